Context: an optimization exercise on an open-source flow, tuned for small area, a short achievable clock period and few clock cycles. The choices shown serve that exercise and are no tape-out recipe.
The RTL was checked by simulation tests, not by an equivalence proof against the original design.
The runs stand in the order in which they began. Some may have run side by side, so a run need not build on the results above it, and the first need not be the original design.
Not every run is shown, and edits may drop behaviour that the tests do not exercise.
Power and IR drop assume default switching activity.

File: flow/design.v
module mexp_core #(
    parameter W = 128
) (
    input  wire         clk,
    input  wire         rst,
    input  wire         start,
    input  wire [3:0]   cmd,
    input  wire [W-1:0] a,
    input  wire [W-1:0] b,
    input  wire [W-1:0] e,
    input  wire [W-1:0] n,
    output wire         busy,
    output reg          done,
    output reg  [W-1:0] res,
    output reg  [2:0]   errcode
);
    localparam CMD_NOP      = 4'd0;
    localparam CMD_MODEXP   = 4'd1;
    localparam CMD_MODMUL   = 4'd2;
    localparam CMD_MONTMUL  = 4'd3;
    localparam CMD_TOMONT   = 4'd4;
    localparam CMD_FROMMONT = 4'd5;
    localparam ERR_NONE          = 3'd0;
    localparam ERR_BAD_CMD       = 3'd1;
    localparam ERR_MOD_ZERO      = 3'd2;
    localparam ERR_EVEN_MOD      = 3'd3;
    localparam ERR_OPERAND_RANGE = 3'd4;
    localparam S_IDLE     = 4'd0;
    localparam S_MM_RED   = 4'd1;    
    localparam S_MM_MUL   = 4'd2;    
    localparam S_MT_MUL   = 4'd3;    
    localparam S_HALVE    = 4'd4;    
    localparam S_TM_RED   = 4'd5;    
    localparam S_FM_RED   = 4'd6;    
    localparam S_ME_RED   = 4'd7;    
    localparam S_ME_BIT   = 4'd8;    
    localparam S_ME_MUL   = 4'd9;    
    localparam S_ME_SQ    = 4'd10;   
    localparam CW = $clog2(2*W);
    reg [3:0]    state;
    reg [CW-1:0] cnt;       
    reg [W-1:0]  r;         
    reg [W-1:0]  x;         
    reg [W-1:0]  p;         
    reg [W-1:0]  v;         
    reg [W-1:0]  ex;        
    assign busy = (state != S_IDLE);
    wire is_mul = (state == S_MM_MUL) || (state == S_MT_MUL) ||
                  (state == S_ME_MUL) || (state == S_ME_SQ);
    wire [W+1:0] addend = is_mul ? (x[W-1] ? {2'b00, p} : {(W+2){1'b0}})
                                 : {{(W+1){1'b0}}, x[W-1]};
    wire [W+1:0] dbl    = {1'b0, r, 1'b0} + addend;        
    wire [W+2:0] sub1   = {1'b0, dbl} - {3'b000, n};
    wire [W+2:0] sub2   = {1'b0, dbl} - {2'b00, n, 1'b0};
    wire [W-1:0] step_r = !sub2[W+2] ? sub2[W-1:0] :
                          !sub1[W+2] ? sub1[W-1:0] : dbl[W-1:0];
    wire [W:0]   hsum    = {1'b0, r} + (r[0] ? {1'b0, n} : {(W+1){1'b0}});
    wire [W-1:0] halve_r = hsum[W:1];
    wire n_zero = (n == {W{1'b0}});
    wire n_one  = (n == {{(W-1){1'b0}}, 1'b1});
    wire n_even = !n[0];
    wire a_ge_n = (a >= n);
    wire b_ge_n = (b >= n);
    wire last = (cnt == {CW{1'b0}});
    always @(posedge clk) begin
        if (rst) begin
            state   <= S_IDLE;
            done    <= 1'b0;
            res     <= {W{1'b0}};
            errcode <= ERR_NONE;
        end else begin
            done <= 1'b0;
            case (state)
            S_IDLE: begin
                if (start) begin
                    cnt <= W - 1;
                    r   <= {W{1'b0}};
                    case (cmd)
                    CMD_NOP: begin
                        errcode <= ERR_NONE;
                        done    <= 1'b1;
                    end
                    CMD_MODEXP: begin
                        if (n_zero) begin
                            errcode <= ERR_MOD_ZERO;
                            done    <= 1'b1;
                        end else if (n_one) begin
                            errcode <= ERR_NONE;
                            res     <= {W{1'b0}};
                            done    <= 1'b1;
                        end else begin
                            x     <= a;
                            state <= S_ME_RED;
                        end
                    end
                    CMD_MODMUL: begin
                        if (n_zero) begin
                            errcode <= ERR_MOD_ZERO;
                            done    <= 1'b1;
                        end else begin
                            x     <= b;
                            state <= S_MM_RED;
                        end
                    end
                    CMD_MONTMUL: begin
                        if (n_zero) begin
                            errcode <= ERR_MOD_ZERO;
                            done    <= 1'b1;
                        end else if (n_even) begin
                            errcode <= ERR_EVEN_MOD;
                            done    <= 1'b1;
                        end else if (a_ge_n || b_ge_n) begin
                            errcode <= ERR_OPERAND_RANGE;
                            done    <= 1'b1;
                        end else begin
                            x     <= a;
                            p     <= b;
                            state <= S_MT_MUL;
                        end
                    end
                    CMD_TOMONT, CMD_FROMMONT: begin
                        if (n_zero) begin
                            errcode <= ERR_MOD_ZERO;
                            done    <= 1'b1;
                        end else if (n_even) begin
                            errcode <= ERR_EVEN_MOD;
                            done    <= 1'b1;
                        end else begin
                            x <= a;
                            if (cmd == CMD_TOMONT) begin
                                cnt   <= 2*W - 1;
                                state <= S_TM_RED;
                            end else begin
                                state <= S_FM_RED;
                            end
                        end
                    end
                    default: begin
                        errcode <= ERR_BAD_CMD;
                        done    <= 1'b1;
                    end
                    endcase
                end
            end
            S_MM_RED, S_TM_RED, S_FM_RED, S_ME_RED: begin
                r   <= step_r;
                x   <= {x[W-2:0], 1'b0};
                cnt <= cnt - 1'b1;
                if (last) begin
                    cnt <= W - 1;
                    case (state)
                    S_MM_RED: begin
                        p     <= step_r;
                        x     <= a;
                        r     <= {W{1'b0}};
                        state <= S_MM_MUL;
                    end
                    S_TM_RED: begin
                        res     <= step_r;
                        errcode <= ERR_NONE;
                        done    <= 1'b1;
                        state   <= S_IDLE;
                    end
                    S_FM_RED: begin
                        state <= S_HALVE;
                    end
                    default: begin   
                        p     <= step_r;
                        v     <= {{(W-1){1'b0}}, 1'b1};
                        ex    <= e;
                        state <= S_ME_BIT;
                    end
                    endcase
                end
            end
            S_MM_MUL, S_MT_MUL: begin
                r   <= step_r;
                x   <= {x[W-2:0], 1'b0};
                cnt <= cnt - 1'b1;
                if (last) begin
                    if (state == S_MM_MUL) begin
                        res     <= step_r;
                        errcode <= ERR_NONE;
                        done    <= 1'b1;
                        state   <= S_IDLE;
                    end else begin
                        cnt   <= W - 1;
                        state <= S_HALVE;
                    end
                end
            end
            S_HALVE: begin
                r   <= halve_r;
                cnt <= cnt - 1'b1;
                if (last) begin
                    res     <= halve_r;
                    errcode <= ERR_NONE;
                    done    <= 1'b1;
                    state   <= S_IDLE;
                end
            end
            S_ME_BIT: begin
                cnt <= W - 1;
                r   <= {W{1'b0}};
                if (ex == {W{1'b0}}) begin
                    res     <= v;
                    errcode <= ERR_NONE;
                    done    <= 1'b1;
                    state   <= S_IDLE;
                end else if (ex[0]) begin
                    x     <= v;
                    state <= S_ME_MUL;
                end else begin
                    x     <= p;
                    state <= S_ME_SQ;
                end
            end
            S_ME_MUL: begin
                r   <= step_r;
                x   <= {x[W-2:0], 1'b0};
                cnt <= cnt - 1'b1;
                if (last) begin
                    v     <= step_r;
                    x     <= p;
                    r     <= {W{1'b0}};
                    cnt   <= W - 1;
                    state <= S_ME_SQ;
                end
            end
            S_ME_SQ: begin
                r   <= step_r;
                x   <= {x[W-2:0], 1'b0};
                cnt <= cnt - 1'b1;
                if (last) begin
                    p     <= step_r;
                    ex    <= {1'b0, ex[W-1:1]};
                    state <= S_ME_BIT;
                end
            end
            default: state <= S_IDLE;
            endcase
        end
    end
endmodule
File: flow/run.sh
#!/bin/bash
# synth_recipe.tcl (not shown) runs the flow's synth.tcl, then flattens the netlist and writes it again
# the make line also repeats each setting of config.mk as NAME=value (left out here)
make -C /OpenROAD-flow-scripts/flow DESIGN_CONFIG=/design/flow/config.mk WORK_HOME=/design/flow/orfs CLKGATE_MAP_FILE= SYNTH_SCRIPT=/design/flow/synth_recipe.tcl finish
File: flow/config.mk
export PLATFORM = sky130hd
export DESIGN_NAME = mexp_core
export DESIGN_NICKNAME = mexp_core
export VERILOG_FILES = /design/flow/design.v
export SDC_FILE = /design/flow/constraint.sdc
export NUM_CORES = 4
export LEC_CHECK = 0
export CAP_MARGIN = 20
export CORE_MARGIN = 2
export CORE_UTILIZATION = 40
export PLACE_DENSITY = 0.6
export SLEW_MARGIN = 20
File: flow/constraint.sdc
create_clock -name core_clock -period 12.0 [get_ports {clk}]
set_input_delay 2.4000 -clock core_clock [delete_from_list [all_inputs] [get_ports {clk}]]
set_output_delay 2.4000 -clock core_clock [all_outputs]
set_load 0.01 [all_outputs]
==> impl_metrics.py, run 1 <==
metrics = {
    "sta": {
        "setup_tns_ps": 0,
        "slew_headroom": 0.176,
        "tightestPinTransition_ps": 1240,
        "fin_crit_ps": 11700,
        "rsz0062_at_grt": "no",
        "skew_ps": 74.7,
        "setup_viol": 0,
        "maxSlewViolCount": 0,
        "max_freq_ghz": 0.0855,
        "worst_slack_ps": 304,
        "post-route-period-util": 0.975,
        "hold_viol": 0,
        "fin_hold_ws_ps": 474,
    },
    "global_routing": {
        "grt_overflow": 0,
        "grt_pass1_vias": 81500,
        "grt.total_usage": 0.404,
        "grt_start_max_net_pins": 106,
        "grt_busiest_layer": "met2",
        "antenna_found_initial": 47,
        "gr-usage-met2": 0.599,
        "grt_pass1_wl_um": 603000,
        "met1_usage": 0.548,
        "met3_usage": 0.0978,
    },
    "place": {
        "dpl.hpwl_um": 346000,
        "gpl.final_weighted_congestion": 1.07,
        "pre_cts_ws_ps": 986,
        "port_buffers": 651,
    },
    "min_path": {
        "hp-start": "res[102]",
        "hold-path-cell-count": 2,
        "hold-path-endpoint": "res[102]",
        "hp-class": "reg2reg",
    },
    "logic_synthesis": {
        "synth-edff-count": 648,
        "yosysTopAreaCellShare": 0.243,
        "ys_seq_elements": 784,
        "postSynthAreaPerCell_um2": 8.13,
        "synthArstFlopShare": 0,
        "synth_cell_types": 121,
        "syn-num-nets": 11100,
        "yosysTopAreaCell": "edfxtp_1",
        "ys_top_cells_by_area": "edfxtp_1, ha_1, a21oi_1",
        "syn-cell-area_um2": 80100,
        "yosysWarningCount": 1,
        "synthCells": 9851,
        "yosysSeqAreaShare": 0.277,
        "synth_ff_type": "edfxtp_1",
    },
    "die": {
        "rows": 164,
        "core_um2": 199000,
        "die_y_um": 452,
        "die_w_um": 452,
        "die-area_um2": 204000,
        "ios": 652,
        "start_util": 0.402,
    },
    "routing": {
        "drcViolationCount": 0,
        "vias": 86000,
        "via_per_inst": 6.65,
        "final_antenna_net_count": 0,
        "drt_first_pass_iters": 9,
        "avgRoutedWirePerCell_um": 33.3,
        "routed_wl_um": 430000,
        "initialDrtViolationCount": 11500,
    },
    "power": {
        "power.internal_uw": 9590,
        "seqPwrFrac": 0.178,
        "power.share.clock": 0.151,
        "switching_share": 0.539,
        "power.switching_uw": 11200,
        "power_leakage_uw": 0.0364,
        "ir_worst_vdd_mv": 0.177,
        "power_density_nw_per_um2": 225,
        "total_power_uw": 20800,
        "p_comb_frac": 0.671,
    },
    "worst_setup_path": {
        "reg2reg_slack_ps": 300,
        "cpMaxStageDelayCell": "a21oi_1",
        "crit_required_ps": 12720,
        "critPathCaptureType": "flip-flop",
        "worst_r2r_endpoint": "res[75]",
        "crit_type": "reg2reg",
        "rr_worst_depth": 33,
        "cp_data_arrival_time_ps": 12410,
        "cp_slowest_stage_delay_ps": 970,
        "start_kind": "flip-flop",
        "r2r-start": "state[1]",
        "crit_fanout": 67,
    },
    "final_layout": {
        "fillers": 20000,
        "utilization": 0.465,
        "area_growth_syn_to_layout_pct": 15.7,
        "drive_gt1_frac": 0.0675,
        "layout.nets": 11500,
    },
    "cts": {
        "clk_pin_slew_ps": 70,
        "postCtsSetupBuffers": 0,
        "cts_sinks": 784,
        "cts_root_buf": "clkbuf_16",
        "cts_buffer_depth": 3,
        "cts_tree": "built",
        "cts_buffers": 97,
        "clk_latency_ps": 840,
        "cts_hold_buf": 0,
        "cts_resized": 0,
        "htreeDepth": 3,
    },
    "run_status": {
        "status": "no timing/DRC/antenna violations",
    },
    "run": {
        "cap_violations": 0,
    },
}
==> through the flow <==
| step | area (um^2) | instances |
|---|---|---|
| after detailed placement | 89300 | 12700 |
| after CTS | 92600 | 12900 |
| after global routing | 92600 | 12900 |
| after floorplan | 80100 | 9851 |
| final | 92700 | 12900 |
| after global placement | 89300 | 12700 |
==> synth_stat cells, types with 21 or more instances <==
cell type  count
a21o_1       335
nor4_1       108
and3_1        53
mux2_2       167
a211oi_1      66
nand4_1      283
o21ai_1      176
and2_1       312
nand2_1     1238
o211ai_1      81
buf_2         69
or3_1         36
nor2_1       697
o22ai_1       21
a221oi_1     154
dfxtp_1      136
mux2i_1       47
clkbuf_1     487
a2111oi_0     21
a221o_1      161
inv_1        320
o21a_1        81
nor2b_1       52
xor2_1       186
o21ai_2       22
o31ai_1       54
a22o_1        27
o221ai_1      28
xnor2_1      288
o21bai_1     154
o211ai_2      29
nand2b_1      47
a22oi_1       37
a21oi_1     1052
or2_2         23
nand3_1      119
edfxtp_1     648
nor3_1       125
o21ai_0      558
a21boi_0      30
a31oi_1      190
ha_1         767
==> power by group through the flow <==
stage	combinational [uW]	sequential [uW]	clock, uW
2_1_floorplan	8560	3660	0
3_3_place_gp	13400	3750	0
3_5_place_dp	13400	3740	0
4_1_cts	13500	3690	3150
5_1_grt	14700	3720	3240
6_report	14000	3710	3140
==> flip-flops by register name (all words and copies together) (netlist names) <==
name,count
state,4
v,128
ex,128
p,128
x,128
errcode,3
cnt,8
r,128
done,1
res,128
==> layout by cell type (no fill, tap or decap), types with 283 or more instances in the layout <==
master,n
nand2_1,1238
a21oi_1,1050
ha_1,767
nor2_1,687
clkdlybuf4s50_1,650
edfxtp_1,648
o21ai_0,554
a21o_1,334
inv_1,320
and2_1,311
xnor2_1,288
nand4_1,283
==> worst max-delay path, delay by kind of cell, from the launching register on <==
kind                       cells  cell delay [ps]
buffers and inverters          4              910
and+or+nand+nor               11             2760
DFF                            1              660
xor gates and xnor gates       2              440
AOI/OAI and AO/OA             13             5380
adders and majority gates      3             1100
==> cell type report <==
| cell class | instances | area (um^2) | share of cell area |
|---|---|---|---|
| flip-flops and latches | 784 | 22200 | 0.239 |
| diodes | 20 | 50.0 | 0.000540 |
| repair buffers | 825 | 8020 | 0.0865 |
| multi-input cells | 8151 | 54600 | 0.589 |
| well taps | 2656 | 3320 | 0.0359 |
| clock buffers | 138 | 2660 | 0.0287 |
| inverters | 320 | 1200 | 0.0130 |
| clock inverters | 43 | 623 | 0.00672 |
==> kinds of logic after synthesis <==
family | after synthesis | synth area share
DFF | 784 | 0.277
muxes | 217 | 0.0299
and+or+nand+nor | 3178 | 0.187
AOI/OAI and AO/OA | 3509 | 0.288
adders and majority gates | 771 | 0.121
buffers and inverters | 916 | 0.0457
xor gates and xnor gates | 476 | 0.0522
==> how the worst max path moves through the flow <==
stage	start	to	slack [ps]	cells past startpoint
floorplan	n[25]	p[0]	1350	15
global placement	state[1]	res[75]	610	31
detailed placement	state[1]	r[41]	990	32
CTS	state[1]	r[41]	880	32
global route	state[1]	r[41]	110	32
finish	state[1]	res[75]	300	33
==> per-layer routing <==
layer  part of all wire  vias up
met3               0.10      856
met4              0.058       50
met2               0.42     5106
met5            0.00075        -
met1               0.42    42200
li1                   -    37700
Testbench counts, summed over its fixed seeds: cycles 1,192,260.
==> inputs of run 2 (changes only) <==
==> flow/design.v (replaced) <==
module mexp_core #(
    parameter W = 128
) (
    input  wire         clk,
    input  wire         rst,
    input  wire         start,
    input  wire [3:0]   cmd,
    input  wire [W-1:0] a,
    input  wire [W-1:0] b,
    input  wire [W-1:0] e,
    input  wire [W-1:0] n,
    output reg          busy,
    output reg          done,
    output wire [W-1:0] res,
    output reg  [2:0]   errcode
);
    localparam CMD_NOP      = 4'd0;
    localparam CMD_MODEXP   = 4'd1;
    localparam CMD_MODMUL   = 4'd2;
    localparam CMD_MONTMUL  = 4'd3;
    localparam CMD_TOMONT   = 4'd4;
    localparam CMD_FROMMONT = 4'd5;
    localparam ERR_NONE          = 3'd0;
    localparam ERR_BAD_CMD       = 3'd1;
    localparam ERR_MOD_ZERO      = 3'd2;
    localparam ERR_EVEN_MOD      = 3'd3;
    localparam ERR_OPERAND_RANGE = 3'd4;
    localparam PH_IDLE = 5'd0;
    localparam PH_CHK  = 5'd1;    
    localparam PH_NORM = 5'd2;    
    localparam PH_PRE  = 5'd3;    
    localparam PH_ITER = 5'd4;    
    localparam PH_CPA  = 5'd5;    
    localparam PH_COPY = 5'd6;    
    localparam PH_DEC  = 5'd7;    
    localparam PH_CMP  = 5'd8;    
    localparam PH_CMP2 = 5'd9;    
    localparam PH_CMP3 = 5'd10;   
    localparam PH_NRM  = 5'd11;   
    localparam PH_NRM2 = 5'd12;   
    localparam PH_NRM3 = 5'd13;   
    localparam PH_F1   = 5'd14;   
    localparam PH_M1   = 5'd15;   
    localparam PH_M2   = 5'd16;   
    localparam PH_MM2  = 5'd17;   
    localparam PH_CHK0 = 5'd18;   
    localparam PH_B1   = 5'd19;   
    localparam PH_SET0 = 5'd20;   
    localparam PH_SET1 = 5'd21;   
    localparam PH_CMPB = 5'd22;   
    localparam ST_CONV = 4'd0;    
    localparam ST_UNSA = 4'd1;    
    localparam ST_SQ   = 4'd2;
    localparam ST_MUL  = 4'd3;
    localparam ST_FIN  = 4'd4;    
    localparam ST_UNSF = 4'd5;    
    localparam ST_MM1  = 4'd6;    
    localparam ST_MM2  = 4'd7;    
    localparam ST_PASS = 4'd8;    
    localparam ST_MONT = 4'd9;    
    localparam SW = 136;          
    localparam VW = 130;          
    reg [4:0]    ph, phn;
    reg          f_iter, f_ld, f_cpa, f_cmpl;    
    reg [3:0]    stp;
    reg [SW-1:0] S, C;
    reg [VW-1:0] X;
    reg [VW-1:0] V;               
    reg [VW-1:0] Breg;
    reg [W-1:0]  NN;
    reg [6:0]    s;
    reg [8:0]    cnt;
    reg          opm;             
    reg          ysel;            
    reg          q0;              
    reg          cmpb;            
    reg          tneg;            
    reg          rstq;
    reg          c_exp, c_mm, c_mont, c_tm, c_fm, oddr;
    reg          d0, d1, d2, dn;      
    reg          qa, qb, qc, qn;      
    reg [3:0]    p1x, p2x;            
    reg [1:0]    h1, h2;              
    reg [9:0]    rpy;                 
    reg [4:0]    v1, v2;              
    reg          nz_r, n1_r;          
    reg [9:0]    nqv;                 
    reg [10:0]   yhi;                 
    reg [6:0]    kp, kp1, kp2;
    reg [31:0]   eg;
    reg          ebit;
    reg          escan, ezero;
    assign res = V[W-1:0];
    wire n_zero = (NN == {W{1'b0}});
    wire n_one  = (NN == {{(W-1){1'b0}}, 1'b1});
    wire [VW-1:0] Y  = ysel ? Breg : V;
    wire [SW-1:0] Ye = {{(SW-VW){Y[VW-1]}}, Y};
    wire [SW-1:0] p1b = ({SW{d0}} & Ye) | ({SW{d1}} & {Ye[SW-2:0], 1'b0}) |
                        ({SW{d2}} & {Ye[SW-3:0], 2'b00});
    wire [SW-1:0] P1  = p1b ^ {SW{dn}};
    wire [SW-1:0] NNe = {{(SW-W){1'b0}}, NN};
    wire [SW-1:0] p2b = ({SW{qc}} & NNe) | ({SW{qa}} & {NNe[SW-2:0], 1'b0}) |
                        ({SW{qb}} & {NNe[SW-3:0], 2'b00});
    wire [SW-1:0] P2  = p2b ^ {SW{qn}};
    wire [4:0] lsum = {2'b00, S[2:0]} + {2'b00, C[2:0]} + {1'b0, p1x} + {1'b0, p2x};
    wire [1:0] co   = lsum[4:3];
    wire sa = |co;
    wire sb = co[1];
    wire u3 = &co;
    localparam HW = SW - 3;
    wire [HW-1:0] sh  = S[SW-1:3];
    wire [HW-1:0] ch  = C[SW-1:3];
    wire [HW-1:0] p1h = P1[SW-1:3];
    wire [HW-1:0] p2h = P2[SW-1:3];
    wire [HW-1:0] s1 = sh ^ ch ^ p1h;
    wire [HW-1:0] k1 = (sh & ch) | (sh & p1h) | (ch & p1h);
    wire [HW-1:0] c1 = {k1[HW-2:0], sa};
    wire [HW-1:0] s2 = s1 ^ c1 ^ p2h;
    wire [HW-1:0] k2 = (s1 & c1) | (s1 & p2h) | (c1 & p2h);
    wire [HW-1:0] c2 = {k2[HW-2:0], sb};
    wire [SW-1:0] S_M = {s2[HW-1], s2[HW-1], s2, u3};
    wire [SW-1:0] C_M = {c2[HW-1], c2[HW-1], c2, u3};
    wire [SW-1:0] S_L = {s2[HW-2:0], lsum[2:0], 1'b0};
    wire [SW-1:0] C_L = {c2[HW-2:0], 4'b0000};
    wire nd1 = X[2] ^ X[1];
    wire nd2 = (X[3] & ~X[2] & ~X[1]) | (~X[3] & X[2] & X[1]);
    wire ndn = X[3] & ~(X[2] & X[1]);
    wire [4:0] u32 = S[4:0] + C[4:0] + v1 + v2;
    wire [2:0] np1 = (({3{nd1}} & {Y[1:0], 1'b0}) | ({3{nd2}} & {Y[0], 2'b00})) ^ {3{ndn}};
    wire [2:0] lon = u32[4:2] + np1 + {2'b00, ndn};
    wire [1:0] unx = lon[2:1];
    wire [1:0] q4n = NN[1] ? unx : (2'd0 - unx);
    wire [9:0] tl   = S[129:120] + C[129:120] + rpy + nqv;
    wire signed [9:0] tls = tl;
    wire l2 = NN[126] ? (tls >= 10'sd160)  : (tls >= 10'sd104);
    wire l1 = (tls >= 10'sd32);
    wire l0 = (tls >= -10'sd32);
    wire lm = NN[126] ? (tls >= -10'sd160) : (tls >= -10'sd112);
    wire nqc = ~q0 & ((l1 & ~l2) | (lm & ~l0));    
    wire nqa = ~q0 & (l2 | ~lm);                   
    wire nqn = ~q0 & l1;                           
    reg [1:0] fdy;
    always @* begin
        case (X[1:0])
        2'b00:   fdy = 2'd0;
        2'b01:   fdy = Y[1:0];
        2'b10:   fdy = 2'd0 - {Y[0], 1'b0};
        default: fdy = 2'd0 - Y[1:0];
        endcase
    end
    wire [1:0] fq4 = NN[1] ? fdy : (2'd0 - fdy);
    wire iter = f_iter;
    wire n_d0 = opm ? 1'b0 : (iter ? X[127] : X[128]);
    wire n_d1 = opm & (iter ? nd1 : X[0]);
    wire n_d2 = opm & (iter ? nd2 : (X[1] & ~X[0]));
    wire n_dn = opm ? (iter ? ndn : X[1]) : (~iter & X[128]);
    wire [1:0] mq  = iter ? q4n : fq4;
    wire mq_p1 = (mq == 2'd1);
    wire mq_p2 = (mq == 2'd2);
    wire mq_m1 = (mq == 2'd3);
    wire lq_p1 = iter & nqc & nqn;
    wire lq_p2 = iter & nqa & nqn;
    wire lq_m1 = iter & nqc & ~nqn;
    wire lq_m2 = iter & nqa & ~nqn;
    wire n_qa = opm ? (mq_p1 | mq_m1) : (lq_p2 | lq_m2);
    wire n_qb = opm & mq_p2;
    wire n_qc = ~opm & (lq_p1 | lq_m1);
    wire n_qn = opm ? mq_m1 : (lq_p1 | lq_p2);
    function [10:0] pk;
        input [4:0] v;
        input       ng;
        pk = {v[4:3], {1'b0, v[2:0]} + {3'b000, ng}, v + {4'b0000, ng}};
    endfunction
    wire [4:0] y5 = Y[4:0];
    wire [10:0] k1p1 = pk(y5, 1'b0);
    wire [10:0] k1m1 = pk(~y5, 1'b1);
    wire [10:0] k1p2 = pk({y5[3:0], 1'b0}, 1'b0);
    wire [10:0] k1m2 = pk(~{y5[3:0], 1'b0}, 1'b1);
    wire [10:0] k1p4 = pk({y5[2:0], 2'b00}, 1'b0);
    wire [10:0] k1m4 = pk(~{y5[2:0], 2'b00}, 1'b1);
    wire [4:0] n5 = NN[4:0];
    wire [10:0] k2p1 = pk(n5, 1'b0);
    wire [10:0] k2m1 = pk(~n5, 1'b1);
    wire [10:0] k2p2 = pk({n5[3:0], 1'b0}, 1'b0);
    wire [10:0] k2m2 = pk(~{n5[3:0], 1'b0}, 1'b1);
    wire [10:0] k2p4 = pk({n5[2:0], 2'b00}, 1'b0);
    wire [9:0] nnt  = {3'b000, NN[127:121]};
    wire [9:0] kq2  = {nnt[8:0], 1'b0};
    wire [9:0] kq4  = {nnt[7:0], 2'b00};
    wire [9:0] kq2m = 10'd0 - kq2;
    wire [9:0] kq4m = 10'd0 - kq4;
    wire [10:0] n_k1 = ({11{n_d0 & ~n_dn}} & k1p1) | ({11{n_d0 & n_dn}} & k1m1) |
                       ({11{n_d1 & ~n_dn}} & k1p2) | ({11{n_d1 & n_dn}} & k1m2) |
                       ({11{n_d2 & ~n_dn}} & k1p4) | ({11{n_d2 & n_dn}} & k1m4);
    wire [10:0] n_k2m = ({11{mq_p1}} & k2p2) | ({11{mq_p2}} & k2p4) | ({11{mq_m1}} & k2m2);
    wire [10:0] n_k2l = ({11{lq_p1}} & k2m1) | ({11{lq_p2}} & k2m2) |
                        ({11{lq_m1}} & k2p1) | ({11{lq_m2}} & k2p2);
    wire [10:0] n_k2  = opm ? n_k2m : n_k2l;
    wire [9:0] n_nq = ({10{lq_m1}} & kq2) | ({10{lq_p1}} & kq2m) |
                      ({10{lq_m2}} & kq4) | ({10{lq_p2}} & kq4m);
    wire [9:0] n_rpy = iter ? (({10{X[127]}} & yhi[9:0]) + ({10{X[126]}} & yhi[10:1])) :
                              (((({10{X[128]}} & Ye[129:120]) ^ {10{X[128]}})) +
                               ({10{X[127]}} & Ye[130:121]));
    always @(posedge clk) begin
        {d0, d1, d2, dn} <= {n_d0, n_d1, n_d2, n_dn};
        {qa, qb, qc, qn} <= {n_qa, n_qb, n_qc, n_qn};
        {h1, p1x, v1} <= n_k1;
        {h2, p2x, v2} <= n_k2;
        rpy <= n_rpy;
        nz_r <= n_zero;
        n1_r <= n_one;
        nqv <= n_nq;
        if (!iter)
            yhi <= Ye[130:120];
    end
    wire [SW-1:0] cpa  = S + C;
    wire [VW-1:0] cpav = cpa[VW:1];
    wire          cneg = cpa[SW-1];
    wire          subn = ~X[VW-1] | f_cmpl;
    wire [SW-1:0] NNd  = {{(SW-W-1){1'b0}}, NN, 1'b0};
    integer g;
    always @(posedge clk) begin
        for (g = 0; g < 32; g = g + 1)
            eg[g] <= e[4*g + kp[1:0]];
        kp1  <= kp;
        ebit <= eg[kp1[6:2]];
        kp2  <= kp1;
    end
    wire esettled = (kp2 == kp);
    wire [8:0] lcnt  = 9'd129 - {2'b00, s};
    wire [8:0] opcnt = oddr ? 9'd65 : lcnt;
    wire ld = f_ld;
    always @(posedge clk) begin
        if (iter) begin
            S <= opm ? S_M : S_L;
            C <= opm ? C_M : C_L;
        end else if (ld) begin
            S <= {{(SW-VW-1){X[VW-1]}}, X, subn};
            C <= subn ? ~NNd : NNd;
        end else begin
            S <= {SW{1'b0}};
            C <= {SW{1'b0}};
        end
    end
    reg f_idle, f_xa, f_xb, f_xl, f_xm, f_xc, f_set0, f_set1;
    reg f_b1, f_bv, f_bl, f_norm;
    wire nn_sh = f_norm & ~NN[W-1];
    always @(posedge clk) begin
        if (f_xa)
            X <= {2'b00, a};
        else if (f_xb)
            X <= {2'b00, b};
        else if (f_xc)
            X <= cpav;
        else if (f_xm)
            X <= {X[VW-1], X[VW-1], X[VW-1:2]};
        else if (f_xl)
            X <= {X[VW-2:0], 1'b0};
        if (rstq || f_set0)
            V <= {VW{1'b0}};
        else if (f_set1)
            V <= {{(VW-1){1'b0}}, 1'b1};
        else if (f_xc)
            V <= cpav;
        if (f_b1)
            Breg <= {{(VW-1){1'b0}}, 1'b1};
        else if (f_bv)
            Breg <= V;
        else if (f_bl || nn_sh)
            Breg <= {Breg[VW-2:0], 1'b0};
        if (f_idle || (f_cpa && (stp == ST_UNSA || stp == ST_UNSF)))
            NN <= n;
        else if (nn_sh)
            NN <= {NN[W-2:0], 1'b0};
    end
    always @(posedge clk) begin
        phn = ph;
        rstq <= rst;
        done <= 1'b0;
        if (escan && ph != PH_CHK && esettled) begin
            if (ebit)
                escan <= 1'b0;
            else if (kp == 7'd0) begin
                escan <= 1'b0;
                ezero <= 1'b1;
            end else
                kp <= kp - 1'b1;
        end
        case (ph)
        PH_IDLE: begin
            s      <= 7'd0;
            cmpb   <= 1'b0;
            kp     <= 7'd127;
            ezero  <= 1'b0;
            c_exp  <= (cmd == CMD_MODEXP);
            c_mm   <= (cmd == CMD_MODMUL);
            c_mont <= (cmd == CMD_MONTMUL);
            c_tm   <= (cmd == CMD_TOMONT);
            c_fm   <= (cmd == CMD_FROMMONT);
            oddr   <= n[0];
            if (start) begin
                case (cmd)
                CMD_MODEXP, CMD_MODMUL, CMD_MONTMUL, CMD_TOMONT, CMD_FROMMONT: begin
                    phn = PH_CHK0;
                end
                CMD_NOP: begin
                    errcode <= ERR_NONE;
                    done    <= 1'b1;
                end
                default: begin
                    errcode <= ERR_BAD_CMD;
                    done    <= 1'b1;
                end
                endcase
            end
        end
        PH_CHK0: begin
            phn = PH_CHK;
        end
        PH_CHK: begin
            if (nz_r) begin
                errcode <= ERR_MOD_ZERO;
                done    <= 1'b1;
                phn      = PH_IDLE;
            end else if (!NN[0] && (c_mont || c_tm || c_fm)) begin
                errcode <= ERR_EVEN_MOD;
                done    <= 1'b1;
                phn      = PH_IDLE;
            end else if (c_mont) begin
                phn = PH_CMP;
            end else if (n1_r) begin
                phn = PH_SET0;
            end else if (c_fm) begin
                phn = PH_F1;
            end else begin
                escan <= c_exp;
                phn    = PH_NORM;
            end
        end
        PH_NORM: begin
            if (!NN[W-1]) begin
                s <= s + 1'b1;
            end else begin
                opm  <= 1'b0;
                ysel <= 1'b1;
                q0   <= 1'b0;
                phn   = PH_PRE;
                if (c_exp) begin
                    cnt <= oddr ? 9'd259 : 9'd129;
                    stp <= ST_CONV;
                end else if (c_mm) begin
                    cnt <= 9'd129;
                    stp <= ST_MM1;
                end else begin
                    cnt <= 9'd257;
                    stp <= ST_MM2;
                end
            end
        end
        PH_B1: begin
            phn = PH_PRE;
        end
        PH_PRE: begin
            phn = PH_ITER;
        end
        PH_ITER: begin
            cnt <= cnt - 1'b1;
            if (cnt == 9'd1)
                phn = PH_CPA;
        end
        PH_CPA: begin
            case (stp)
            ST_CONV: begin
                if (oddr && s != 7'd0) begin
                    opm  <= 1'b0;
                    ysel <= 1'b1;
                    q0   <= 1'b1;
                    cnt  <= lcnt;
                    stp  <= ST_UNSA;
                    phn   = PH_B1;
                end else begin
                    phn = PH_COPY;
                end
            end
            ST_UNSA: begin
                phn = PH_COPY;
            end
            ST_SQ, ST_MUL: begin
                if (stp == ST_SQ && ebit) begin
                    opm  <= oddr;
                    ysel <= 1'b1;
                    q0   <= 1'b0;
                    cnt  <= opcnt;
                    stp  <= ST_MUL;
                    phn   = PH_PRE;
                end else if (kp == 7'd0) begin
                    if (oddr) begin
                        opm  <= 1'b1;
                        ysel <= 1'b1;
                        q0   <= 1'b0;
                        cnt  <= 9'd65;
                        stp  <= ST_FIN;
                        phn   = PH_B1;
                    end else if (s != 7'd0) begin
                        opm  <= 1'b0;
                        ysel <= 1'b1;
                        q0   <= 1'b1;
                        cnt  <= lcnt;
                        stp  <= ST_UNSF;
                        phn   = PH_B1;
                    end else begin
                        phn = PH_NRM;
                    end
                end else begin
                    kp   <= kp - 1'b1;
                    opm  <= oddr;
                    ysel <= 1'b0;
                    q0   <= 1'b0;
                    cnt  <= opcnt;
                    stp  <= ST_SQ;
                    phn   = PH_PRE;
                end
            end
            ST_FIN, ST_MONT, ST_UNSF: begin
                phn = PH_NRM;
            end
            ST_MM1: begin
                phn = PH_MM2;
            end
            ST_MM2: begin
                if (s != 7'd0) begin
                    opm  <= 1'b0;
                    ysel <= 1'b1;
                    q0   <= 1'b1;
                    cnt  <= lcnt;
                    stp  <= ST_UNSF;
                    phn   = PH_B1;
                end else begin
                    phn = PH_NRM;
                end
            end
            default: begin   
                phn = PH_M1;
            end
            endcase
        end
        PH_COPY: begin
            phn = PH_DEC;
        end
        PH_DEC: begin
            if (!escan) begin
                if (ezero) begin
                    phn = PH_SET1;
                end else if (kp == 7'd0) begin
                    if (oddr) begin
                        opm  <= 1'b1;
                        ysel <= 1'b1;
                        q0   <= 1'b0;
                        cnt  <= 9'd65;
                        stp  <= ST_FIN;
                        phn   = PH_B1;
                    end else if (s != 7'd0) begin
                        opm  <= 1'b0;
                        ysel <= 1'b1;
                        q0   <= 1'b1;
                        cnt  <= lcnt;
                        stp  <= ST_UNSF;
                        phn   = PH_B1;
                    end else begin
                        phn = PH_NRM;
                    end
                end else begin
                    kp   <= kp - 1'b1;
                    opm  <= oddr;
                    ysel <= 1'b0;
                    q0   <= 1'b0;
                    cnt  <= opcnt;
                    stp  <= ST_SQ;
                    phn   = PH_PRE;
                end
            end
        end
        PH_CMP: begin
            phn = PH_CMP2;
        end
        PH_CMP2: begin
            tneg <= cneg;
            phn   = PH_CMP3;
        end
        PH_CMP3: begin
            if (!tneg) begin
                errcode <= ERR_OPERAND_RANGE;
                done    <= 1'b1;
                phn      = PH_IDLE;
            end else if (!cmpb) begin
                cmpb <= 1'b1;
                phn   = PH_CMPB;
            end else if (n1_r) begin
                phn = PH_SET0;
            end else begin
                opm  <= 1'b0;
                ysel <= 1'b1;
                q0   <= 1'b1;
                cnt  <= 9'd129;
                stp  <= ST_PASS;
                phn   = PH_PRE;
            end
        end
        PH_CMPB: begin
            phn = PH_CMP;
        end
        PH_F1: begin
            opm  <= 1'b1;
            ysel <= 1'b1;
            q0   <= 1'b0;
            cnt  <= 9'd65;
            stp  <= ST_MONT;
            phn   = PH_PRE;
        end
        PH_M1: begin
            phn = PH_M2;
        end
        PH_M2: begin
            opm  <= 1'b1;
            ysel <= 1'b1;
            q0   <= 1'b0;
            cnt  <= 9'd65;
            stp  <= ST_MONT;
            phn   = PH_PRE;
        end
        PH_MM2: begin
            opm  <= 1'b0;
            ysel <= 1'b1;
            q0   <= 1'b0;
            cnt  <= 9'd129;
            stp  <= ST_MM2;
            phn   = PH_PRE;
        end
        PH_NRM: begin
            phn = PH_NRM2;
        end
        PH_NRM2: begin
            phn = PH_NRM3;
        end
        PH_NRM3: begin
            if (f_xc) begin
                phn = PH_NRM;
            end else begin
                errcode <= ERR_NONE;
                done    <= 1'b1;
                phn      = PH_IDLE;
            end
        end
        PH_SET0, PH_SET1: begin
            errcode <= ERR_NONE;
            done    <= 1'b1;
            phn      = PH_IDLE;
        end
        default: begin
            phn = PH_IDLE;
        end
        endcase
        if (rst) begin
            phn      = PH_IDLE;
            done    <= 1'b0;
            errcode <= ERR_NONE;
            escan   <= 1'b0;
        end
        ph     <= phn;
        busy   <= (phn != PH_IDLE);
        f_iter <= (phn == PH_ITER);
        f_ld   <= (phn == PH_CMP) || (phn == PH_CMP2) || (phn == PH_NRM) || (phn == PH_NRM2);
        f_cpa  <= (phn == PH_CPA);
        f_cmpl <= (phn == PH_CMP) || (phn == PH_CMP2);
        f_idle <= (phn == PH_IDLE);
        f_norm <= (phn == PH_NORM);
        f_xa   <= (phn == PH_IDLE) || (phn == PH_M1) || (phn == PH_MM2);
        f_xb   <= (phn == PH_CHK && c_mm) || (phn == PH_CMPB);
        f_xc   <= (phn == PH_CPA) || (phn == PH_NRM3 && (X[VW-1] || !cneg));
        f_xm   <= (phn == PH_ITER) && opm;
        f_xl   <= (phn == PH_ITER && !opm) || (phn == PH_F1) || (phn == PH_M2);
        f_set0 <= (phn == PH_SET0);
        f_set1 <= (phn == PH_SET1);
        f_b1   <= (phn == PH_IDLE) || (phn == PH_B1);
        f_bv   <= (phn == PH_COPY) || (phn == PH_M1) || (phn == PH_MM2);
        f_bl   <= (phn == PH_F1) || (phn == PH_M2);
    end
endmodule
==> run 2 against run 1 <==
- cell area down 13%
- global-route usage down 9.7 points
- synthesized area down 14%
- clock power up about 20%
- die area down 13%
- setup slack better by 6500 ps
- largest cell class unchanged
- largest power group unchanged
==> impl_metrics.py, run 2 <==
metrics = {
    "place": {
        "port_buffers": 651,
        "dpl.hpwl_um": 211000,
        "gpl.final_weighted_congestion": 0.981,
        "dp.cells": 9756,
    },
    "final_layout": {
        "final_cells": 9982,
        "reg_top3": "S (136), C (135)",
        "largest_register_ffs": 136,
        "layout.nets": 8555,
        "drive_gt1_frac": 0.0865,
        "regArea_um2": 22100,
        "final_common_cell": "clkdlybuf4s50_1",
        "multi_input_area_um2": 43500,
        "fillers": 16300,
        "regMostFlops": "S",
        "layout_common_cells": "clkdlybuf4s50_1, dfxtp_1, nor2_1",
        "area_growth_syn_to_layout_pct": 16.1,
    },
    "routing": {
        "avgRoutedWirePerCell_um": 28.1,
        "via_per_inst": 6.09,
        "drt_first_pass_iters": 13,
        "initialDrtViolationCount": 7645,
        "final_antenna_net_count": 0,
        "drcViolationCount": 0,
        "vias": 60800,
        "routed_wl_um": 281000,
    },
    "cts": {
        "clk_latency_ps": 780,
        "cts_buffer_depth": 3,
        "cts_buffers": 115,
        "clk_pin_slew_ps": 60,
        "htreeDepth": 3,
        "cts_tree": "built",
        "postCtsSetupBuffers": 0,
        "cts_hold_buf": 0,
        "cts_sinks": 954,
        "cts_root_buf": "clkbuf_16",
        "cts_resized": 0,
    },
    "logic_synthesis": {
        "yosysTopAreaCell": "dfxtp_1",
        "ys_top_cells_by_area": "dfxtp_1, edfxtp_1, mux2i_1",
        "synthTopCellsByCount": "dfxtp_1, nor2_1, nand2_1",
        "yosysTopAreaCellShare": 0.190,
        "postSynthAreaPerCell_um2": 9.34,
        "yosysSeqAreaShare": 0.319,
        "synth_ff_type": "dfxtp_1",
        "synth-edff-count": 297,
        "ys_seq_elements": 954,
        "syn-cell-area_um2": 69300,
        "syn-num-nets": 8409,
        "yosysWarningCount": 1,
        "yosysMostFrequentCell": "dfxtp_1",
        "synth_cell_types": 103,
        "synthCells": 7420,
        "synthArstFlopShare": 0,
    },
    "global_routing": {
        "grt.total_usage": 0.308,
        "antenna_found_initial": 11,
        "grt_start_max_net_pins": 165,
        "grt_busiest_layer": "met2",
        "grt_pass1_wl_um": 407000,
        "grt_pass1_vias": 60100,
        "met1_usage": 0.393,
        "gr-usage-met2": 0.494,
        "met3_usage": 0.0418,
        "grt_overflow": 0,
    },
    "worst_setup_path": {
        "start_kind": "flip-flop",
        "rr_worst_depth": 14,
        "crit_required_ps": 12640,
        "critPathCaptureType": "flip-flop",
        "cp_data_arrival_time_ps": 5800,
        "crit_fanout": 6,
        "cpMostUsedCell": "a211oi_1",
        "crit_buf_inv": 1,
        "cp_slowest_stage_delay_ps": 1020,
        "cp_top_family": "compound AO/OA/AOI/OAI gates",
        "cpMaxStageDelayCell": "a211oi_1",
        "crit_chain": "inv_1, fa_1, and2b_1, o2111ai_2, a21oi_1, a41oi_2, o21ai_2, nand4_1, a211oi_1, o21bai_1, xnor2_1, nor2_1, a211oi_1, a221o_1",
        "crit_type": "reg2reg",
        "path_depth": 14,
    },
    "run": {
        "cap_violations": 0,
    },
    "die": {
        "die-area_um2": 177000,
        "ios": 652,
        "die_y_um": 420,
        "core_um2": 172000,
        "rows": 152,
        "die_w_um": 420,
        "start_util": 0.403,
    },
    "power": {
        "seqPwrFrac": 0.355,
        "switching_share": 0.419,
        "power.internal_uw": 9030,
        "power_density_nw_per_um2": 193,
        "ir_worst_vdd_mv": 0.128,
        "power.switching_uw": 6500,
        "p_comb_frac": 0.402,
        "power.share.clock": 0.244,
        "power_leakage_uw": 0.0311,
    },
    "sta": {
        "setup_tns_ps": 0,
        "tightestPinTransition_ps": 1250,
        "max_freq_ghz": 0.194,
        "rsz0062_at_grt": "no",
        "fin_crit_ps": 5160,
        "setup_viol": 0,
        "slew_headroom": 0.164,
        "post-route-period-util": 0.430,
        "maxSlewViolCount": 0,
        "skew_ps": 44.7,
        "hold_viol": 0,
    },
    "min_path": {
        "hold-path-cell-count": 0,
        "hp-class": "reg2reg",
    },
    "run_status": {
        "status": "no timing/DRC/antenna violations",
    },
}
[run 2: cell count changes after synthesis, moves of 290 or more]
cell,before,now
nand2_1,1238,600
ha_1,767,176
mux2i_1,47,597
dfxtp_1,136,657
a21oi_1,1052,555
edfxtp_1,648,297
fa_1,4,294
[run 2: worst paths after layout]
kind	endpoint	from	slack [ps]
worst max-delay path	X[87]	C[1]	6840
worst min-delay path	kp2[1]	kp1[1]	320
worst min register to register	kp2[1]	kp1[1]	320
worst max register to register	X[87]	C[1]	6840
[run 2: power by group through the flow]
stage / Sequential (uW) / Clock (uW) / Combinational [uW]
final: 5510 / 3780 / 6240
after CTS: 5520 / 3830 / 6110
after global placement: 5570 / 0 / 6020
after global routing: 5570 / 3950 / 6700
after floorplan: 4790 / 0 / 4380
after detailed placement: 5580 / 0 / 6060
[run 2: routing by layer]
metal	up-vias	wire length [um]
li1	27300	-
met1	30100	113000
met2	2852	129000
met3	569	19000
met4	6	19700
met5	-	46
[run 2: layout make-up]
type,instances,share of cell area
antenna,3,0.0000934
clock buffer,153,0.0403
clock inverter,67,0.00977
inverter,185,0.00874
multi-input combinational,5588,0.541
sequential,954,0.275
tap,2310,0.0359
timing repair buffer,722,0.0890
[run 2: kinds of logic (layout without fill, tap and decap cells)]
group	Yosys count	count (layout)	synth area share
mux	915	915	0.145
other cells	0	3	0
fa+ha+maj	470	470	0.117
compound gates	1927	1927	0.183
xor+xnor	585	585	0.0740
simple gates	1691	1691	0.107
flops	954	954	0.319
buf+inv	878	1127	0.0551
[run 2: stage by stage]
step | total power, uW | cell area (um^2) | setup WS [ps] | util | hold slack [ps]
global route | 16200 | 80400 | 6930 | 0.468 | 338
global placement | 11600 | 76300 | 6610 | 0.444 | 310
floorplan | 9170 | 69300 | 1680 | - | 310
finish | 15500 | 80400 | 6840 | 0.468 | 323
detailed placement | 11600 | 76300 | 6640 | 0.444 | 314
CTS | 15500 | 80300 | 7160 | 0.468 | 327
Testbench counts for the RTL of run 2, summed over its fixed seeds: cycles 761,247.
==> inputs of run 3 (changes only) <==
==> flow/flow/run.sh (new file) <==
#!/bin/bash
# Layout flow: the standard layout (standard.sh, unchanged synthesis),
# with two changes to how the layout is made:
#  - the port buffers that ORFS inserts are buf_4 cells instead of the
#    default delay buffers;
#  - repair_timing (after CTS and after global routing) works until the
#    setup slack is 8 ns, so it sizes up the slow gates of the datapath.
# The clock period, the SDC and the design are the standard flow's.
# make's full output goes to flow_make.log in the work folder.
set -euo pipefail
export BUFFER_PORTS_ARGS="-buffer_cell sky130_fd_sc_hd__buf_4"
export SETUP_SLACK_MARGIN=8
bash standard.sh finish > flow_make.log 2>&1
==> flow/standard.sh (new file) <==
#!/bin/bash
# synth_recipe.tcl (not shown) runs the flow's synth.tcl, then flattens the netlist and writes it again
# the make line also repeats each setting of config.mk as NAME=value (left out here)
make -C /OpenROAD-flow-scripts/flow DESIGN_CONFIG=/design/flow/config.mk WORK_HOME=/design/flow/orfs CLKGATE_MAP_FILE= SYNTH_SCRIPT=/design/flow/synth_recipe.tcl "${@:-finish}"
removed: flow/run.sh
==> run 3 against run 2 <==
- core utilization increased by 0.11 points
- sequential power about the same
- die area unchanged
- global-route usage decreased by 0.25 points
- maximum frequency increased by 22%
- first-iteration DRC count decreased by 3.9%
- routed wire length decreased by 0.40%
- clock power decreased by 1%
- cell count increased by 0.78%
- power decreased by 0.74%
- cell area increased by 0.24%
- critical path depth increased by 4
- largest cell class unchanged
==> impl_metrics.py, run 3 <==
metrics = {
    "run_status": {
        "status": "no timing/DRC/antenna violations",
    },
    "global_routing": {
        "grt_overflow": 0,
        "grt_start_max_net_pins": 129,
        "grt.total_usage": 0.305,
        "grt_pass1_vias": 60100,
        "antenna_found_initial": 10,
        "grt_pass1_wl_um": 405000,
    },
    "worst_setup_path": {
        "crit_fanout": 5,
        "r2r-start": "C[1]",
        "cp_data_arrival_time_ps": 4840,
        "reg2reg_slack_ps": 7780,
        "critPathCaptureType": "flip-flop",
        "crit_type": "reg2reg",
        "crit_required_ps": 12620,
        "rr_worst_depth": 18,
        "start_kind": "flip-flop",
        "worst_r2r_endpoint": "v2[4]",
    },
    "final_layout": {
        "layout_common_cells": "buf_4, dfxtp_1, nor2_1",
        "area_growth_syn_to_layout_pct": 16.4,
        "regMostFlops": "S",
        "final_common_cell": "buf_4",
        "layout.nets": 8634,
        "regArea_um2": 22100,
        "fillers": 16400,
        "design_area_um2": 80600,
        "utilization": 0.469,
        "drive_gt1_frac": 0.202,
        "multi_input_area_um2": 44700,
        "reg_top3": "S (136), C (135)",
        "largest_register_ffs": 136,
    },
    "cts": {
        "clk_pin_slew_ps": 60,
        "cts_sinks": 954,
        "cts_buffers": 113,
        "cts_hold_buf": 0,
        "cts_root_buf": "clkbuf_16",
        "htreeDepth": 3,
        "cts_tree": "built",
        "clk_latency_ps": 780,
        "cts_buffer_depth": 3,
    },
    "logic_synthesis": {
        "yosysWarningCount": 1,
        "synth_fa_ha_area_frac": 0.117,
        "ys_seq_elements": 954,
        "synth_comb_area_leader": "compound AO/OA/AOI/OAI gates",
        "postSynthAreaPerCell_um2": 9.34,
        "yosysMostFrequentCell": "dfxtp_1",
        "synthMuxAreaShare": 0.145,
        "synthSimpleGateAreaFrac": 0.107,
        "synthTopCellsByCount": "dfxtp_1, nor2_1, nand2_1",
        "synth-edff-count": 297,
        "synth-xor-area-share": 0.0740,
        "ys_top_cells_by_area": "dfxtp_1, edfxtp_1, mux2i_1",
        "synth_cell_types": 103,
        "yosysSeqAreaShare": 0.319,
        "syn-num-nets": 8409,
        "synth_ff_type": "dfxtp_1",
        "yosysTopAreaCellShare": 0.190,
        "synthArstFlopShare": 0,
        "syn-cell-area_um2": 69300,
        "synthCells": 7420,
        "synth-compound-area-share": 0.183,
        "yosysTopAreaCell": "dfxtp_1",
    },
    "place": {
        "gpl.final_weighted_congestion": 0.966,
        "dpl_cell_area_um2": 74800,
        "port_buffers": 651,
        "dpl.hpwl_um": 213000,
    },
    "sta": {
        "fin_crit_ps": 4220,
        "maxSlewViolCount": 0,
        "tightestPinTransition_ps": 1390,
        "post-route-period-util": 0.352,
        "max_freq_ghz": 0.237,
        "slew_headroom": 0.0661,
        "setup_viol": 0,
        "fin_hold_ws_ps": 333,
        "hold_viol": 0,
        "skew_ps": 40.5,
        "rsz0062_at_grt": "yes",
        "setup_tns_ps": 0,
    },
    "power": {
        "ir_worst_vdd_mv": 0.150,
        "power_density_nw_per_um2": 191,
        "power_leakage_uw": 0.0325,
    },
    "run": {
        "cap_violations": 0,
    },
    "routing": {
        "final_antenna_net_count": 0,
        "via_per_inst": 6.07,
        "vias": 61000,
        "initialDrtViolationCount": 7346,
        "routed_wl_um": 280000,
        "drt_first_pass_iters": 11,
        "avgRoutedWirePerCell_um": 27.8,
        "drcViolationCount": 0,
    },
    "die": {
        "core_um2": 172000,
        "rows": 152,
        "die-area_um2": 177000,
        "die_w_um": 420,
        "start_util": 0.403,
        "die_y_um": 420,
        "ios": 652,
    },
    "min_path": {
        "hold-path-cell-count": 0,
        "hp-start": "kp1[1]",
        "hold-path-endpoint": "kp2[1]",
        "hp-class": "reg2reg",
    },
}
## run 3: cell counts after synthesis
No cell type changed its count.
## run 3: cells by family (layout without fill, tap and decap cells)
kind of cell	after synthesis	count (layout)
AO/OA/AOI/OAI	1927	1927
AND/OR/NAND/NOR	1691	1691
flip-flops	954	954
multiplexers	915	915
buffers and inverters	878	1203
XOR/XNOR	585	585
adder cells (fa/ha/maj)	470	470
other	0	5
## run 3: area by class of cell
class,count,share of cell area
Clock buffer,154,0.0412
Antenna cell,5,0.000155
Timing Repair Buffer,803,0.0770
Sequential cell,954,0.275
Clock inverter,61,0.00824
Inverter,185,0.00875
Tap cell,2310,0.0359
Multi-Input combinational cell,5588,0.554
## run 3: critical path, cell delays in order, from the launching register on
cell and delay [ps]:
dfxtp_2 330, fa_1 520, inv_1 50, fa_1 490, inv_2 50, ha_4 150, fa_2 370, xnor2_2 150
fa_1 550, nor2_2 60, xnor2_2 170, xnor2_1 180, xnor2_1 150, nand2_1 110, o21ai_4 160, nor2_1 90
xor2_1 150, a221oi_1 260, a21oi_1 80
## run 3: power by group
part           internal (uW)  total, uW  leakage (uW)  switching, uW
Clock                   2180       3730       0.00195           1550
Combinational           2630       6190        0.0222           3560
Sequential              4200       5510       0.00838           1310
Total                   9000      15400        0.0325           6420
## run 3: per-layer routing
layer | track usage | part of all wire | up-vias
met4 | 0.172 | 0.065 | 10
li1 | - | - | 27500
met1 | 0.387 | 0.40 | 30300
met5 | 0 | 0.00025 | -
met2 | 0.502 | 0.47 | 2726
met3 | 0.0385 | 0.065 | 550
## run 3: worst max path at each step
| stage | startpoint | end | slack [ps] | depth (start not counted) |
|---|---|---|---|---|
| after floorplan | C[1] | v2[4] | 8000 | 18 |
| after global placement | C[1] | X[85] | 7260 | 14 |
| after CTS | C[1] | v2[4] | 7780 | 18 |
| after detailed placement | S[0] | X[85] | 7100 | 14 |
| after global routing | C[1] | v2[3] | 7640 | 18 |
| final | C[1] | v2[4] | 7780 | 18 |
## run 3: per-stage QoR
stage	setup slack, ps	cells	total power, uW
finish	7780	10100	15400
global route	7640	10100	16100
CTS	7780	10000	15300
detailed placement	7100	9771	11500
global placement	7260	9771	11500
floorplan	8000	7420	9110
## run 3: what timing repair did
| item | CTS | global route |
|---|---|---|
| setup endpoints to repair | 219 | 129 |
| setup buffers | 34 | 34 |
| resized for setup | 121 | 168 |
| cloned | 0 | 1 |
| endpoints found under the hold margin | 0 | 0 |
| pin swaps | 48 | 79 |
==> inputs of run 4 (changes only) <==
--- a/flow/design.v
+++ b/flow/design.v
@@ -73,3 +73,2 @@
     reg          opm;             
-    reg          ysel;            
     reg          q0;              
@@ -95,3 +94,3 @@
     wire n_one  = (NN == {{(W-1){1'b0}}, 1'b1});
-    wire [VW-1:0] Y  = ysel ? Breg : V;
+    wire [VW-1:0] Y  = Breg;
     wire [SW-1:0] Ye = {{(SW-VW){Y[VW-1]}}, Y};
@@ -245,3 +244,3 @@
     reg f_idle, f_xa, f_xb, f_xl, f_xm, f_xc, f_set0, f_set1;
-    reg f_b1, f_bv, f_bl, f_norm;
+    reg f_b1, f_bv, f_bc, f_vc, f_bl, f_norm;
     wire nn_sh = f_norm & ~NN[W-1];
@@ -262,3 +261,3 @@
             V <= {{(VW-1){1'b0}}, 1'b1};
-        else if (f_xc)
+        else if (f_vc)
             V <= cpav;
@@ -266,2 +265,4 @@
             Breg <= {{(VW-1){1'b0}}, 1'b1};
+        else if (f_bc)
+            Breg <= cpav;
         else if (f_bv)
@@ -344,3 +345,2 @@
                 opm  <= 1'b0;
-                ysel <= 1'b1;
                 q0   <= 1'b0;
@@ -375,3 +375,2 @@
                     opm  <= 1'b0;
-                    ysel <= 1'b1;
                     q0   <= 1'b1;
@@ -381,3 +380,3 @@
                 end else begin
-                    phn = PH_COPY;
+                    phn = PH_DEC;
                 end
@@ -385,3 +384,3 @@
             ST_UNSA: begin
-                phn = PH_COPY;
+                phn = PH_DEC;
             end
@@ -390,3 +389,2 @@
                     opm  <= oddr;
-                    ysel <= 1'b1;
                     q0   <= 1'b0;
@@ -398,3 +396,2 @@
                         opm  <= 1'b1;
-                        ysel <= 1'b1;
                         q0   <= 1'b0;
@@ -405,3 +402,2 @@
                         opm  <= 1'b0;
-                        ysel <= 1'b1;
                         q0   <= 1'b1;
@@ -416,3 +412,2 @@
                     opm  <= oddr;
-                    ysel <= 1'b0;
                     q0   <= 1'b0;
@@ -432,3 +427,2 @@
                     opm  <= 1'b0;
-                    ysel <= 1'b1;
                     q0   <= 1'b1;
@@ -446,5 +440,2 @@
         end
-        PH_COPY: begin
-            phn = PH_DEC;
-        end
         PH_DEC: begin
@@ -456,3 +447,2 @@
                         opm  <= 1'b1;
-                        ysel <= 1'b1;
                         q0   <= 1'b0;
@@ -463,3 +453,2 @@
                         opm  <= 1'b0;
-                        ysel <= 1'b1;
                         q0   <= 1'b1;
@@ -474,3 +463,2 @@
                     opm  <= oddr;
-                    ysel <= 1'b0;
                     q0   <= 1'b0;
@@ -501,3 +489,2 @@
                 opm  <= 1'b0;
-                ysel <= 1'b1;
                 q0   <= 1'b1;
@@ -513,3 +500,2 @@
             opm  <= 1'b1;
-            ysel <= 1'b1;
             q0   <= 1'b0;
@@ -524,3 +510,2 @@
             opm  <= 1'b1;
-            ysel <= 1'b1;
             q0   <= 1'b0;
@@ -532,3 +517,2 @@
             opm  <= 1'b0;
-            ysel <= 1'b1;
             q0   <= 1'b0;
@@ -584,3 +568,7 @@
         f_b1   <= (phn == PH_IDLE) || (phn == PH_B1);
-        f_bv   <= (phn == PH_COPY) || (phn == PH_M1) || (phn == PH_MM2);
+        f_bv   <= (phn == PH_CPA) && (stp == ST_SQ) && ebit;
+        f_bc   <= (phn == PH_CPA) && !((stp == ST_SQ) && ebit);
+        f_vc   <= ((phn == PH_CPA) && (!(stp == ST_SQ || stp == ST_MUL) ||
+                                       (kp == 7'd0 && !oddr && s == 7'd0 && !((stp == ST_SQ) && ebit)))) ||
+                  (phn == PH_NRM3 && (X[VW-1] || !cneg));
         f_bl   <= (phn == PH_F1) || (phn == PH_M2);
==> run 4 against run 3 <==
- setup slack gained 150 ps
- largest power group unchanged
- register-to-register slack gained 150 ps
- cell area shrank 1.1%
- via count grew 1.5%
- power shrank 2.0%
==> impl_metrics.py, run 4 <==
metrics = {
    "cts": {
        "cts_root_buf": "clkbuf_16",
        "clk_pin_slew_ps": 60,
        "cts_buffers": 119,
        "cts_tree": "built",
        "cts_sinks": 955,
        "htreeDepth": 3,
        "cts_buffer_depth": 3,
        "clk_latency_ps": 800,
    },
    "logic_synthesis": {
        "synthTopCellsByCount": "dfxtp_1, nor2_1, mux2i_1",
        "yosysMostFrequentCell": "dfxtp_1",
        "yosysTopAreaCell": "dfxtp_1",
        "synthCells": 7412,
        "synth_cell_types": 103,
        "syn-num-nets": 8401,
        "synthArstFlopShare": 0,
        "ys_top_cells_by_area": "dfxtp_1, edfxtp_1, mux2i_1",
        "ys_seq_elements": 955,
        "postSynthAreaPerCell_um2": 9.32,
        "synth_ff_type": "dfxtp_1",
        "syn-cell-area_um2": 69100,
        "yosysWarningCount": 1,
        "yosysSeqAreaShare": 0.320,
        "yosysTopAreaCellShare": 0.191,
        "synth-edff-count": 296,
    },
    "power": {
        "p_comb_frac": 0.390,
        "seqPwrFrac": 0.361,
        "power.switching_uw": 6250,
        "ir_worst_vdd_mv": 0.124,
        "power_leakage_uw": 0.0302,
        "power.share.clock": 0.249,
        "power_density_nw_per_um2": 190,
        "switching_share": 0.413,
        "power.internal_uw": 8860,
    },
    "global_routing": {
        "grt_pass1_vias": 60500,
        "grt_overflow": 0,
        "grt.total_usage": 0.322,
        "grt_start_max_net_pins": 143,
        "grt_pass1_wl_um": 422000,
        "antenna_found_initial": 10,
    },
    "worst_setup_path": {
        "crit_required_ps": 12670,
        "start_kind": "flip-flop",
        "r2r-start": "v1[1]",
        "cp_data_arrival_time_ps": 4740,
        "critPathCaptureType": "flip-flop",
        "crit_fanout": 8,
        "crit_type": "reg2reg",
        "startpoint": "v1[1]",
    },
    "sta": {
        "tightestPinTransition_ps": 1230,
        "skew_ps": 45.9,
        "max_freq_ghz": 0.246,
        "fin_crit_ps": 4070,
        "post-route-period-util": 0.339,
        "rsz0062_at_grt": "yes",
        "setup_tns_ps": 0,
        "setup_viol": 0,
        "maxSlewViolCount": 0,
        "slew_headroom": 0.176,
        "hold_viol": 0,
    },
    "final_layout": {
        "area_growth_syn_to_layout_pct": 15.4,
        "layout.nets": 8560,
        "reg_top3": "S (136), C (135)",
        "largest_register_ffs": 136,
        "regArea_um2": 22200,
        "fillers": 16500,
        "regMostFlops": "S",
        "layout_common_cells": "buf_4, nor2_1, dfxtp_1",
        "design_area_um2": 79700,
        "multi_input_area_um2": 44000,
        "drive_gt1_frac": 0.181,
        "final_common_cell": "buf_4",
    },
    "run_status": {
        "status": "no timing/DRC/antenna violations",
    },
    "die": {
        "ios": 652,
        "rows": 152,
        "core_um2": 172000,
        "die_y_um": 420,
        "die-area_um2": 176000,
        "die_w_um": 420,
        "start_util": 0.403,
    },
    "min_path": {
        "hp-class": "reg2reg",
        "hp-start": "kp1[0]",
    },
    "routing": {
        "drcViolationCount": 0,
        "routed_wl_um": 294000,
        "avgRoutedWirePerCell_um": 29.4,
        "via_per_inst": 6.20,
        "initialDrtViolationCount": 7993,
        "vias": 61900,
        "final_antenna_net_count": 0,
        "drt_first_pass_iters": 11,
    },
    "run": {
        "cap_violations": 0,
    },
    "place": {
        "port_buffers": 651,
        "dpl.hpwl_um": 222000,
        "gpl.final_weighted_congestion": 0.993,
        "dpl_cell_area_um2": 74400,
    },
}
[run 4: worst max-delay path, cell delays in order, from the launching register on]
cell     delay (ps)
dfxtp_2         320
fa_1            520
inv_1            50
fa_1            470
inv_1            50
ha_2            180
fa_2            380
xnor2_2         170
fa_2            580
nor2_4           50
xnor2_2         150
xnor2_1         200
xnor2_1         120
a21oi_4         270
buf_4           160
nor2_2           30
o31a_1          270
[run 4: logic make-up after synthesis]
kind of cell	after synthesis	share of synthesized area
flip-flops	955	0.320
AND/OR/NAND/NOR	1676	0.111
XOR/XNOR	588	0.0746
buffers and inverters	925	0.0582
adder cells (fa/ha/maj)	470	0.117
multiplexers	813	0.128
AO/OA/AOI/OAI	1985	0.191
[run 4: worst paths after layout]
check / endpoint / slack, ps / cells past startpoint
worst min-delay path: kp2[0] / 330 / 0
worst min register to register: kp2[0] / 330 / 0
worst max-delay path: v2[2] / 7930 / 16
worst max register to register: v2[2] / 7930 / 16
[run 4: power groups by stage]
stage,clock network [uW],registers [uW],logic [uW]
after floorplan,0,4690,4180
after global placement,0,5470,5600
after detailed placement,0,5470,5640
after CTS,3800,5420,5720
after global routing,3920,5530,6390
final,3760,5460,5890
[run 4: what timing repair did]
action,4_1_cts,5_1_grt
hold buffers,0,0
endpoints found under the setup margin,176,149
resized for setup,66,146
cloned,0,1
setup buffers,16,16
pin swaps,30,54
[run 4: area by class of cell]
type / instances / share of cell area
clock inverter: 64 / 0.00670
inverter: 197 / 0.00940
clock buffer: 163 / 0.0441
multi-input combinational: 5533 / 0.552
sequential: 955 / 0.278
antenna: 4 / 0.000126
tap: 2310 / 0.0362
timing repair buffer: 765 / 0.0734
[run 4: layer usage]
layer	vias to the layer above	wire length, um	track usage
met1	30600	118000	0.420
li1	27500	-	-
met2	3114	130000	0.498
met4	12	22600	0.207
met3	666	22900	0.0497
met5	-	69	0
[run 4: stage by stage]
stage	hold WS (ps)	std cells	total power, uW	util	worst slack, ps
6_report	325	9991	15100	0.465	7930
5_1_grt	336	9988	15800	0.465	7780
4_1_cts	328	9970	14900	0.460	7900
3_5_place_dp	314	9727	11100	0.434	7170
3_3_place_gp	312	9727	11100	0.434	7230
2_1_floorplan	310	7412	8870	-	8000
Testbench counts for the RTL of run 4, summed over its fixed seeds: cycles 761,199.
==> inputs of run 5 (changes only) <==
--- a/flow/design.v
+++ b/flow/design.v
@@ -64,2 +64,3 @@
     reg          f_iter, f_ld, f_cpa, f_cmpl;    
+    reg          f_itm, f_itl;                   
     reg [3:0]    stp;
@@ -126,3 +127,9 @@
     wire ndn = X[3] & ~(X[2] & X[1]);
-    wire [4:0] u32 = S[4:0] + C[4:0] + v1 + v2;
+    wire [4:0] us1 = S[4:0] ^ C[4:0] ^ v1;
+    wire [4:0] uc1 = {(S[3:0] & C[3:0]) | (S[3:0] & v1[3:0]) | (C[3:0] & v1[3:0]), 1'b0};
+    wire [4:0] us2 = us1 ^ uc1 ^ v2;
+    wire [4:0] uc2 = {(us1[3:0] & uc1[3:0]) | (us1[3:0] & v2[3:0]) | (uc1[3:0] & v2[3:0]), 1'b0};
+    wire       u3c = |(us2[2:0] | uc2[2:0]);
+    wire [1:0] u43 = us2[4:3] + uc2[4:3] + {1'b0, u3c};
+    wire [4:0] u32 = {u43, 3'b000};
     wire [2:0] np1 = (({3{nd1}} & {Y[1:0], 1'b0}) | ({3{nd2}} & {Y[0], 2'b00})) ^ {3{ndn}};
@@ -131,3 +138,7 @@
     wire [1:0] q4n = NN[1] ? unx : (2'd0 - unx);
-    wire [9:0] tl   = S[129:120] + C[129:120] + rpy + nqv;
+    wire [9:0] ts1  = S[129:120] ^ C[129:120] ^ rpy;
+    wire [9:0] tc1  = {(S[128:120] & C[128:120]) | (S[128:120] & rpy[8:0]) | (C[128:120] & rpy[8:0]), 1'b0};
+    wire [9:0] ts2  = ts1 ^ tc1 ^ nqv;
+    wire [9:0] tc2  = {(ts1[8:0] & tc1[8:0]) | (ts1[8:0] & nqv[8:0]) | (tc1[8:0] & nqv[8:0]), 1'b0};
+    wire [9:0] tl   = ts2 + tc2;
     wire signed [9:0] tls = tl;
@@ -151,7 +162,9 @@
     wire iter = f_iter;
-    wire n_d0 = opm ? 1'b0 : (iter ? X[127] : X[128]);
-    wire n_d1 = opm & (iter ? nd1 : X[0]);
-    wire n_d2 = opm & (iter ? nd2 : (X[1] & ~X[0]));
-    wire n_dn = opm ? (iter ? ndn : X[1]) : (~iter & X[128]);
-    wire [1:0] mq  = iter ? q4n : fq4;
+    wire itm  = f_itm;
+    wire itl  = f_itl;
+    wire n_d0 = opm ? 1'b0 : (itl ? X[127] : X[128]);
+    wire n_d1 = opm & (itm ? nd1 : X[0]);
+    wire n_d2 = opm & (itm ? nd2 : (X[1] & ~X[0]));
+    wire n_dn = opm ? (itm ? ndn : X[1]) : (~itl & X[128]);
+    wire [1:0] mq  = itm ? q4n : fq4;
     wire mq_p1 = (mq == 2'd1);
@@ -159,6 +172,6 @@
     wire mq_m1 = (mq == 2'd3);
-    wire lq_p1 = iter & nqc & nqn;
-    wire lq_p2 = iter & nqa & nqn;
-    wire lq_m1 = iter & nqc & ~nqn;
-    wire lq_m2 = iter & nqa & ~nqn;
+    wire lq_p1 = itl & nqc & nqn;
+    wire lq_p2 = itl & nqa & nqn;
+    wire lq_m1 = itl & nqc & ~nqn;
+    wire lq_m2 = itl & nqa & ~nqn;
     wire n_qa = opm ? (mq_p1 | mq_m1) : (lq_p2 | lq_m2);
@@ -199,3 +212,3 @@
                       ({10{lq_m2}} & kq4) | ({10{lq_p2}} & kq4m);
-    wire [9:0] n_rpy = iter ? (({10{X[127]}} & yhi[9:0]) + ({10{X[126]}} & yhi[10:1])) :
+    wire [9:0] n_rpy = itl ? (({10{X[127]}} & yhi[9:0]) + ({10{X[126]}} & yhi[10:1])) :
                               (((({10{X[128]}} & Ye[129:120]) ^ {10{X[128]}})) +
@@ -555,2 +568,4 @@
         f_iter <= (phn == PH_ITER);
+        f_itm  <= (phn == PH_ITER) && opm;
+        f_itl  <= (phn == PH_ITER) && !opm;
         f_ld   <= (phn == PH_CMP) || (phn == PH_CMP2) || (phn == PH_NRM) || (phn == PH_NRM2);
--- a/flow/config.mk
+++ b/flow/config.mk
@@ -9,4 +9,4 @@
 export CORE_MARGIN = 2
-export CORE_UTILIZATION = 40
-export PLACE_DENSITY = 0.6
+export CORE_UTILIZATION = 55
+export PLACE_DENSITY = 0.7
 export SLEW_MARGIN = 20
==> run 5 against run 4 <==
- synthesized cell count decreased by 0.50%
- cell area decreased by 1.5%
- critical path depth increased by 2
- sequential share of layout area increased by 0.45 points
- largest cell class unchanged
- largest power group unchanged
==> impl_metrics.py, run 5 <==
metrics = {
    "run": {
        "cap_violations": 0,
    },
    "logic_synthesis": {
        "syn-num-nets": 8365,
        "synth_ff_type": "dfxtp_1",
        "synth-edff-count": 296,
        "yosysWarningCount": 1,
        "ys_seq_elements": 956,
        "ys_top_cells_by_area": "dfxtp_1, edfxtp_1, mux2i_1",
        "yosysMostFrequentCell": "nor2_1",
        "yosysTopAreaCellShare": 0.192,
        "synthArstFlopShare": 0,
        "synthCells": 7375,
        "synth_cell_types": 92,
        "postSynthAreaPerCell_um2": 9.31,
        "synthTopCellsByCount": "nor2_1, dfxtp_1, mux2i_1",
        "syn-cell-area_um2": 68700,
        "yosysTopAreaCell": "dfxtp_1",
        "yosysSeqAreaShare": 0.322,
    },
    "sta": {
        "setup_tns_ps": 0,
        "skew_ps": 19.4,
        "hold_viol": 0,
        "tightestPinTransition_ps": 1210,
        "max_freq_ghz": 0.247,
        "rsz0062_at_grt": "yes",
        "setup_viol": 0,
        "slew_headroom": 0.192,
        "post-route-period-util": 0.337,
        "fin_crit_ps": 4050,
        "maxSlewViolCount": 0,
    },
    "final_layout": {
        "regMostFlops": "S",
        "drive_gt1_frac": 0.179,
        "final_cells": 9325,
        "layout_common_cells": "buf_4, nor2_1, dfxtp_1",
        "reg_top3": "S (136), C (135)",
        "area_growth_syn_to_layout_pct": 14.3,
        "final_common_cell": "buf_4",
        "layout.nets": 8566,
        "largest_register_ffs": 136,
    },
    "global_routing": {
        "antenna_found_initial": 22,
        "grt.total_usage": 0.423,
        "grt_overflow": 0,
        "grt_pass1_wl_um": 405000,
        "grt_pass1_vias": 60700,
        "grt_start_max_net_pins": 129,
    },
    "routing": {
        "drt_first_pass_iters": 14,
        "avgRoutedWirePerCell_um": 29.9,
        "via_per_inst": 6.83,
        "drcViolationCount": 0,
        "final_antenna_net_count": 0,
        "initialDrtViolationCount": 9976,
        "vias": 63700,
        "routed_wl_um": 279000,
    },
    "die": {
        "die_w_um": 357,
        "die-area_um2": 128000,
        "die_y_um": 357,
        "ios": 652,
        "core_um2": 124000,
        "rows": 129,
        "start_util": 0.555,
    },
    "worst_setup_path": {
        "reg2reg_slack_ps": 7950,
        "start_kind": "flip-flop",
        "rr_worst_depth": 18,
        "crit_required_ps": 12590,
        "endpoint": "v2[1]",
        "worst_r2r_endpoint": "v2[1]",
        "crit_type": "reg2reg",
        "r2r-start": "rpy[2]",
        "startpoint": "rpy[2]",
        "cp_data_arrival_time_ps": 4640,
        "critPathCaptureType": "flip-flop",
        "crit_fanout": 4,
    },
    "place": {
        "dpl.hpwl_um": 206000,
        "dp.cells": 9053,
        "port_buffers": 651,
        "gpl.final_weighted_congestion": 1.04,
    },
    "cts": {
        "cts_root_buf": "clkbuf_16",
        "clk_pin_slew_ps": 70,
        "htreeDepth": 3,
        "cts_sinks": 956,
        "cts_buffers": 112,
        "cts_tree": "built",
        "clk_latency_ps": 750,
        "cts_buffer_depth": 3,
    },
    "power": {
        "ir_worst_vdd_mv": 0.143,
        "power_density_nw_per_um2": 210,
        "power_leakage_uw": 0.0299,
    },
    "min_path": {
        "hp-class": "reg2reg",
    },
    "run_status": {
        "status": "no timing/DRC/antenna violations",
    },
}
## run 5: changes by cell type in the layout (fill, tap and decap cells not counted), moves of 23 or more
cell	delta
nand3b_1	+23
buf_4	+25
inv_1	-25
nand4_1	-30
nor2_1	+23
nand2_1	+53
nand3_1	-30
## run 5: per-stage QoR
step | power (uW) | utilization | cell area [um^2] | setup WS (ps) | hold slack (ps)
floorplan | 9850 | - | 68700 | 7960 | 310
global placement | 12300 | 0.593 | 73400 | 7030 | 310
detailed placement | 12400 | 0.593 | 73400 | 7060 | 317
CTS | 16100 | 0.628 | 77700 | 7970 | 325
global route | 17200 | 0.634 | 78500 | 7790 | 341
finish | 16500 | 0.634 | 78500 | 7950 | 324
## run 5: cell families after synthesis
logic type      after synthesis  synth area share
compound gates             1997             0.193
xor+xnor                    584            0.0745
fa+ha+maj                   471             0.118
buf+inv                     870            0.0548
flops                       956             0.322
mux                         800             0.127
simple gates               1697             0.111
## run 5: worst max-delay path: stages, from the launching register on
cell and delay, ps:
dfxtp_2 330, inv_2 40, fa_1 490, fa_1 510, inv_2 50, ha_4 160, fa_2 380, a21o_1 170
a21oi_2 190, o21bai_1 110, a21oi_2 170, xor2_2 220, a31oi_1 120, buf_4 180, buf_4 150, mux2i_1 330
nor2_2 80, a21oi_1 130, a21oi_1 80
## run 5: cell type report
cell class	count	area [um^2]
Timing Repair Buffer	783	5930
Inverter	174	661
Clock buffer	144	3070
Multi-Input combinational cell	5549	43800
Sequential cell	956	22200
Tap cell	1637	2050
Fill cell	10400	45300
Clock inverter	68	773
Antenna cell	14	35.0
## run 5: routing by layer
layer / global-route usage / up-vias / share of wire
met5: 0 / - / 0.00059
met2: 0.625 / 4498 / 0.43
met3: 0.137 / 879 / 0.13
met1: 0.560 / 30900 / 0.38
li1: - / 27400 / -
met4: 0.201 / 22 / 0.054
## run 5: worst min path at each step
stage / startpoint / cells past startpoint / endpoint
final: kp1[1] / 0 / kp2[1]
after global routing: kp1[1] / 0 / kp2[1]
after CTS: kp1[1] / 0 / kp2[1]
after detailed placement: kp1[0] / 0 / kp2[0]
after global placement: kp1[0] / 0 / kp2[0]
after floorplan: kp1[0] / 0 / kp2[0]
## run 5: power by group
part	switching [uW]	internal (uW)
registers	1420	4260
clock network	1530	2110
logic	4180	3020
total	7130	9380
## run 5: repair_timing
action,CTS,global route
endpoints found under the setup margin,154,132
hold buffers,0,0
gates resized for setup,82,108
pin swaps,30,43
setup buffers,21,24
Testbench counts for the RTL of run 5, summed over its fixed seeds: cycles 761,199.
==> inputs of run 6 (changes only) <==
--- a/flow/design.v
+++ b/flow/design.v
@@ -227,3 +227,23 @@
     end
-    wire [SW-1:0] cpa  = S + C;
+    reg  [SW-1:0] cg, cp, cgo, cpo, cpa;
+    integer lv, bi;
+    always @* begin
+        cg  = S & C;
+        cp  = S ^ C;
+        cgo = cg;
+        cpo = cp;
+        for (bi = 1; bi < SW; bi = bi + 2) begin
+            cgo[bi] = cg[bi] | (cp[bi] & cg[bi - 1]);
+            cpo[bi] = cp[bi] & cp[bi - 1];
+        end
+        for (lv = 1; lv < 8; lv = lv + 1)
+            for (bi = SW - 1; bi >= 1; bi = bi - 2)
+                if (bi - 2 ** lv >= 1) begin
+                    cgo[bi] = cgo[bi] | (cpo[bi] & cgo[bi - 2 ** lv]);
+                    cpo[bi] = cpo[bi] & cpo[bi - 2 ** lv];
+                end
+        for (bi = 2; bi < SW; bi = bi + 2)
+            cgo[bi] = cg[bi] | (cp[bi] & cgo[bi - 1]);
+        cpa = cp ^ {cgo[SW-2:0], 1'b0};
+    end
     wire [VW-1:0] cpav = cpa[VW:1];
==> run 6 against run 5 <==
- critical endpoint is now X[96]
- clock power shrank 2%
- clock skew grew 14 ps
- non-clock buffer count grew 87
- core utilization grew 2.0 points
- power shrank 12%
- flip-flop and latch count is the same
- sequential share of layout area grew 0.14 points
- critical path depth shrank 1
- die area shrank 3.4%
==> impl_metrics.py, run 6 <==
metrics = {
    "logic_synthesis": {
        "yosysSeqAreaShare": 0.333,
        "postSynthAreaPerCell_um2": 9.62,
        "yosysTopAreaCell": "dfxtp_1",
        "yosysTopAreaCellShare": 0.199,
        "ys_seq_elements": 956,
        "synth_cell_types": 103,
        "synthCells": 6894,
        "synthTopCellsByCount": "dfxtp_1, nor2_1, a21oi_1",
        "ys_top_cells_by_area": "dfxtp_1, edfxtp_1, fa_1",
        "synthArstFlopShare": 0,
        "yosysMostFrequentCell": "dfxtp_1",
        "syn-num-nets": 7947,
        "synth-edff-count": 296,
        "yosysWarningCount": 1,
        "syn-cell-area_um2": 66300,
        "synth_ff_type": "dfxtp_1",
    },
    "cts": {
        "cts_buffer_depth": 3,
        "cts_tree": "built",
        "clk_pin_slew_ps": 60,
        "cts_sinks": 956,
        "cts_hold_buf": 0,
        "htreeDepth": 3,
        "clk_latency_ps": 740,
        "cts_buffers": 111,
        "cts_root_buf": "clkbuf_16",
    },
    "routing": {
        "routed_wl_um": 237000,
        "drt_first_pass_iters": 14,
        "avgRoutedWirePerCell_um": 26.6,
        "vias": 57800,
        "drcViolationCount": 0,
        "initialDrtViolationCount": 7142,
        "final_antenna_net_count": 0,
        "via_per_inst": 6.47,
    },
    "final_layout": {
        "layout.nets": 8267,
        "final_common_cell": "buf_4",
        "largest_register_ffs": 136,
        "reg_top3": "S (136), C (135)",
        "drive_gt1_frac": 0.230,
        "regMostFlops": "S",
        "fillers": 9809,
        "area_growth_syn_to_layout_pct": 18.2,
        "layout_common_cells": "buf_4, nor2_1, dfxtp_1",
    },
    "worst_setup_path": {
        "start_kind": "flip-flop",
        "crit_type": "reg2reg",
        "crit_fanout": 5,
        "crit_required_ps": 12450,
        "reg2reg_slack_ps": 7610,
        "cp_data_arrival_time_ps": 4830,
        "critPathCaptureType": "flip-flop",
        "rr_worst_depth": 17,
        "r2r-start": "C[29]",
        "startpoint": "C[29]",
        "worst_r2r_endpoint": "X[96]",
    },
    "run_status": {
        "status": "no timing/DRC/antenna violations",
    },
    "global_routing": {
        "grt_start_max_net_pins": 114,
        "grt_pass1_wl_um": 350000,
        "grt_overflow": 0,
        "grt.total_usage": 0.372,
        "antenna_found_initial": 13,
        "grt_pass1_vias": 55700,
    },
    "sta": {
        "max_freq_ghz": 0.228,
        "maxSlewViolCount": 0,
        "tightestPinTransition_ps": 1170,
        "hold_viol": 0,
        "setup_viol": 0,
        "post-route-period-util": 0.366,
        "fin_crit_ps": 4390,
        "fin_hold_ws_ps": 328,
        "slew_headroom": 0.218,
        "rsz0062_at_grt": "yes",
        "skew_ps": 33.6,
        "setup_tns_ps": 0,
    },
    "run": {
        "cap_violations": 0,
    },
    "place": {
        "gpl.final_weighted_congestion": 0.997,
        "port_buffers": 651,
        "dpl.hpwl_um": 175000,
    },
    "min_path": {
        "hp-class": "reg2reg",
        "hp-start": "kp1[1]",
        "hold-path-endpoint": "kp2[1]",
        "hold-path-cell-count": 0,
    },
    "power": {
        "power_density_nw_per_um2": 184,
        "ir_worst_vdd_mv": 0.173,
        "power_leakage_uw": 0.0302,
    },
    "die": {
        "die_w_um": 351,
        "ios": 652,
        "rows": 127,
        "start_util": 0.554,
        "die-area_um2": 123000,
        "die_y_um": 351,
        "core_um2": 120000,
    },
}
run 6: critical path, stage by stage, from the launching register on:
cell      delay (ps)
dfxtp_1          330
ha_1             380
a21oi_1          180
o21ai_1          120
a21oi_1          230
o31ai_2          120
a311o_1          400
a31oi_4          230
o211ai_1         260
a21oi_2          270
inv_2             50
a211o_1          300
a31o_1           240
fa_2             380
xnor2_4          240
a211oi_2         100
a21oi_1          180
o21ai_1           80
run 6: routing by layer:
metal | global-route usage | part of all wire
met5 | 0 | 0.00034
met4 | 0.166 | 0.053
met3 | 0.0767 | 0.098
met2 | 0.590 | 0.46
met1 | 0.491 | 0.39
run 6: worst max-delay path by stage:
stage / endpoint / depth (start not counted) / slack [ps]
2_1_floorplan: f_vc / 8 / 7820
3_3_place_gp: X[124] / 17 / 7030
3_5_place_dp: f_vc / 10 / 7030
4_1_cts: X[124] / 17 / 7710
5_1_grt: X[96] / 18 / 7530
6_report: X[96] / 17 / 7610
run 6: logic make-up (layout without fill, tap and decap cells):
kind of cell / Yosys count / in the layout / synth area share
flip-flops: 956 / 956 / 0.333
adder cells (fa/ha/maj): 534 / 534 / 0.141
XOR/XNOR: 524 / 524 / 0.0692
multiplexers: 641 / 641 / 0.107
buffers and inverters: 826 / 1244 / 0.0549
other: 0 / 7 / 0
AND/OR/NAND/NOR: 1518 / 1518 / 0.104
AO/OA/AOI/OAI: 1895 / 1896 / 0.191
run 6: timing repair:
| item | in CTS | in global routing |
|---|---|---|
| setup endpoints to repair | 221 | 193 |
| hold endpoints to repair | 0 | 0 |
| pin swaps | 116 | 129 |
| resized for setup | 280 | 261 |
| setup buffers | 87 | 61 |
| gates cloned | 1 | 0 |
run 6: through the flow:
| stage | setup slack [ps] | cell area (um^2) | power [uW] | std cells | utilization |
|---|---|---|---|---|---|
| 3_5_place_dp | 7030 | 71000 | 10600 | 8563 | 0.592 |
| 2_1_floorplan | 7820 | 66400 | 8650 | 6894 | - |
| 6_report | 7610 | 78400 | 14500 | 8932 | 0.654 |
| 4_1_cts | 7710 | 76700 | 14200 | 8863 | 0.640 |
| 3_3_place_gp | 7030 | 71000 | 10500 | 8563 | 0.592 |
| 5_1_grt | 7530 | 78400 | 15100 | 8925 | 0.654 |
run 6: where the power goes:
part           internal (uW)  switching, uW
registers               4120           1160
clock network           2060           1500
logic                   2500           3120
total                   8680           5780
run 6: layout make-up:
cell class | count | area (um^2) | share of cell area
clock buffer | 161 | 3290 | 0.0419
multi-input combinational | 5113 | 42900 | 0.548
antenna | 7 | 17.5 | 0.000223
inverter | 162 | 621 | 0.00792
clock inverter | 51 | 515 | 0.00658
tap | 1612 | 2020 | 0.0257
timing repair buffer | 870 | 6750 | 0.0862
sequential | 956 | 22200 | 0.284
Testbench counts for the RTL of run 6, summed over its fixed seeds: cycles 761,199.
==> inputs of run 7 (changes only) <==
==> flow/design.v: back to that of run 4 <==
--- a/flow/flow/run.sh
+++ b/flow/flow/run.sh
@@ -3,3 +3,3 @@
 # with two changes to how the layout is made:
-#  - the port buffers that ORFS inserts are buf_4 cells instead of the
+#  - the port buffers that ORFS inserts are buf_2 cells instead of the
 #    default delay buffers;
@@ -10,3 +10,3 @@
 set -euo pipefail
-export BUFFER_PORTS_ARGS="-buffer_cell sky130_fd_sc_hd__buf_4"
+export BUFFER_PORTS_ARGS="-buffer_cell sky130_fd_sc_hd__buf_2"
 export SETUP_SLACK_MARGIN=8
==> run 7 against run 6 <==
- via count rose by 9.3%
- critical path depth did not move
- core utilization fell by 3.9 points
- combinational power rose by 4.3%
- first-iteration DRC count rose by 32%
- cell area fell by 1.8%
- power rose by 3.8%
- synthesized cell count rose by 7.5%
- clock skew rose by 7.9 ps
- setup slack improved by 250 ps
- routed wire length rose by 15%
- flip-flop and latch count fell by 1
- largest cell class unchanged
==> impl_metrics.py, run 7 <==
metrics = {
    "global_routing": {
        "grt_busiest_layer": "met2",
        "grt_start_max_net_pins": 186,
        "met1_usage": 0.538,
        "grt_pass1_wl_um": 395000,
        "gr-usage-met2": 0.625,
        "grt_pass1_vias": 60300,
        "grt.total_usage": 0.410,
        "grt_overflow": 0,
        "antenna_found_initial": 12,
        "met3_usage": 0.0949,
    },
    "die": {
        "core_um2": 125000,
        "rows": 130,
        "die_y_um": 358,
        "die_w_um": 358,
        "ios": 652,
        "start_util": 0.552,
        "die-area_um2": 128000,
    },
    "logic_synthesis": {
        "synth-edff-count": 296,
        "synthTopCellsByCount": "dfxtp_1, nor2_1, mux2i_1",
        "ys_seq_elements": 955,
        "synth-compound-area-share": 0.191,
        "yosysMostFrequentCell": "dfxtp_1",
        "syn-cell-area_um2": 69100,
        "synth-xor-area-share": 0.0746,
        "synth_fa_ha_area_frac": 0.117,
        "synthArstFlopShare": 0,
        "synth_cell_types": 103,
        "ys_top_cells_by_area": "dfxtp_1, edfxtp_1, mux2i_1",
        "synthMuxAreaShare": 0.128,
        "synth_ff_type": "dfxtp_1",
        "yosysSeqAreaShare": 0.320,
        "yosysTopAreaCell": "dfxtp_1",
        "postSynthAreaPerCell_um2": 9.32,
        "yosysWarningCount": 1,
        "synthSimpleGateAreaFrac": 0.111,
        "synth_comb_area_leader": "compound AO/OA/AOI/OAI gates",
        "syn-num-nets": 8401,
        "yosysTopAreaCellShare": 0.191,
        "synthCells": 7412,
    },
    "routing": {
        "drt_first_pass_iters": 15,
        "initialDrtViolationCount": 9395,
        "routed_wl_um": 273000,
        "via_per_inst": 6.78,
        "vias": 63200,
        "drcViolationCount": 0,
        "avgRoutedWirePerCell_um": 29.2,
        "final_antenna_net_count": 0,
    },
    "power": {
        "p_comb_frac": 0.390,
        "power.share.clock": 0.244,
        "power_density_nw_per_um2": 195,
        "power.internal_uw": 8780,
        "power.switching_uw": 6220,
        "seqPwrFrac": 0.365,
        "ir_worst_vdd_mv": 0.142,
        "power_leakage_uw": 0.0296,
        "switching_share": 0.415,
    },
    "sta": {
        "max_freq_ghz": 0.242,
        "post-route-period-util": 0.344,
        "tightestPinTransition_ps": 1170,
        "fin_hold_ws_ps": 328,
        "slew_headroom": 0.217,
        "setup_viol": 0,
        "rsz0062_at_grt": "yes",
        "worst_slack_ps": 7870,
        "setup_tns_ps": 0,
        "hold_viol": 0,
        "fin_crit_ps": 4130,
        "skew_ps": 41.5,
        "maxSlewViolCount": 0,
    },
    "run_status": {
        "status": "no timing/DRC/antenna violations",
    },
    "cts": {
        "clk_latency_ps": 780,
        "htreeDepth": 3,
        "cts_root_buf": "clkbuf_16",
        "cts_buffers": 110,
        "cts_tree": "built",
        "clk_pin_slew_ps": 60,
        "cts_buffer_depth": 3,
        "cts_hold_buf": 0,
        "cts_sinks": 955,
    },
    "final_layout": {
        "layout.nets": 8560,
        "reg_top3": "S (136), C (135)",
        "layout_common_cells": "nor2_1, buf_2, dfxtp_1",
        "largest_register_ffs": 136,
        "regMostFlops": "S",
        "drive_gt1_frac": 0.176,
        "final_common_cell": "nor2_1",
        "area_growth_syn_to_layout_pct": 11.4,
    },
    "worst_setup_path": {
        "crit_type": "reg2reg",
        "crit_fanout": 8,
        "crit_required_ps": 12610,
        "cp_data_arrival_time_ps": 4740,
        "start_kind": "flip-flop",
        "critPathCaptureType": "flip-flop",
    },
    "place": {
        "dpl.hpwl_um": 201000,
        "port_buffers": 651,
        "gpl.final_weighted_congestion": 0.992,
        "pre_cts_ws_ps": 7380,
    },
    "run": {
        "cap_violations": 0,
    },
    "min_path": {
        "hp-class": "reg2reg",
    },
}
## run 7: kinds of logic (layout without fill, tap and decap cells)
kind of cell | after synthesis | in the layout
adders and majority gates | 470 | 470
and+or+nand+nor | 1676 | 1676
AOI/OAI and AO/OA | 1985 | 1985
other | 0 | 11
buffers and inverters | 925 | 1180
xor gates and xnor gates | 588 | 588
muxes | 813 | 813
DFF | 955 | 955
## run 7: per-layer routing
metal / up-vias / part of all wire
met1: 30700 / 0.39
met4: 10 / 0.061
met2: 4320 / 0.44
li1: 27500 / -
met3: 745 / 0.12
met5: - / 0.00025
## run 7: worst max-delay path, stage by stage, from the launching register on
cell     delay (ps)
dfxtp_4         350
fa_1            530
inv_1            50
fa_1            500
inv_2            50
ha_4            160
fa_2            390
xnor2_2         160
fa_1            560
nor2_2           60
xnor2_2         160
xnor2_1         150
xnor2_1         270
a21oi_4         150
o21ai_2         180
o31ai_2          80
a21oi_1         150
a21oi_1          60
## run 7: area by class of cell
cell class	count	area, um^2
Fill cell	10700	48100
Multi-Input combinational cell	5532	43800
Sequential cell	955	22200
Timing Repair Buffer	775	4260
Clock buffer	156	3170
Tap cell	1650	2060
Inverter	197	749
Clock inverter	52	681
Antenna cell	11	27.5
## run 7: repair_timing
| item | in CTS | in global routing |
|---|---|---|
| setup endpoints to repair | 233 | 140 |
| endpoints found under the hold margin | 0 | 0 |
| gates resized for setup | 63 | 109 |
| setup buffers | 20 | 22 |
| pin swaps | 24 | 40 |
## run 7: final timing paths
path,slack [ps],depth (start not counted),to,startpoint
min,330,0,kp2[1],kp1[1]
min reg2reg,330,0,kp2[1],kp1[1]
max,7870,17,v2[4],C[1]
max reg2reg,7870,17,v2[4],C[1]
## run 7: power by group through the flow
| stage | clock [uW] | sequential [uW] | combinational [uW] |
|---|---|---|---|
| detailed placement | 0 | 5460 | 5540 |
| floorplan | 0 | 4690 | 4180 |
| global placement | 0 | 5450 | 5440 |
| global route | 3790 | 5510 | 6270 |
| finish | 3670 | 5480 | 5860 |
| CTS | 3670 | 5410 | 5650 |
## run 7: metrics by stage
step,total power (uW),cell area (um^2),std cells,utilization
finish,15000,77000,9328,0.615
global route,15600,76900,9321,0.615
CTS,14700,76300,9295,0.610
detailed placement,11000,71900,9067,0.575
global placement,10900,71900,9067,0.575
floorplan,8870,69100,7412,-
Testbench counts for the RTL of run 7, summed over its fixed seeds: cycles 761,199.
==> inputs of run 8 (changes only) <==
--- a/flow/config.mk
+++ b/flow/config.mk
@@ -9,4 +9,4 @@
 export CORE_MARGIN = 2
-export CORE_UTILIZATION = 55
-export PLACE_DENSITY = 0.7
+export CORE_UTILIZATION = 40
+export PLACE_DENSITY = 0.6
 export SLEW_MARGIN = 20
==> run 8 against run 7 <==
- still clean
- die area grew 37%
- flip-flop and latch count unchanged
- global-route usage is 9.3 points lower
- register-to-register slack hardly changed
- first-iteration DRC count down 18%
- combinational power is 0.9% lower
- core utilization down 16 points
- hold slack worse by 2.1 ps
- cell count increased by 7.1%
- routed wire length up 5.8%
- sequential power about the same
- critical path type unchanged
- largest cell class unchanged
==> impl_metrics.py, run 8 <==
metrics = {
    "run_status": {
        "status": "no timing/DRC/antenna violations",
    },
    "logic_synthesis": {
        "synth_cell_types": 103,
        "synth-edff-count": 296,
        "ys_top_cells_by_area": "dfxtp_1, edfxtp_1, mux2i_1",
        "yosysTopAreaCell": "dfxtp_1",
        "yosysWarningCount": 1,
        "synthCells": 7412,
        "synthTopCellsByCount": "dfxtp_1, nor2_1, mux2i_1",
        "synth_ff_type": "dfxtp_1",
        "ys_seq_elements": 955,
        "yosysMostFrequentCell": "dfxtp_1",
        "yosysTopAreaCellShare": 0.191,
        "syn-cell-area_um2": 69100,
        "yosysSeqAreaShare": 0.320,
        "synthArstFlopShare": 0,
        "postSynthAreaPerCell_um2": 9.32,
        "syn-num-nets": 8401,
    },
    "global_routing": {
        "grt.total_usage": 0.317,
        "grt_start_max_net_pins": 149,
        "grt_pass1_wl_um": 416000,
        "antenna_found_initial": 13,
        "grt_pass1_vias": 59800,
        "grt_overflow": 0,
    },
    "power": {
        "ir_worst_vdd_mv": 0.120,
        "power_density_nw_per_um2": 193,
        "total_power_uw": 15100,
        "power_leakage_uw": 0.0298,
    },
    "final_layout": {
        "largest_register_ffs": 136,
        "final_common_cell": "nor2_1",
        "drive_gt1_frac": 0.181,
        "layout_common_cells": "nor2_1, buf_2, dfxtp_1",
        "fillers": 16700,
        "layout.nets": 8557,
        "regMostFlops": "S",
        "reg_top3": "S (136), C (135)",
        "area_growth_syn_to_layout_pct": 13.1,
    },
    "place": {
        "dpl.hpwl_um": 218000,
        "gpl.final_weighted_congestion": 0.989,
        "port_buffers": 651,
    },
    "routing": {
        "drcViolationCount": 0,
        "drt_first_pass_iters": 13,
        "final_antenna_net_count": 0,
        "vias": 61700,
        "avgRoutedWirePerCell_um": 28.9,
        "via_per_inst": 6.18,
        "routed_wl_um": 288000,
        "initialDrtViolationCount": 7657,
    },
    "die": {
        "die-area_um2": 176000,
        "start_util": 0.403,
        "ios": 652,
        "core_um2": 172000,
        "die_w_um": 420,
        "rows": 152,
        "die_y_um": 420,
    },
    "sta": {
        "setup_viol": 0,
        "max_freq_ghz": 0.241,
        "maxSlewViolCount": 0,
        "setup_tns_ps": 0,
        "skew_ps": 41.2,
        "fin_crit_ps": 4150,
        "tightestPinTransition_ps": 1270,
        "hold_viol": 0,
        "rsz0062_at_grt": "yes",
        "post-route-period-util": 0.346,
        "slew_headroom": 0.134,
    },
    "worst_setup_path": {
        "crit_type": "reg2reg",
        "crit_fanout": 5,
        "start_kind": "flip-flop",
        "cp_data_arrival_time_ps": 4760,
        "crit_required_ps": 12620,
        "critPathCaptureType": "flip-flop",
    },
    "run": {
        "cap_violations": 0,
    },
    "cts": {
        "clk_latency_ps": 780,
        "cts_root_buf": "clkbuf_16",
        "cts_hold_buf": 0,
        "cts_buffer_depth": 3,
        "cts_tree": "built",
        "cts_buffers": 116,
        "clk_pin_slew_ps": 60,
        "cts_sinks": 955,
        "htreeDepth": 3,
    },
    "min_path": {
        "hp-class": "reg2reg",
    },
}
run 8: cell counts after synthesis:
Identical to the previous run, type by type.
run 8: kinds of logic (layout without fill, tap and decap cells):
logic type	Yosys count	count (layout)	synth area share
AOI/OAI and AO/OA	1985	1986	0.191
xor gates and xnor gates	588	588	0.0746
adders and majority gates	470	470	0.117
buffers and inverters	925	1183	0.0582
DFF	955	955	0.320
muxes	813	813	0.128
other	0	7	0
and+or+nand+nor	1676	1677	0.111
run 8: area by class of cell:
cell class | instances | area [um^2] | share of cell area
diodes | 7 | 17.5 | 0.000224
clock buffers | 175 | 3630 | 0.0465
clock inverters | 47 | 483 | 0.00618
inverters | 197 | 749 | 0.00960
multi-input cells | 5534 | 43900 | 0.563
flip-flops and latches | 955 | 22200 | 0.284
well taps | 2310 | 2890 | 0.0370
repair buffers | 764 | 4230 | 0.0542
run 8: routing by layer:
metal  routed length [um]  vias up  track usage
met5                   77        -            0
met4                23900       14        0.218
met3                22600      672       0.0513
met2               126000     3166        0.481
met1               116000    30400        0.413
li1                     -    27500            -
run 8: through the flow:
step           hold slack, ps  instance area (um^2)  cells  worst slack (ps)  utilization
2_1_floorplan             310                 69100   7412              8000            -
3_3_place_gp              312                 72800   9724              7260        0.424
3_5_place_dp              314                 72800   9724              7210        0.424
4_1_cts                   327                 77400   9964              7870        0.451
5_1_grt                   337                 78100   9985              7730        0.455
6_report                  326                 78100   9989              7850        0.455
run 8: power by group:
group / leakage, uW / switching (uW) / internal, uW
registers: 0.00840 / 1330 / 4150
clock network: 0.00203 / 1570 / 2250
logic: 0.0194 / 3340 / 2480
run 8: critical path, cell delays in order, from the launching register on:
cell	delay, ps
dfxtp_2	340
fa_1	550
inv_1	50
fa_1	480
inv_1	50
ha_2	170
fa_2	370
xnor2_2	170
fa_2	570
nor2_2	50
xnor2_2	170
xnor2_2	160
xnor2_2	280
a21oi_4	130
o21ai_2	140
o31ai_1	80
a21oi_1	170
a21oi_1	70
run 8: path summary, 6_finish.rpt:
path | to | slack [ps] | from | cells after the start
worst min-delay path | kp2[1] | 330 | kp1[1] | 0
worst max register to register | v2[4] | 7850 | C[1] | 17
worst max-delay path | v2[4] | 7850 | C[1] | 17
worst min register to register | kp2[1] | 330 | kp1[1] | 0
run 8: what timing repair did:
item                                    in CTS  in global routing
gates resized for setup                     74                120
pin swaps                                   31                 47
cloned                                       1                  1
endpoints found under the setup margin     148                257
setup buffers                               17                 16

separate check: timing with driven ports:
The flow's constraints put no driver on any port. The routed layouts listed below were extracted and timed again, unchanged, in two steps. Step 1 sets driving cells, clkbuf_16 on the clock port and buf_2 on the other inputs (assumed; they add their load-dependent delay and slew). Step 2, shift: input delay + t, output delay - t, t = (earliest + latest rising clock arrival at the registers) / 2. This alone moves slack from input paths to output paths. a / b / c = ideal / step 1 / step 2; a / b = the first two.
run | t, ns | setup WS [ns] | hold WS [ns] | clock arrival spread, ns
run 1 | 0.895 | 0.304 / 0.304 / 0.304 | 0.474 / 0.474 / 0.474 | 0.075 / 0.075
run 2 | 0.836 | 6.840 / 6.840 / 6.435 | 0.323 / 0.323 / 0.323 | 0.045 / 0.046
run 3 | 0.833 | 7.779 / 7.779 / 7.504 | 0.333 / 0.333 / 0.333 | 0.042 / 0.042
run 4 | 0.860 | 7.930 / 7.930 / 7.404 | 0.325 / 0.325 / 0.325 | 0.046 / 0.046
run 5 | 0.823 | 7.951 / 7.906 / 7.380 | 0.324 / 0.324 / 0.324 | 0.021 / 0.020
run 6 | 0.813 | 7.614 / 7.614 / 7.330 | 0.328 / 0.328 / 0.328 | 0.034 / 0.034
run 7 | 0.847 | 7.867 / 7.867 / 7.412 | 0.328 / 0.328 / 0.328 | 0.043 / 0.043
run 8 | 0.843 | 7.854 / 7.854 / 7.471 | 0.326 / 0.326 / 0.326 | 0.044 / 0.044
After both steps setup and hold are still met in every run listed. For run 5, which loses most, drivers alone change the setup slack by -0.045 ns; drivers and shift together by -0.571 ns.
